This is an optimization exercise on Yosys and OpenROAD, whose aim is small area and a short achievable clock period, not a production implementation.
Where RTL was checked, it was by simulation tests only, not by an equivalence proof against the original.
The runs stand in the order in which they began. Some may have run side by side, so a run need not build on the results above it, and the first need not be the original design.
The series may have gaps, and a smaller design here may also do less where the tests do not look.
The RTL of runs 2 to 4 and 9 was laid out without a check of its function.
Power figures rest on the tool's default switching activity, not on a simulated workload.

$ cat flow/config.mk
export PLATFORM = sky130hd
export DESIGN_NAME = cga_qenc
export DESIGN_NICKNAME = cga_qenc
export VERILOG_FILES = /design/flow/design.v
export SDC_FILE = /design/flow/constraint.sdc
export NUM_CORES = 4
export LEC_CHECK = 0
export CAP_MARGIN = 20
export CORE_MARGIN = 2
export CORE_UTILIZATION = 40
export PLACE_DENSITY = 0.6
export SLEW_MARGIN = 20
$ cat flow/design.v
module cga_qenc (
    input  wire       clk,
    input  wire       rst,         
    input  wire       in_valid,
    input  wire       in_sol,      
    input  wire [7:0] in_r,
    input  wire [7:0] in_g,
    input  wire [7:0] in_b,
    output reg        out_valid,
    output reg  [3:0] out_idx,
    output reg  [7:0] out_comp0,   
    output reg  [7:0] out_comp1    
);
    function [23:0] palette;      
        input [3:0] i;
        case (i)
            4'd0:  palette = 24'h000000;
            4'd1:  palette = 24'h0000AA;
            4'd2:  palette = 24'h00AA00;
            4'd3:  palette = 24'h00AAAA;
            4'd4:  palette = 24'hAA0000;
            4'd5:  palette = 24'hAA00AA;
            4'd6:  palette = 24'hAA5500;
            4'd7:  palette = 24'hAAAAAA;
            4'd8:  palette = 24'h555555;
            4'd9:  palette = 24'h5555FF;
            4'd10: palette = 24'h55FF55;
            4'd11: palette = 24'h55FFFF;
            4'd12: palette = 24'hFF5555;
            4'd13: palette = 24'hFF55FF;
            4'd14: palette = 24'hFFFF55;
            default: palette = 24'hFFFFFF;
        endcase
    endfunction
    function [63:0] wave_row;
        input [2:0] hue;
        case (hue)
            3'd0: wave_row = 64'h00_00_00_00_00_00_00_00;
            3'd1: wave_row = 64'h00_00_38_C8_FF_FF_B0_20;
            3'd2: wave_row = 64'hFF_D0_60_10_00_28_A0_F8;
            3'd3: wave_row = 64'hFF_FF_F0_A8_40_58_C0_FF;
            3'd4: wave_row = 64'h20_B0_FF_FF_C8_38_00_00;
            3'd5: wave_row = 64'h68_E0_FF_FF_F8_98_30_18;
            3'd6: wave_row = 64'h10_60_D0_FF_E8_78_08_00;
            default: wave_row = 64'hFF_FF_FF_FF_FF_FF_FF_FF;
        endcase
    endfunction
    function [7:0] wave_b;
        input [2:0] hue;
        input [2:0] p;
        reg [63:0] row;
        begin
            row = wave_row(hue);
            wave_b = row[63 - 8*p -: 8];
        end
    endfunction
    function [7:0] sample_i;
        input [3:0] idx;
        input [2:0] p;
        reg [17:0] prod;
        reg [8:0]  s;
        begin
            prod = wave_b(idx[2:0], p) * 18'd768;
            s    = {1'b0, prod[17:10]} + (idx[3] ? 9'd64 : 9'd0);
            sample_i = (s > 9'd255) ? 8'd255 : s[7:0];
        end
    endfunction
    function [17:0] pal_dist;
        input [7:0] r, g, b;
        input [3:0] i;
        reg [23:0] pe;
        reg signed [9:0] dr, dg, db;
        begin
            pe = palette(i);
            dr = $signed({2'b00, r}) - $signed({2'b00, pe[23:16]});
            dg = $signed({2'b00, g}) - $signed({2'b00, pe[15:8]});
            db = $signed({2'b00, b}) - $signed({2'b00, pe[7:0]});
            pal_dist = dr * dr + dg * dg + db * db;
        end
    endfunction
    reg  [1:0] col_cnt;                         
    wire [1:0] in_hdot = in_sol ? 2'd0 : col_cnt;
    reg        s1_valid;
    reg  [1:0] s1_hdot;
    reg  [7:0] s1_r, s1_g, s1_b;
    always @(posedge clk) begin
        if (rst) begin
            col_cnt  <= 2'd0;
            s1_valid <= 1'b0;
        end else begin
            s1_valid <= in_valid;
            if (in_valid)
                col_cnt <= in_hdot + 2'd1;
        end
        s1_hdot <= in_hdot;
        s1_r    <= in_r;
        s1_g    <= in_g;
        s1_b    <= in_b;
    end
    reg [3:0]  q_idx;
    reg [17:0] q_best_d;
    reg [17:0] q_d;
    integer    i;
    always @* begin
        q_idx    = 4'd0;
        q_best_d = pal_dist(s1_r, s1_g, s1_b, 4'd0);
        for (i = 1; i < 16; i = i + 1) begin
            q_d = pal_dist(s1_r, s1_g, s1_b, i[3:0]);
            if (q_d < q_best_d) begin
                q_idx    = i[3:0];
                q_best_d = q_d;
            end
        end
        if (s1_r == 8'h00 && s1_g == 8'h00 && s1_b == 8'h00)
            q_idx = 4'd0;
        if (s1_r == 8'hFF && s1_g == 8'hFF && s1_b == 8'hFF)
            q_idx = 4'd15;
    end
    reg        s2_valid;
    reg  [1:0] s2_hdot;
    reg  [3:0] s2_idx;
    always @(posedge clk) begin
        if (rst)
            s2_valid <= 1'b0;
        else
            s2_valid <= s1_valid;
        s2_hdot <= s1_hdot;
        s2_idx  <= q_idx;
    end
    always @(posedge clk) begin
        if (rst)
            out_valid <= 1'b0;
        else
            out_valid <= s2_valid;
        out_idx   <= s2_idx;
        out_comp0 <= sample_i(s2_idx, {s2_hdot, 1'b0});
        out_comp1 <= sample_i(s2_idx, {s2_hdot, 1'b1});
    end
endmodule
$ cat flow/run.sh
#!/bin/bash
# synth_recipe.tcl (not shown) runs the flow's synth.tcl, then flattens the netlist and writes it again
# the make line also repeats each setting of config.mk as NAME=value (left out here)
make -C /OpenROAD-flow-scripts/flow DESIGN_CONFIG=/design/flow/config.mk WORK_HOME=/design/flow/orfs CLKGATE_MAP_FILE= SYNTH_SCRIPT=/design/flow/synth_recipe.tcl finish
$ cat flow/constraint.sdc
create_clock -name core_clock -period 40.0 [get_ports {clk}]
set_input_delay 8.0000 -clock core_clock [delete_from_list [all_inputs] [get_ports {clk}]]
set_output_delay 8.0000 -clock core_clock [all_outputs]
set_load 0.01 [all_outputs]
==> summary.md, run 1 <==
| Metric | Value |
|---|---|
| Status | finished clean |
| Critical path type | flip-flop to flip-flop |
| Initial antenna violation count | 3 |
| #FFs+latches synth | 57 |
| Met3 routed WL | 7.545 mm |
| Max-cap viol count | 0 |
| Area Growth Syn to Fin | 9.072% |
| Clock Skew | 0.04496 ns |
| Clock Latency Late Sink | 0.46 ns |
| WP data required | 40.31 ns |
| DR WL met2 | 74.84 mm |
| Pins over their slew limit | 0 |
| Setup violations, final | 0 |
| Vias in the first global route | 45610 |
| Worst Hold End | s2_hdot[1] |
| WHS | 0.3326 ns |
| Die ar. | 0.1393 sq mm |
| Avg WL per Cell | 18.99 um |
| Post-synth cell types | 97 |
| Slowest cell on the critical path | fa_1 |
| Initial detailed-routing violation count | 2532 |
| Pin count of the biggest net entering global routing | 30 |
| Crit path time final | 37.78 ns |
| Fill count | 13620 |
| Fin crit share | 94.46% |
| Syn Std Cell Area | 0.05452 sq mm |
| Ports | 49 |
| Clock sinks | 57 |
| Reg2reg setup slack | 2.22 ns |
| CP peak stage delay | 0.53 ns |
| Clock buffer depth | 2 |
| Buf+Inv Stages, Crit Path | 25 |
| Ratio of cells with drive above 1 in the final layout | 6.337% |
| Syn Inst Count | 6670 |
| Root buffer cell | clkbuf_16 |
| Fin nets | 8623 |
| Commonest cells after routing, fill and taps aside | inv_1, ha_1, fa_1 |
| Port Buffer Count | 48 |
| WL met1 | 76.41 mm |
| Diode count | 0 |
| Most used DFF post-synth | dfxtp_1 |
| FF-to-FF path depth | 199 |
| Leading cell type in the layout, fill and taps excluded | inv_1 |
| CTS tree | built |
| Critical path's most frequent cell | a21oi_1 |
| Post-synth ARST share | 0% |
| Critical Path AT | 38.10 ns |
| GRT Total Usage | 23.74% |
| Critical Path End Type | flip-flop |
| CTS buffer count | 9 |
| Highest routed metal layer | met4 |
| Core Area | 0.1353 sq mm |
| Via Count | 44910 |
| Global placement routability congestion | 0.9881 |
| Min-Delay Path Depth | 0 |
| Reg2reg start | s1_r[3] |
| Routed Antenna Nets | 0 |
| Max Clk Rate | 26.47 MHz |
| Sequential area share after synthesis | 2.093% |
| Critical path launch point | s1_r[3] |
| Remaining global-route overflow | 0 |
| Synth warn | 1 |
| FF-to-FF End | s2_idx[3] |
| Vias per inst | 5.185 |
| Initial Util | 40.30% |
| H-tree levels | 3 |
| Die W | 373.2 um |
| Hold Path Class | flip-flop to flip-flop |
| Least-Margin Pin Slew | 1.121 ns |
| Post-Syn Area per Cell | 8.174 sq um |
| Drt drc | 0 |
| Final hold violations | 0 |
| Row cnt | 135 |
| Number of iterations in the first detailed-routing pass | 6 |
| Crit-path leading delay family | compound AO/OA/AOI/OAI gates |
| Dpl hpwl | 145.5 mm |
| First-pass GRT wire length | 259.2 mm |
| Detailed Route WL | 164.4 mm |
| Post-synth EDFFs | 0 |
| Clock-pin slew on the worst setup and hold paths | 0.08 ns |
| Chip height | 373.2 um |
| Worst Setup Start Kind | flip-flop |
| Worst Hold Launch | s1_hdot[1] |
| Max Fanout on Critical Path | 16 |
| Slew headroom | 25.02% |
[repair_timing]
| action | in CTS | in global routing |
|---|---|---|
| endpoints found under the hold margin | 0 | 0 |
| hold buffers | 0 | 0 |
| gates resized for setup | 0 | 99 |
| pin swaps | 2 | 13 |
| setup buffers | 6 | 30 |
| setup endpoints to repair | 4 | 4 |
[state kept, by name, summed over array words and instances (netlist names), 2 cells and up]
name,count
col_cnt,2
s1_r,8
s1_b,8
s1_hdot,2
s2_idx,4
out_comp0,8
s2_hdot,2
out_comp1,8
out_idx,4
s1_g,8
[kinds of logic after synthesis]
family	Yosys count	share of synthesized area [%]
compound gates	1360	15.71
xor+xnor	638	10.26
fa+ha+maj	1722	48.24
buf+inv	1537	10.69
flops	57	2.093
mux	137	2.632
other cells	2	0.01377
simple gates	1217	10.36
[worst max path at each step]
| stage | slack, ns | to | cells past startpoint |
|---|---|---|---|
| after floorplan | 0.18 | s2_idx[0] | 228 |
| after global placement | 0.36 | s2_idx[2] | 217 |
| after detailed placement | -0.58 | s2_idx[2] | 206 |
| after CTS | 0.05 | s2_idx[0] | 211 |
| after global routing | -0.25 | s2_idx[3] | 215 |
| final | 2.22 | s2_idx[3] | 199 |
[worst reg2reg max path, delay by kind of cell (launching register included)]
family                     cells  cell delay, ns
AOI/OAI and AO/OA             92           16.68
xor gates and xnor gates       4            0.84
adders and majority gates     22            6.84
buffers and inverters         25            3.44
DFF                            1            0.43
muxes                         10            2.80
and+or+nand+nor               46            6.61
[layer usage]
metal / GRT usage, % / up-vias
li1: - / 22070
met1: 32.57 / 21620
met2: 39.17 / 994
met3: 2.435 / 221
met4: 7.378 / 0
met5: 0 / -
[cell usage after synthesis (37+ instances only)]
cell / instances / area share [%]
dfxtp_1: 57 / 2.1
nor2_1: 455 / 3.1
o21a_1: 91 / 1.3
nand2_1: 309 / 2.1
inv_1: 1408 / 9.7
and2_1: 48 / 0.55
fa_1: 634 / 23
nor2b_1: 93 / 1.1
mux2i_1: 97 / 1.8
nand4_1: 46 / 0.53
xnor2_1: 505 / 8.1
ha_1: 1086 / 25
xor2_1: 132 / 2.1
o21ai_0: 189 / 1.7
a21oi_1: 549 / 5.0
nand2b_1: 90 / 1.0
clkbuf_1: 90 / 0.62
nor3_1: 60 / 0.55
a21o_1: 142 / 2.0
o21bai_1: 225 / 3.1
mux2_2: 37 / 0.76
[stage by stage]
stage | area, sq um | util (%) | std cells | TNS (ns) | setup WS [ns]
2_1_floorplan | 54530 | - | 6674 | 0 | 0.1790
3_3_place_gp | 58440 | 43.19 | 8609 | 0 | 0.3610
3_5_place_dp | 58440 | 43.19 | 8609 | -2.203 | -0.5838
4_1_cts | 58830 | 43.48 | 8631 | 0 | 0.05402
5_1_grt | 59470 | 43.95 | 8661 | -0.8816 | -0.2491
6_report | 59470 | 43.95 | 8661 | 0 | 2.216
[area by class of cell]
| cell class | instances | area, sq um | area share [%] |
|---|---|---|---|
| multi-input combinational | 5080 | 47930 | 80.59 |
| timing repair buffer | 304 | 2459 | 4.134 |
| tap | 1781 | 2228 | 3.747 |
| clock buffer | 9 | 225.2 | 0.3787 |
| clock inverter | 7 | 125.1 | 0.2104 |
| sequential | 57 | 1159 | 1.948 |
| inverter | 1423 | 5344 | 8.986 |
Power of run 1 is left out: the tool's default activity adds up to more than one toggle a clock period on the data nets, which glitch-free logic cannot reach.
==> run 2: changes to the inputs <==
==> flow/design.v (replaced) <==
module cga_qenc (
    input  wire       clk,
    input  wire       rst,         
    input  wire       in_valid,
    input  wire       in_sol,      
    input  wire [7:0] in_r,
    input  wire [7:0] in_g,
    input  wire [7:0] in_b,
    output reg        out_valid,
    output reg  [3:0] out_idx,
    output reg  [7:0] out_comp0,   
    output reg  [7:0] out_comp1    
);
    function [63:0] wave_row;
        input [2:0] hue;
        case (hue)
            3'd0: wave_row = 64'h00_00_00_00_00_00_00_00;
            3'd1: wave_row = 64'h00_00_38_C8_FF_FF_B0_20;
            3'd2: wave_row = 64'hFF_D0_60_10_00_28_A0_F8;
            3'd3: wave_row = 64'hFF_FF_F0_A8_40_58_C0_FF;
            3'd4: wave_row = 64'h20_B0_FF_FF_C8_38_00_00;
            3'd5: wave_row = 64'h68_E0_FF_FF_F8_98_30_18;
            3'd6: wave_row = 64'h10_60_D0_FF_E8_78_08_00;
            default: wave_row = 64'hFF_FF_FF_FF_FF_FF_FF_FF;
        endcase
    endfunction
    function [7:0] wave_b;
        input [2:0] hue;
        input [2:0] p;
        reg [63:0] row;
        begin
            row = wave_row(hue);
            wave_b = row[63 - 8*p -: 8];
        end
    endfunction
    function [7:0] sample_i;
        input [3:0] idx;
        input [2:0] p;
        reg [17:0] prod;
        reg [8:0]  s;
        begin
            prod = wave_b(idx[2:0], p) * 18'd768;
            s    = {1'b0, prod[17:10]} + (idx[3] ? 9'd64 : 9'd0);
            sample_i = (s > 9'd255) ? 8'd255 : s[7:0];
        end
    endfunction
    function [7:0] term_z;             
        input [7:0] c;
        term_z = c[7] ? 8'd128 : {1'b0, c[6:0]};
    endfunction
    function [7:0] term_t;             
        input [7:0] c;
        if (c >= 8'd170)      term_t = c - 8'd170;
        else if (c <= 8'd42)  term_t = 8'd128;
        else                  term_t = 8'd170 - c;
    endfunction
    function [6:0] term_m;             
        input [7:0] c;
        if (c <= 8'd85)       term_m = c[6:0];
        else if (c >= 8'd170) term_m = c - 8'd170;
        else                  term_m = 8'd170 - c;
    endfunction
    function [3:0] quant;
        input [7:0] r, g, b;
        reg [7:0] zr, zg, zb, tr, tg, tb, hg;
        reg [6:0] mg, mb;
        reg       gl, bl, bh;
        reg [9:0] cost0, ca, c7, kb, in1, cost1;
        reg       brown, awin, rb1, lowin;
        reg [3:0] idx0, idx1;
        begin
            zr = term_z(r); zg = term_z(g); zb = term_z(b);
            tr = term_t(r); tg = term_t(g); tb = term_t(b);
            mg = term_m(g); mb = term_m(b);
            gl = g > 8'd85;
            bl = b > 8'd85;
            hg = (g > 8'd170) ? {g[6:0] - 7'd42, 1'b0} : 8'd0;   
            cost0 = zr + mg + mb;
            idx0  = {2'b00, gl, bl};
            ca    = zg + mb;                  
            c7    = tg + tb;                  
            kb    = zb + hg + 10'd43;         
            brown = (kb <= ca) && (kb <= c7);
            awin  = !brown && (ca <= c7);
            in1   = brown ? kb : (awin ? ca : c7);
            idx1  = brown ? 4'd6 : (awin ? {3'b010, bl} : 4'd7);
            cost1 = tr + in1;
            rb1   = brown ? (cost1 <= cost0) : (cost1 < cost0);
            if (rb1)
                lowin = brown ? (cost1 <= 10'd128) : (cost1 <= 10'd127);
            else
                lowin = cost0 <= 10'd127;
            if (lowin)
                quant = rb1 ? idx1 : idx0;
            else
                quant = {1'b1, r > 8'd170, g > 8'd170, b > 8'd170};
        end
    endfunction
    reg  [1:0] col_cnt;                         
    wire [1:0] in_hdot = in_sol ? 2'd0 : col_cnt;
    reg  [1:0] s1_hdot;
    always @(posedge clk) begin
        if (rst) begin
            col_cnt   <= 2'd0;
            out_valid <= 1'b0;
        end else begin
            out_valid <= in_valid;
            if (in_valid)
                col_cnt <= in_hdot + 2'd1;
        end
        s1_hdot <= in_hdot;
        out_idx <= quant(in_r, in_g, in_b);
    end
    always @* begin
        out_comp0 = sample_i(out_idx, {s1_hdot, 1'b0});
        out_comp1 = sample_i(out_idx, {s1_hdot, 1'b1});
    end
endmodule
==> summary.md, run 2 <==
| Metric | Value |
|---|---|
| Post-Syn Area per Cell | 7.154 sq um (-12%) |
| #FFs+latches synth | 9 (-84%) |
| Post-synth cell types | 80 (-18%) |
| Remaining global-route overflow | 0 (unchanged) |
| FF-to-FF path depth | 5 (-97%) |
| Clock-pin slew on the worst setup and hold paths | 0.04 ns (-0.04 ns) |
| Slew headroom | 44.54% (+20 points) |
| Die W | 129.9 um (-65%) |
| Ranking of synthesized cells by area | ha_1, a21oi_1, inv_1 |
| Unrepaired setup endpoints after global routing | no |
| Ports | 49 (unchanged) |
| Final hold violations | 0 (unchanged) |
| Worst Setup Start Kind | input port |
| Fin crit share | 43.96% (-50 points) |
| Most used DFF post-synth | dfxtp_1 |
| Routed Antenna Nets | 0 (unchanged) |
| WP data required | 40.09 ns (-0.22 ns) |
| Vias per inst | 5.439 (+4.9%) |
| Critical Path End Type | flip-flop |
| Diode count | 0 (unchanged) |
| Initial antenna violation count | 0 (-3) |
| Critical path type | input port to flip-flop |
| CTS tree | built |
| Crit path time final | 17.59 ns (-20.20 ns) |
| Yosys top cell area share | 22.31% (-2.6 points) |
| GR Util met3 | 1.517% (-0.92 points) |
| Pin count of the biggest net entering global routing | 28 (-6.7%) |
| Fin Setup TNS | 0 ns (unchanged) |
| Synth area leader | ha_1 |
| Setup violations, final | 0 (unchanged) |
| Status | finished clean |
| Reg2reg setup slack | 39.10 ns (+36.88 ns) |
| Critical Path AT | 17.68 ns (-20.42 ns) |
| Area Growth Syn to Fin | 10.38% |
| Pins over their slew limit | 0 (unchanged) |
| Routing usage on met2 | 32.46% (-6.7 points) |
| First-pass GRT wire length | 27.09 mm (-90%) |
| Global placement routability congestion | 0.9014 (-8.8%) |
| # resized after CTS | 0 (unchanged) |
| Core Area | 0.01571 sq mm (-88%) |
| Clock buffer depth | 2 (unchanged) |
| Clock sinks | 9 (-84%) |
| Met1 Use GR | 27.46% (-5.1 points) |
| Commonest cells after routing, fill and taps aside | ha_1, inv_1, nor2_1, a21oi_1 |
| Hold Path Class | flip-flop to flip-flop |
| Top flop regs | out_idx (4), col_cnt (2), s1_hdot (2) |
| Largest Register | out_idx |
| Synth cell count leaders | ha_1, inv_1, a21oi_1, nor2_1 |
| Post-CTS Hold Buffers | 0 (unchanged) |
| Min-Delay Path Depth | 1 (+1) |
| Leading cell type in the layout, fill and taps excluded | ha_1 |
| Initial detailed-routing violation count | 385 (-85%) |
| Count leader, synth | ha_1 |
| Clock Latency Late Sink | 0.23 ns (-0.23 ns) |
| Root buffer cell | clkbuf_16 |
| Detailed Route WL | 16.53 mm (-90%) |
| Busiest grt layer | met2 |
| Post-CTS Setup Bufs | 0 (-6) |
| Avg WL per Cell | 14.77 um (-22%) |
| Row cnt | 46 (-66%) |
| Sequential area share after synthesis | 2.842% (+0.75 points) |
| Dpl hpwl | 13.65 mm (-91%) |
| H-tree levels | 1 (-2) |
| Die ar. | 0.01687 sq mm (-88%) |
| GRT Total Usage | 19.42% (-4.3 points) |
| Syn Inst Count | 886 (-87%) |
| Max Clk Rate | 56.86 MHz (+110%) |
| Vias in the first global route | 5484 (-88%) |
| FF-to-FF End | col_cnt[1] |
| Chip height | 129.9 um (-65%) |
| Post-synth ARST share | 0% (unchanged) |
| Worst Hold Launch | col_cnt[1] |
| Syn Std Cell Area | 0.006339 sq mm (-88%) |
| Via Count | 6086 (-86%) |
| CP peak stage delay | 0.53 ns (about the same) |
| Max-cap viol count | 0 (unchanged) |
| Clock Skew | 0.0001796 ns (-0.04478 ns) |
| Fin nets | 1059 (-88%) |
| Reg2reg start | col_cnt[0] |
| Synth warn | 1 (unchanged) |
| Drt drc | 0 (unchanged) |
| Port Buffer Count | 48 (unchanged) |
| CTS buffer count | 3 (-6) |
| Least-Margin Pin Slew | 0.8308 ns (-0.2901 ns) |
| Max Fanout on Critical Path | 13 (-3) |
| Slowest cell on the critical path | o31a_1 |
| Ratio of cells with drive above 1 in the final layout | 3.654% (-2.7 points) |
| Initial Util | 40.34% (+0.045 points) |
| Max FFs per register | 4 |
| Post-synth EDFFs | 0 (unchanged) |
| Number of iterations in the first detailed-routing pass | 5 (-1) |
| Worst Hold End | s1_hdot[1] |
run 2: final cells by class:
cell class	instances	area, sq um
Sequential cell	9	180.2
Fill cell	1666	8716
Timing Repair Buffer	49	488.0
Multi-Input combinational cell	758	5668
Inverter	83	311.5
Tap cell	216	270.3
Clock buffer	4	78.83
run 2: per-layer routing:
layer	vias up	share of wire, %
met5	-	0
met4	0	2.1
met3	24	3.4
met2	110	46
met1	2753	49
li1	3199	-
run 2: worst max-delay path by stage:
| stage | startpoint | endpoint |
|---|---|---|
| global placement | in_g[1] | out_idx[0] |
| global route | in_b[2] | out_idx[0] |
| detailed placement | in_g[1] | out_idx[0] |
| floorplan | in_g[2] | out_idx[1] |
| CTS | in_g[1] | out_idx[0] |
| finish | in_b[2] | out_idx[0] |
run 2: cell families after synthesis:
family	share of synthesized area [%]
flip-flops	2.842
multiplexers	2.270
XOR/XNOR	8.014
buffers and inverters	7.797
AND/OR/NAND/NOR	21.69
AO/OA/AOI/OAI	30.18
adder cells (fa/ha/maj)	27.20
run 2: worst max-delay path: cells and delay by family:
kind / cells / cell delay (ns)
AOI/OAI and AO/OA: 18 / 3.87
xor gates and xnor gates: 2 / 0.64
muxes: 3 / 0.60
buffers and inverters: 6 / 1.01
and+or+nand+nor: 10 / 1.88
adders and majority gates: 6 / 1.66
run 2: metrics by stage:
step	cells	setup slack [ns]	area (sq um)	hold slack (ns)	util [%]
2_1_floorplan	886	23.48	6339	0.4575	-
3_3_place_gp	1115	22.29	6914	0.4876	44.00
3_5_place_dp	1115	22.05	6914	0.4844	44.00
4_1_cts	1119	22.26	6993	0.4944	44.51
5_1_grt	1119	21.57	6997	0.5263	44.53
6_report	1119	22.41	6997	0.4990	44.53
Power of run 2 is not shown: the default activity estimate is doubtful for this run.
==> run 3: changes to the inputs <==
==> flow/design.v (replaced) <==
module cga_qenc (
    input  wire       clk,
    input  wire       rst,         
    input  wire       in_valid,
    input  wire       in_sol,      
    input  wire [7:0] in_r,
    input  wire [7:0] in_g,
    input  wire [7:0] in_b,
    output reg        out_valid,
    output reg  [3:0] out_idx,
    output reg  [7:0] out_comp0,   
    output reg  [7:0] out_comp1    
);
    function [63:0] wave_row;
        input [2:0] hue;
        case (hue)
            3'd0: wave_row = 64'h00_00_00_00_00_00_00_00;
            3'd1: wave_row = 64'h00_00_38_C8_FF_FF_B0_20;
            3'd2: wave_row = 64'hFF_D0_60_10_00_28_A0_F8;
            3'd3: wave_row = 64'hFF_FF_F0_A8_40_58_C0_FF;
            3'd4: wave_row = 64'h20_B0_FF_FF_C8_38_00_00;
            3'd5: wave_row = 64'h68_E0_FF_FF_F8_98_30_18;
            3'd6: wave_row = 64'h10_60_D0_FF_E8_78_08_00;
            default: wave_row = 64'hFF_FF_FF_FF_FF_FF_FF_FF;
        endcase
    endfunction
    function [511:0] enc_table;
        input dummy;
        integer h, p;
        reg [63:0] row;
        reg [17:0] prod;
        begin
            enc_table = 512'd0;
            for (h = 0; h < 8; h = h + 1) begin
                row = wave_row(h[2:0]);
                for (p = 0; p < 8; p = p + 1) begin
                    prod = row[63 - 8*p -: 8] * 18'd768;
                    enc_table[16*(4*h + p/2) + 8*(1 - p%2) +: 8] = prod[17:10];
                end
            end
        end
    endfunction
    localparam [511:0] ENC = enc_table(1'b0);
    function [7:0] bright;
        input [7:0] v;
        input       i3;
        bright = {v[7:6] + {1'b0, i3}, v[5:0]};
    endfunction
    function [6:0] dist_m;
        input [7:0] c;
        if (c <= 8'd85)       dist_m = c[6:0];
        else if (c >= 8'd170) dist_m = c - 8'd170;
        else                  dist_m = 8'd170 - c;
    endfunction
    function [3:0] quant;
        input [7:0] r, g, b;
        reg        lr, lg, lb, reg6;
        reg [6:0]  mr, mg, mb, hg7;
        reg [7:0]  mrb;
        reg [8:0]  msum, ksum;
        reg        k_ok, bbd, brown, dark;
        reg [3:0]  didx;
        begin
            lr = r > 8'd85;
            lg = g > 8'd85;
            lb = b > 8'd85;
            reg6 = lr & lg & ~lb;
            mr = dist_m(r); mg = dist_m(g); mb = dist_m(b);
            mrb  = mr + mb;
            msum = mrb + mg;
            hg7  = (g > 8'd170) ? {g[5:0] - 6'd42, 1'b0} : 7'd0;
            ksum = mrb + hg7;
            k_ok = (r >= 8'd85) && (b <= 8'd85) && (g <= 8'd212) && (ksum <= 9'd85);
            if (reg6)
                bbd = ({r, 1'b0} >= {1'b0, g} + 9'd43) && ({1'b0, g} + {b, 1'b0} <= 10'd297);
            else
                bbd = (g >= 8'd43) && (g <= 8'd127);
            brown = k_ok & bbd;
            if (reg6)
                dark = ({1'b0, msum} + {r, 1'b0} <= 10'd297) || (msum + 9'd43 <= {b, 1'b0});
            else
                dark = msum <= 9'd127;
            if (reg6)
                didx = ({1'b0, r} + {1'b0, b} <= 9'd170) ? 4'd2 : 4'd7;
            else
                didx = {1'b0, lr, lg, lb};
            if (brown)
                quant = 4'd6;
            else if (dark)
                quant = didx;
            else
                quant = {1'b1, r > 8'd170, g > 8'd170, b > 8'd170};
        end
    endfunction
    reg  [1:0] col_cnt;                         
    wire [1:0] in_hdot = in_sol ? 2'd0 : col_cnt;
    reg        s1_valid;
    reg  [1:0] s1_hdot;
    reg  [7:0] s1_r, s1_g, s1_b;
    always @(posedge clk) begin
        if (rst) begin
            col_cnt  <= 2'd0;
            s1_valid <= 1'b0;
        end else begin
            s1_valid <= in_valid;
            if (in_valid)
                col_cnt <= in_hdot + 2'd1;
        end
        s1_hdot <= in_hdot;
        s1_r    <= in_r;
        s1_g    <= in_g;
        s1_b    <= in_b;
    end
    reg  [1:0] s2_hdot;
    always @(posedge clk) begin
        if (rst)
            out_valid <= 1'b0;
        else
            out_valid <= s1_valid;
        s2_hdot <= s1_hdot;
        out_idx <= quant(s1_r, s1_g, s1_b);
    end
    reg  [15:0] enc_v;
    always @* begin
        enc_v     = ENC[16*{out_idx[2:0], s2_hdot} +: 16];
        out_comp0 = bright(enc_v[15:8], out_idx[3]);
        out_comp1 = bright(enc_v[7:0], out_idx[3]);
    end
endmodule
==> summary.md, run 3 <==
| Metric | Value |
|---|---|
| Status | finished clean |
| Routed Antenna Nets | 0 (unchanged) |
| Global placement routability congestion | 0.8865 (-1.7%) |
| Area Growth Syn to Fin | 14.54% |
| Post-synth ARST share | 0% (unchanged) |
| Clock sinks | 36 (+27) |
| Dpl hpwl | 10.87 mm (-20%) |
| Core Area | 0.01262 sq mm (-20%) |
| Remaining global-route overflow | 0 (unchanged) |
| Ranking of synthesized cells by area | ha_1, dfxtp_1, a21oi_1 |
| Pins over their slew limit | 0 (unchanged) |
| Setup violations, final | 0 (unchanged) |
| Dpl cells | 877 (-21%) |
| Post-synth cell types | 69 (-14%) |
| Clock Skew | 0.004102 ns (+0.003923 ns) |
| Vias in the first global route | 4686 (-15%) |
| Sequential area share after synthesis | 13.89% (+11 points) |
| Post-CTS Hold Buffers | 0 (unchanged) |
| H-tree levels | 2 (+1) |
| Leak Pwr | 2.611 nW |
| Chip height | 117.9 um (-9.2%) |
| Pin count of the biggest net entering global routing | 35 (+25%) |
| #FFs+latches synth | 36 (+27) |
| Max Clk Rate | 91.21 MHz (+60%) |
| Commonest cells after routing, fill and taps aside | ha_1, a21oi_1, nand2_1 |
| Vias per inst | 5.635 (+3.6%) |
| Max Fanout on Critical Path | 13 (unchanged) |
| Yosys top cell area share | 22.18% (-0.13 points) |
| Die W | 117.9 um (-9.2%) |
| Diode count | 0 (unchanged) |
| Sequential cell area | 720.7 sq um (+300%) |
| Slew headroom | 28.84% (-16 points) |
| Row cnt | 41 (-11%) |
| Synth warn | 1 (unchanged) |
| Port Buffer Count | 48 (unchanged) |
| VDD IR-drop max | 35.22 uV |
| Root buffer cell | clkbuf_16 |
| Initial detailed-routing violation count | 405 (+5.2%) |
| Post-Syn Area per Cell | 7.644 sq um (+6.8%) |
| Unrepaired setup endpoints after global routing | no |
| Least-Margin Pin Slew | 1.066 ns (+0.2351 ns) |
| GRT Total Usage | 19.98% (+0.55 points) |
| CTS buffer count | 5 (+2) |
| Detailed Route WL | 14.02 mm (-15%) |
| Syn Std Cell Area | 0.005190 sq mm (-18%) |
| WP data required | 32.00 ns (-8.09 ns) |
| Leading cell type in the layout, fill and taps excluded | ha_1 |
| Hold Path Class | flip-flop to flip-flop |
| Clock-pin slew on the worst setup and hold paths | 0.06 ns (+0.02 ns) |
| Clock Latency Late Sink | 0.29 ns (+0.06 ns) |
| Synth cell count leaders | ha_1, a21oi_1, nand2_1 |
| Avg WL per Cell | 15.84 um (+7.3%) |
| Slowest cell on the critical path | dfxtp_1 |
| Initial antenna violation count | 0 (unchanged) |
| Number of iterations in the first detailed-routing pass | 5 (unchanged) |
| Via Count | 4987 (-18%) |
| CTS tree | built |
| Ports | 49 (unchanged) |
| Final hold violations | 0 (unchanged) |
| Multi-input gate area | 0.004200 sq mm (-26%) |
| Fin nets | 838 (-21%) |
| Max-cap viol count | 0 (unchanged) |
| First-pass GRT wire length | 22.91 mm (-15%) |
| Post-synth EDFFs | 0 (unchanged) |
| Layout Cells excl Fill | 885 (-21%) |
| Count leader, synth | ha_1 |
| Ratio of cells with drive above 1 in the final layout | 3.787% (+0.13 points) |
| Syn Inst Count | 679 (-23%) |
| Fin Setup TNS | 0 ns (unchanged) |
| CP peak stage delay | 0.61 ns (+0.08 ns) |
| Crit path time final | 10.96 ns (-6.622 ns) |
| Initial Util | 41.13% (+0.79 points) |
| # resized after CTS | 0 (unchanged) |
| Die ar. | 0.01390 sq mm (-18%) |
| Critical Path AT | 2.96 ns (-14.72 ns) |
| Drt drc | 0 (unchanged) |
| Critical path type | flip-flop to output port |
| Top flop regs | s1_b (8), s1_g (8), s1_r (8) |
| Clock buffer depth | 2 (unchanged) |
| Pwr Density | 68.81 mW/mm^2 |
| Fin crit share | 27.41% (-17 points) |
| Worst Setup Start Kind | flip-flop |
| Critical-path cell list | inv_1, ha_1, nand2_1, o22ai_1, nand2_1, o21ai_0, ha_1, xnor2_1, clkdlybuf4s50_1 |
| Post-CTS Setup Bufs | 0 (unchanged) |
| Synth area leader | ha_1 |
| Fill count | 1293 (-22%) |
| Most used DFF post-synth | dfxtp_1 |
| Critical Path End Type | output port |
[run 3: through the flow]
stage	area, sq um	utilization (%)	hold WS [ns]	power (mW)	worst slack, ns
after floorplan	5190	-	0.3096	0.2858	30.10
after global placement	5801	45.96	0.3143	0.3577	29.45
after detailed placement	5801	45.96	0.3128	0.3661	29.39
after CTS	5944	47.10	0.3207	0.4085	29.07
after global routing	5944	47.10	0.3244	0.4466	28.80
final	5944	47.10	0.3224	0.4090	29.04
[run 3: layout make-up]
class                      count  area share, %
clock buffer                   5          2.105
inverter                      49          3.094
clock inverter                 3         0.3157
multi-input combinational    572          70.66
tap                          172          3.620
timing repair buffer          48          8.083
sequential                    36          12.12
[run 3: cells by family after synthesis]
logic type      count (synthesis)  synth area share, %
compound gates                220                27.31
simple gates                  198                19.14
fa+ha+maj                      98                24.49
buf+inv                        71                5.183
xor+xnor                       45                7.594
flops                          36                13.89
mux                            11                2.387
[run 3: worst paths after layout]
kind	start	to	slack, ns	cells after the start
max	s2_hdot[1]	out_comp1[7]	29.04	9
min	s1_hdot[0]	s2_hdot[0]	0.32	0
max reg2reg	s1_b[1]	out_idx[2]	32.29	29
min reg2reg	s1_hdot[0]	s2_hdot[0]	0.32	0
[run 3: report_power, final]
group          internal, mW  switching [mW]
combinational         0.149           0.163
sequential           0.0399          0.0176
clock                0.0230          0.0164
[run 3: metal layers]
metal / wire length, um / part of all wire, % / vias to the layer above / GRT usage (%)
met2: 6525 / 47 / 133 / 33.76
met1: 6556 / 47 / 2309 / 25.99
met5: 0 / 0 / - / 0
met3: 622 / 4.4 / 28 / 2.810
li1: - / - / 2517 / -
met4: 318 / 2.3 / 0 / 6.852
[run 3: critical path, delay by kind of cell (launching register included)]
kind / cells / cell delay (ns)
buffers and inverters: 2 / 0.74
XOR/XNOR: 1 / 0.11
adder cells (fa/ha/maj): 2 / 0.66
AND/OR/NAND/NOR: 2 / 0.22
flip-flops: 1 / 0.61
AO/OA/AOI/OAI: 2 / 0.34
==> run 4: changes to the inputs <==
--- a/flow/design.v
+++ b/flow/design.v
@@ -46,42 +46,85 @@
         input       i3;
         bright = {v[7:6] + {1'b0, i3}, v[5:0]};
     endfunction
+    function [10:0] radd;             
+        input [9:0] a, b;
+        input       ci;
+        integer k;
+        reg c;
+        begin
+            c = ci;
+            for (k = 0; k < 10; k = k + 1) begin
+                radd[k] = a[k] ^ b[k] ^ c;
+                c = (a[k] & b[k]) | (a[k] & c) | (b[k] & c);
+            end
+            radd[10] = c;
+        end
+    endfunction
+    function rge;                     
+        input [9:0] a, b;
+        reg [10:0] t;
+        begin
+            t   = radd(a, ~b, 1'b1);
+            rge = t[10];
+        end
+    endfunction
+    function [9:0] rsum;
+        input [9:0] a, b;
+        reg [10:0] t;
+        begin
+            t    = radd(a, b, 1'b0);
+            rsum = t[9:0];
+        end
+    endfunction
     function [6:0] dist_m;
         input [7:0] c;
-        if (c <= 8'd85)       dist_m = c[6:0];
-        else if (c >= 8'd170) dist_m = c - 8'd170;
-        else                  dist_m = 8'd170 - c;
+        reg [9:0] t;
+        begin
+            if (!rge({2'b00, c}, 10'd86))
+                dist_m = c[6:0];
+            else if (rge({2'b00, c}, 10'd170))
+                begin t = rsum({2'b00, c}, 10'h356); dist_m = t[6:0]; end    
+            else
+                begin t = rsum({2'b00, ~c}, 10'd171); dist_m = t[6:0]; end   
+        end
     endfunction
     function [3:0] quant;
         input [7:0] r, g, b;
-        reg        lr, lg, lb, reg6;
-        reg [6:0]  mr, mg, mb, hg7;
-        reg [7:0]  mrb;
-        reg [8:0]  msum, ksum;
+        reg        lr, lg, lb, hr, hg, hb, reg6;
+        reg [6:0]  mr, mg, mb, hg7, tg;
+        reg [9:0]  mrb, msum, ksum, r2, b2, g1;
         reg        k_ok, bbd, brown, dark;
         reg [3:0]  didx;
         begin
-            lr = r > 8'd85;
-            lg = g > 8'd85;
-            lb = b > 8'd85;
+            lr = rge({2'b00, r}, 10'd86);
+            lg = rge({2'b00, g}, 10'd86);
+            lb = rge({2'b00, b}, 10'd86);
+            hr = rge({2'b00, r}, 10'd171);
+            hg = rge({2'b00, g}, 10'd171);
+            hb = rge({2'b00, b}, 10'd171);
             reg6 = lr & lg & ~lb;
             mr = dist_m(r); mg = dist_m(g); mb = dist_m(b);
-            mrb  = mr + mb;
-            msum = mrb + mg;
-            hg7  = (g > 8'd170) ? {g[5:0] - 6'd42, 1'b0} : 7'd0;
-            ksum = mrb + hg7;
-            k_ok = (r >= 8'd85) && (b <= 8'd85) && (g <= 8'd212) && (ksum <= 9'd85);
+            mrb  = rsum({3'b000, mr}, {3'b000, mb});
+            msum = rsum(mrb, {3'b000, mg});
+            tg   = rsum({2'b00, g}, 10'h3D6);                   
+            hg7  = hg ? {tg[5:0], 1'b0} : 7'd0;                
+            ksum = rsum(mrb, {3'b000, hg7});
+            k_ok = rge({2'b00, r}, 10'd85) && !rge({2'b00, b}, 10'd86) &&
+                   !rge({2'b00, g}, 10'd213) && !rge(ksum, 10'd86);
+            r2 = {1'b0, r, 1'b0};
+            b2 = {1'b0, b, 1'b0};
+            g1 = {2'b00, g};
             if (reg6)
-                bbd = ({r, 1'b0} >= {1'b0, g} + 9'd43) && ({1'b0, g} + {b, 1'b0} <= 10'd297);
+                bbd = rge(r2, rsum(g1, 10'd43)) && !rge(rsum(g1, b2), 10'd298);
             else
-                bbd = (g >= 8'd43) && (g <= 8'd127);
+                bbd = rge(g1, 10'd43) && !rge(g1, 10'd128);
             brown = k_ok & bbd;
             if (reg6)
-                dark = ({1'b0, msum} + {r, 1'b0} <= 10'd297) || (msum + 9'd43 <= {b, 1'b0});
+                dark = !rge(rsum(msum, r2), 10'd298) || rge(b2, rsum(msum, 10'd43));
             else
-                dark = msum <= 9'd127;
+                dark = !rge(msum, 10'd128);
             if (reg6)
-                didx = ({1'b0, r} + {1'b0, b} <= 9'd170) ? 4'd2 : 4'd7;
+                didx = !rge(rsum({2'b00, r}, {2'b00, b}), 10'd171) ? 4'd2 : 4'd7;
             else
                 didx = {1'b0, lr, lg, lb};
             if (brown)
@@ -89,7 +132,7 @@
             else if (dark)
                 quant = didx;
             else
-                quant = {1'b1, r > 8'd170, g > 8'd170, b > 8'd170};
+                quant = {1'b1, hr, hg, hb};
         end
     endfunction
     reg  [1:0] col_cnt;                         
@@ -111,19 +154,15 @@
         s1_g    <= in_g;
         s1_b    <= in_b;
     end
-    reg  [1:0] s2_hdot;
+    wire [3:0]  q_idx = quant(s1_r, s1_g, s1_b);
+    wire [15:0] enc_v = ENC[16*{q_idx[2:0], s1_hdot} +: 16];
     always @(posedge clk) begin
         if (rst)
             out_valid <= 1'b0;
         else
             out_valid <= s1_valid;
-        s2_hdot <= s1_hdot;
-        out_idx <= quant(s1_r, s1_g, s1_b);
-    end
-    reg  [15:0] enc_v;
-    always @* begin
-        enc_v     = ENC[16*{out_idx[2:0], s2_hdot} +: 16];
-        out_comp0 = bright(enc_v[15:8], out_idx[3]);
-        out_comp1 = bright(enc_v[7:0], out_idx[3]);
+        out_idx   <= q_idx;
+        out_comp0 <= bright(enc_v[15:8], q_idx[3]);
+        out_comp1 <= bright(enc_v[7:0], q_idx[3]);
     end
 endmodule
--- a/flow/config.mk
+++ b/flow/config.mk
@@ -5,6 +5,7 @@
 export SDC_FILE = /design/flow/constraint.sdc
 export NUM_CORES = 4
 export LEC_CHECK = 0
+export ABC_AREA = 1
 export CAP_MARGIN = 20
 export CORE_MARGIN = 2
 export CORE_UTILIZATION = 40
==> summary.md, run 4 <==
| Metric | Value |
|---|---|
| Synth cell count leaders | nand2_1, inv_1, ha_1 |
| Ranking of synthesized cells by area | dfxtp_1, ha_1, nand2_1 |
| Syn Inst Count | 695 (+2.4%) |
| Pins over their slew limit | 0 (unchanged) |
| Yosys top cell area share | 20.08% (-2.1 points) |
| Placed inst area | 0.005589 sq mm (-3.6%) |
| Number of iterations in the first detailed-routing pass | 5 (unchanged) |
| Simple-gate share of the synthesized area | 27.88% (+8.7 points) |
| Final hold violations | 0 (unchanged) |
| Clock Latency Late Sink | 0.31 ns (+0.02 ns) |
| VDD IR-drop max | 25.22 uV (-28%) |
| Clock buffer depth | 2 (unchanged) |
| Most used DFF post-synth | dfxtp_1 |
| Die ar. | 0.01337 sq mm (-3.8%) |
| Area Growth Syn to Fin | 15.18% |
| Via Count | 4398 (-12%) |
| Initial Util | 41.17% (about the same) |
| Chip height | 115.6 um (-1.9%) |
| Fin Setup TNS | 0 ns (unchanged) |
| Buf+Inv Stages, Crit Path | 1 (-1) |
| Critical path type | flip-flop to output port |
| Syn Std Cell Area | 0.004986 sq mm (-3.9%) |
| Initial antenna violation count | 0 (unchanged) |
| Mux contribution to synthesized area | 0.4015% (-2.0 points) |
| DR WL met2 | 5.361 mm (-18%) |
| Post-synth EDFFs | 0 (unchanged) |
| Slowest cell on the critical path | clkdlybuf4s50_1 |
| Adder-cell area share of the yosys netlist | 28.26% (+3.8 points) |
| Compound-Gate Fraction of Synth Area | 10.19% (-17 points) |
| # resized after CTS | 0 (unchanged) |
| Core Area | 0.01211 sq mm (-4.0%) |
| First-pass GRT wire length | 19.75 mm (-14%) |
| Post-Syn Area per Cell | 7.174 sq um (-6.1%) |
| Met3 routed WL | 573 um (-7.9%) |
| Vias in the first global route | 4192 (-11%) |
| Main combinational cell family by area after synthesis | adder cells |
| Diode count | 0 (unchanged) |
| Status | finished clean |
| Routed Antenna Nets | 0 (unchanged) |
| Critical Path AT | 1.16 ns (-1.80 ns) |
| Post-synth cell types | 45 (-35%) |
| Crit path time final | 9.162 ns (-1.802 ns) |
| Clock Skew | 0.009724 ns (+0.005622 ns) |
| Finished Cell Area | 0.005743 sq mm (-3.4%) |
| Commonest cells after routing, fill and taps aside | nand2_1, inv_1, ha_1 |
| H-tree levels | 2 (unchanged) |
| Slew headroom | 50.70% (+22 points) |
| Ports | 49 (unchanged) |
| Fin crit share | 22.91% (-4.5 points) |
| Fin nets | 864 (+3.1%) |
| Max-cap viol count | 0 (unchanged) |
| Crit-path leading delay family | buffers and inverters |
| Post-CTS Setup Bufs | 0 (unchanged) |
| Dpl hpwl | 9.760 mm (-10%) |
| Clock-pin slew on the worst setup and hold paths | 0.08 ns (+0.02 ns) |
| Critical-path cell list | clkdlybuf4s50_1 |
| Total design power | 0.3423 mW (-16%) |
| CTS buffer count | 5 (unchanged) |
| Worst Setup Start Kind | flip-flop |
| XOR/XNOR Fraction of Synth Area | 0.8783% (-6.7 points) |
| Detailed Route WL | 11.80 mm (-16%) |
| Remaining global-route overflow | 0 (unchanged) |
| CP peak stage delay | 0.53 ns (-0.08 ns) |
| Vias per inst | 4.844 (-14%) |
| CTS tree | built |
| Unrepaired setup endpoints after global routing | no |
| Max Clk Rate | 109.1 MHz (+20%) |
| Post-CTS Hold Buffers | 0 (unchanged) |
| Count leader, synth | nand2_1 |
| Leak Pwr | 3.006 nW (+15%) |
| Critical Path End Type | output port |
| Port Buffer Count | 48 (unchanged) |
| Setup violations, final | 0 (unchanged) |
| Leading cell type in the layout, fill and taps excluded | nand2_1 |
| Clock sinks | 50 (+39%) |
| WL met1 | 5.595 mm (-15%) |
| Synth warn | 1 (unchanged) |
| Pwr Density | 59.61 mW/mm^2 (-13%) |
| WP data required | 32.00 ns (about the same) |
| Max Fanout on Critical Path | 1 (-12) |
| Least-Margin Pin Slew | 0.7338 ns (-0.3321 ns) |
| Hold Path Class | flip-flop to flip-flop |
| GRT Total Usage | 18.81% (-1.2 points) |
| Post-synth ARST share | 0% (unchanged) |
| Highest routed metal layer | met4 |
| Root buffer cell | clkbuf_16 |
| Die W | 115.6 um (-1.9%) |
| Post-Place Setup Slack | 31.08 ns (+1.699 ns) |
| Synth area leader | dfxtp_1 |
| Initial detailed-routing violation count | 308 (-24%) |
| #FFs+latches synth | 50 (+39%) |
| Pin count of the biggest net entering global routing | 19 (-46%) |
| Avg WL per Cell | 12.99 um (-18%) |
| Final WS setup | 30.84 ns (+1.802 ns) |
| Row cnt | 40 (-2.4%) |
| Global placement routability congestion | 0.9066 (+2.3%) |
| Drt drc | 0 (unchanged) |
| Final core utilization | 47.42% (+0.31 points) |
| Sequential area share after synthesis | 20.08% (+6.2 points) |
| Ratio of cells with drive above 1 in the final layout | 7.432% (+3.6 points) |
==> run 4: cell families after synthesis <==
kind of cell,Yosys count
adders and majority gates,97
DFF,50
buffers and inverters,150
and+or+nand+nor,305
AOI/OAI and AO/OA,86
xor gates and xnor gates,5
muxes,2
==> run 4: per-layer routing <==
metal | track usage [%] | up-vias
met1 | 25.37 | 1998
met3 | 2.981 | 18
met4 | 6.270 | 0
met2 | 30.88 | 108
li1 | - | 2274
met5 | 0 | -
==> run 4: path summary, 6_finish.rpt <==
path                     start      endpoint  slack, ns  cells past startpoint
setup / recovery  out_comp1[5]  out_comp1[5]      30.84                      1
hold / removal        s1_valid     out_valid       0.41                      2
setup reg to reg       s1_b[1]  out_comp0[7]      31.50                     46
hold reg to reg       s1_valid     out_valid       0.41                      2
==> run 4: layout make-up <==
type	instances	area [sq um]
multi-input combinational	495	3371
inverter	139	526.8
clock buffer	5	125.1
tap	168	210.2
timing repair buffer	48	480.5
clock inverter	3	28.78
sequential	50	1001
fill	1250	6369
==> run 4: per-stage QoR <==
step	cells	hold WS, ns
finish	908	0.4086
global route	908	0.4382
CTS	908	0.4106
detailed placement	900	0.4018
global placement	900	0.4070
floorplan	695	0.3883
==> run 4: report_power, final <==
group	internal, mW	total (mW)	leakage [nW]	switching (mW)
sequential	0.0624	0.0677	0.420	0.00533
combinational	0.0925	0.229	2.51	0.137
clock	0.0239	0.0452	0.0759	0.0213
==> run 5: changes to the inputs <==
--- a/flow/design.v
+++ b/flow/design.v
@@ -135,24 +135,23 @@
                 quant = {1'b1, hr, hg, hb};
         end
     endfunction
-    reg  [1:0] col_cnt;                         
-    wire [1:0] in_hdot = in_sol ? 2'd0 : col_cnt;
+    reg  [1:0] last_hdot;
+    wire [1:0] in_hdot = in_sol ? 2'd0 : last_hdot + 2'd1;
     reg        s1_valid;
-    reg  [1:0] s1_hdot;
     reg  [7:0] s1_r, s1_g, s1_b;
+    wire [1:0] s1_hdot = last_hdot;
     always @(posedge clk) begin
         if (rst) begin
-            col_cnt  <= 2'd0;
-            s1_valid <= 1'b0;
+            last_hdot <= 2'd3;
+            s1_valid  <= 1'b0;
         end else begin
             s1_valid <= in_valid;
             if (in_valid)
-                col_cnt <= in_hdot + 2'd1;
+                last_hdot <= in_hdot;
         end
-        s1_hdot <= in_hdot;
-        s1_r    <= in_r;
-        s1_g    <= in_g;
-        s1_b    <= in_b;
+        s1_r <= in_r;
+        s1_g <= in_g;
+        s1_b <= in_b;
     end
     wire [3:0]  q_idx = quant(s1_r, s1_g, s1_b);
     wire [15:0] enc_v = ENC[16*{q_idx[2:0], s1_hdot} +: 16];
==> flow/flow/run.sh (new file) <==
#!/bin/bash
# The standard layout (standard.sh), with three changes:
#  - synthesis maps the logic with flow/abc_area.script (area-oriented),
#  - no separate full/half-adder extraction before that mapping,
#  - the port buffers are buf_1 cells.
set -euo pipefail
here=$PWD
export MY_ABC_SCRIPT=$here/flow/abc_area.script
bash standard.sh SYNTH_SCRIPT=$here/flow/my_synth.tcl ADDER_MAP_FILE= \
  "BUFFER_PORTS_ARGS=-buffer_cell sky130_fd_sc_hd__buf_1" finish > standard.log 2>&1
==> flow/flow/abc_area.script (new file) <==
strash
&get -n
&deepsyn -T 30
&put
dch -f
map -a
topo
==> flow/flow/my_synth.tcl (new file) <==
# synth_recipe.tcl, with the logic mapped by this flow's own ABC script
# (flow/abc_area.script) in place of the platform's. Registers, their names
# and everything else are as in the standard synthesis.
proc synth {args} { yosys synth -nofsm -noshare {*}$args }
proc abc {args} {
  set i [lsearch -exact $args -script]
  if { $i >= 0 } { lset args [expr { $i + 1 }] $::env(MY_ABC_SCRIPT) }
  yosys abc {*}$args
}
source $::env(SCRIPTS_DIR)/synth.tcl
# left out here: clear keep_hierarchy, flatten, clean up, hide names made inside functions, write 1_2_yosys.v
==> flow/standard.sh (new file) <==
#!/bin/bash
# synth_recipe.tcl (not shown) runs the flow's synth.tcl, then flattens the netlist and writes it again
# the make line also repeats each setting of config.mk as NAME=value (left out here)
make -C /OpenROAD-flow-scripts/flow DESIGN_CONFIG=/design/flow/config.mk WORK_HOME=/design/flow/orfs CLKGATE_MAP_FILE= SYNTH_SCRIPT=/design/flow/synth_recipe.tcl "${@:-finish}"
removed: flow/run.sh
==> summary.md, run 5 <==
| Metric | Value |
|---|---|
| Root buffer cell | clkbuf_8 |
| Pin count of the biggest net entering global routing | 17 (-2) |
| CP peak stage delay | 0.68 ns (+0.15 ns) |
| H-tree levels | 2 (unchanged) |
| Initial detailed-routing violation count | 311 (+0.97%) |
| Post-Syn Area per Cell | 6.350 sq um (-11%) |
| Pwr Density | 63.27 mW/mm^2 (+6.1%) |
| Fill count | 820 (-34%) |
| Critical Path AT | 9.40 ns (+8.24 ns) |
| XOR/XNOR Fraction of Synth Area | 6.939% (+6.1 points) |
| Routed Antenna Nets | 0 (unchanged) |
| Worst Hold Launch | s1_valid |
| Fin Setup TNS | 0 ns (unchanged) |
| Ports | 49 (unchanged) |
| Leak Pwr | 1.327 nW (-56%) |
| Crit-path leading delay family | simple AND/OR/NAND/NOR gates |
| Drt drc | 0 (unchanged) |
| Max Fanout on Critical Path | 7 (+6) |
| Reg2reg start | s1_r[1] |
| Vias per inst | 5.294 (+9.3%) |
| Die ar. | 0.008285 sq mm (-38%) |
| Slowest cell on the critical path | o31ai_1 |
| Total design power | 0.2182 mW (-36%) |
| Syn Inst Count | 477 (-31%) |
| Ratio of cells with drive above 1 in the final layout | 3.189% (-4.2 points) |
| Diode count | 0 (unchanged) |
| Initial antenna violation count | 0 (unchanged) |
| Clock buffer depth | 2 (unchanged) |
| Mux contribution to synthesized area | 0.3304% (-0.071 points) |
| Compound-Gate Fraction of Synth Area | 23.30% (+13 points) |
| Critical Path End Type | flip-flop |
| # resized after CTS | 0 (unchanged) |
| Hold Path Class | flip-flop to flip-flop |
| Synth warn | 1 (unchanged) |
| Dpl hpwl | 6.764 mm (-31%) |
| Port Buffer Count | 48 (unchanged) |
| Commonest cells after routing, fill and taps aside | clkinv_1, nor2_1, nand2_1 |
| Syn Std Cell Area | 0.003029 sq mm (-39%) |
| Setup violations, final | 0 (unchanged) |
| CTS buffer count | 5 (unchanged) |
| Via Count | 3346 (-24%) |
| Synth cell count leaders | clkinv_1, nor2_1, nand2_1 |
| Adder-cell area share of the yosys netlist | 0.3304% (-28 points) |
| Status | finished clean |
| Clock Skew | 0.007443 ns (-0.002281 ns) |
| GRT Total Usage | 20.89% (+2.1 points) |
| Leading cell type in the layout, fill and taps excluded | clkinv_1 |
| Critical path launch point | s1_r[1] |
| Main combinational cell family by area after synthesis | simple AND/OR/NAND/NOR gates |
| Crit path time final | 9.170 ns (+0.007300 ns) |
| VDD IR-drop max | 26.48 uV (+5.0%) |
| Critical path's most frequent cell | clkinv_1 |
| Synth area leader | dfxtp_1 |
| Clock Latency Late Sink | 0.30 ns (about the same) |
| Unrepaired setup endpoints after global routing | no |
| Worst Setup Start Kind | flip-flop |
| Clock sinks | 48 (-4.0%) |
| Critical path type | flip-flop to flip-flop |
| Vias in the first global route | 2915 (-30%) |
| #FFs+latches synth | 48 (-4.0%) |
| Area Growth Syn to Fin | 13.84% |
| WP data required | 40.23 ns (+8.23 ns) |
| Number of iterations in the first detailed-routing pass | 5 (unchanged) |
| Ranking of synthesized cells by area | dfxtp_1, clkinv_1, nor2_1 |
| Fin nets | 560 (-35%) |
| CTS tree | built |
| Sequential area share after synthesis | 31.72% (+12 points) |
| Post-synth cell types | 34 (-24%) |
| Avg WL per Cell | 13.28 um (+2.2%) |
| Post-synth ARST share | 0% (unchanged) |
| Count leader, synth | clkinv_1 |
| Clock-pin slew on the worst setup and hold paths | 0.09 ns (about the same) |
| Die W | 91.02 um (-21%) |
| Post-synth EDFFs | 0 (unchanged) |
| First-pass GRT wire length | 14.26 mm (-28%) |
| Multi-input gate area | 0.001768 sq mm (-48%) |
| Sequential cell area | 960.9 sq um (-4.0%) |
| Most used DFF post-synth | dfxtp_1 |
| Final hold violations | 0 (unchanged) |
| Detailed Route WL | 8.393 mm (-29%) |
| Slew headroom | 44.28% (-6.4 points) |
| Core Area | 0.007292 sq mm (-40%) |
| Least-Margin Pin Slew | 0.8286 ns (+0.09482 ns) |
| Final core utilization | 47.29% (-0.13 points) |
| Yosys top cell area share | 31.72% (+12 points) |
| Fin crit share | 22.92% (about the same) |
| Max-cap viol count | 0 (unchanged) |
| Row cnt | 31 (-23%) |
| Chip height | 91.02 um (-21%) |
| Initial Util | 41.54% (+0.37 points) |
| Max Clk Rate | 109.1 MHz (about the same) |
| Simple-gate share of the synthesized area | 27.47% (-0.41 points) |
| Post-CTS Hold Buffers | 0 (unchanged) |
| Remaining global-route overflow | 0 (unchanged) |
| Pins over their slew limit | 0 (unchanged) |
| Post-CTS Setup Bufs | 0 (unchanged) |
| Global placement routability congestion | 0.9715 (+7.2%) |
| Buf+Inv Stages, Crit Path | 9 (+8) |
-- run 5: cells by family (layout without fill, tap and decap cells) --
logic type | after synthesis | in the layout
and+or+nand+nor | 202 | 202
AOI/OAI and AO/OA | 121 | 121
buffers and inverters | 80 | 136
DFF | 48 | 48
xor gates and xnor gates | 24 | 24
adders and majority gates | 1 | 1
muxes | 1 | 1
-- run 5: area by class of cell --
type / instances / share of cell area (%)
timing repair buffer: 48 / 5.225
clock inverter: 3 / 1.343
multi-input combinational: 349 / 51.27
clock buffer: 5 / 1.996
tap: 99 / 3.592
sequential: 48 / 27.87
inverter: 80 / 8.708
-- run 5: through the flow --
step                      instance area, sq um  std cells  hold slack (ns)  setup slack [ns]
final                                     3448        632           0.4033             30.83
after global routing                      3448        632           0.4240             29.78
after CTS                                 3448        632           0.4068             31.01
after detailed placement                  3333        624           0.3889             31.06
after global placement                    3333        624           0.3956             31.33
after floorplan                           3029        477           0.3833             31.45
-- run 5: worst paths after layout --
path | end | slack (ns) | cells after the start
max | out_comp1[5] | 30.83 | 46
max reg2reg | out_comp1[5] | 30.83 | 46
min | out_valid | 0.40 | 2
min reg2reg | out_valid | 0.40 | 2
-- run 5: power breakdown --
group          leakage, nW  internal (mW)  switching [mW]  total, mW
Clock               0.0548         0.0188          0.0169     0.0358
Combinational        0.868         0.0385          0.0788      0.117
Sequential           0.404         0.0600         0.00508     0.0651
Total                 1.33          0.117           0.101      0.218
-- run 5: metal layers --
layer | vias up | track usage [%] | wire length [um]
met5 | - | 0 | 0
li1 | 1708 | - | -
met2 | 136 | 29.88 | 3521
met1 | 1498 | 32.25 | 4197
met3 | 4 | 3.817 | 643
met4 | 0 | 4.419 | 30
-- run 5: worst register-to-register path: cells and delay by family, from the launching register on --
family / cells / cell delay, ns
AOI/OAI and AO/OA: 13 / 2.84
xor gates and xnor gates: 2 / 0.54
adders and majority gates: 1 / 0.37
buffers and inverters: 9 / 1.40
DFF: 1 / 0.47
muxes: 1 / 0.14
and+or+nand+nor: 20 / 3.35
==> run 6: changes to the inputs <==
--- a/flow/config.mk
+++ b/flow/config.mk
@@ -9,5 +9,7 @@
 export CAP_MARGIN = 20
 export CORE_MARGIN = 2
 export CORE_UTILIZATION = 40
+export CTS_CLUSTER_DIAMETER = 500
+export CTS_CLUSTER_SIZE = 100
 export PLACE_DENSITY = 0.6
 export SLEW_MARGIN = 20
==> summary.md, run 6 <==
| Metric | Value |
|---|---|
| Leading cell type in the layout, fill and taps excluded | clkinv_1 |
| Clock-pin slew on the worst setup and hold paths | 0.09 ns (about the same) |
| Diode count | 0 (unchanged) |
| Vias per inst | 5.294 (unchanged) |
| Ranking of synthesized cells by area | dfxtp_1, clkinv_1, nor2_1 |
| Syn Std Cell Area | 0.003029 sq mm (unchanged) |
| Compound-Gate Fraction of Synth Area | 23.30% (unchanged) |
| Area Growth Syn to Fin | 13.84% (unchanged) |
| Mux contribution to synthesized area | 0.3304% (unchanged) |
| Least-Margin Pin Slew | 0.8286 ns (unchanged) |
| Synth cell count leaders | clkinv_1, nor2_1, nand2_1 |
| Dpl hpwl | 6.764 mm (unchanged) |
| Crit-path leading delay family | simple AND/OR/NAND/NOR gates |
| Post-synth EDFFs | 0 (unchanged) |
| CTS tree | built |
| Number of iterations in the first detailed-routing pass | 5 (unchanged) |
| Chip height | 91.02 um (unchanged) |
| Count leader, synth | clkinv_1 |
| Most used DFF post-synth | dfxtp_1 |
| Critical path type | flip-flop to flip-flop |
| Ratio of cells with drive above 1 in the final layout | 3.189% (unchanged) |
| Post-Place Setup Slack | 31.06 ns (unchanged) |
| Critical Path AT | 9.40 ns (about the same) |
| Remaining global-route overflow | 0 (unchanged) |
| Setup violations, final | 0 (unchanged) |
| Commonest cells after routing, fill and taps aside | clkinv_1, nor2_1, nand2_1 |
| GRT Total Usage | 20.89% (unchanged) |
| Root buffer cell | clkbuf_8 |
| Clock sinks | 48 (unchanged) |
| CTS buffer count | 5 (unchanged) |
| Pwr Density | 63.27 mW/mm^2 (unchanged) |
| Synth warn | 1 (unchanged) |
| Max-cap viol count | 0 (unchanged) |
| Avg WL per Cell | 13.28 um (unchanged) |
| Die W | 91.02 um (unchanged) |
| Port Buffer Count | 48 (unchanged) |
| Sequential cell area | 960.9 sq um (unchanged) |
| Slew headroom | 44.28% (unchanged) |
| Simple-gate share of the synthesized area | 27.47% (unchanged) |
| Fin nets | 560 (unchanged) |
| Crit path time final | 9.170 ns (unchanged) |
| Yosys top cell area share | 31.72% (unchanged) |
| Multi-input gate area | 0.001768 sq mm (unchanged) |
| CP peak stage delay | 0.68 ns (about the same) |
| Drt drc | 0 (unchanged) |
| Post-synth ARST share | 0% (unchanged) |
| # resized after CTS | 0 (unchanged) |
| Initial detailed-routing violation count | 311 (unchanged) |
| WHS | 0.4033 ns (unchanged) |
| Vias in the first global route | 2915 (unchanged) |
| Initial antenna violation count | 0 (unchanged) |
| Routed Antenna Nets | 0 (unchanged) |
| Post-synth cell types | 34 (unchanged) |
| Fill count | 820 (unchanged) |
| Clock Latency Late Sink | 0.30 ns (about the same) |
| Critical Path End Type | flip-flop |
| Buf+Inv Stages, Crit Path | 9 (unchanged) |
| Post-Syn Area per Cell | 6.350 sq um (unchanged) |
| Via Count | 3346 (unchanged) |
| Fin Setup TNS | 0 ns (unchanged) |
| Sequential area share after synthesis | 31.72% (unchanged) |
| Adder-cell area share of the yosys netlist | 0.3304% (unchanged) |
| Final WS setup | 30.83 ns (unchanged) |
| Hold Path Class | flip-flop to flip-flop |
| Global placement routability congestion | 0.9715 (unchanged) |
| Pin count of the biggest net entering global routing | 17 (unchanged) |
| Initial Util | 41.54% (unchanged) |
| Unrepaired setup endpoints after global routing | no |
| Final hold violations | 0 (unchanged) |
| VDD IR-drop max | 26.48 uV (unchanged) |
| Max Clk Rate | 109.1 MHz (unchanged) |
| First-pass GRT wire length | 14.26 mm (unchanged) |
| WP data required | 40.23 ns (about the same) |
| Slowest cell on the critical path | o31ai_1 |
| Ports | 49 (unchanged) |
| Die ar. | 0.008285 sq mm (unchanged) |
| Clock Skew | 0.007443 ns (unchanged) |
| Detailed Route WL | 8.393 mm (unchanged) |
| H-tree levels | 2 (unchanged) |
| Post-CTS Hold Buffers | 0 (unchanged) |
| Post-CTS Setup Bufs | 0 (unchanged) |
| Fin crit share | 22.92% (unchanged) |
| Syn Inst Count | 477 (unchanged) |
| Leak Pwr | 1.327 nW (unchanged) |
| Core Area | 0.007292 sq mm (unchanged) |
| Reg2reg setup slack | 30.83 ns (about the same) |
| Clock buffer depth | 2 (unchanged) |
| Main combinational cell family by area after synthesis | simple AND/OR/NAND/NOR gates |
| Worst Setup Start Kind | flip-flop |
| Pins over their slew limit | 0 (unchanged) |
| Max Fanout on Critical Path | 7 (unchanged) |
| Row cnt | 31 (unchanged) |
| Status | finished clean |
| XOR/XNOR Fraction of Synth Area | 6.939% (unchanged) |
| #FFs+latches synth | 48 (unchanged) |
| Synth area leader | dfxtp_1 |
| Critical path's most frequent cell | clkinv_1 |
## run 6: cell counts in the layout (fill, tap and decap cells not counted)
No cell type changed its count.
## run 6: kinds of logic after synthesis
kind of cell    after synthesis
compound gates              121
xor+xnor                     24
fa+ha+maj                     1
buf+inv                      80
flops                        48
mux                           1
simple gates                202
## run 6: area by class of cell
class	instances	share of cell area, %
clock buffers	5	1.996
clock inverters	3	1.343
inverters	80	8.708
multi-input cells	349	51.27
flip-flops and latches	48	27.87
well taps	99	3.592
repair buffers	48	5.225
## run 6: where the power goes
group	total, mW	leakage (nW)	internal (mW)	switching [mW]
clock	0.0358	0.0548	0.0188	0.0169
sequential	0.0651	0.404	0.0600	0.00508
combinational	0.117	0.868	0.0385	0.0788
total	0.218	1.33	0.117	0.101
## run 6: worst paths after layout
path            start            to  depth (start not counted)
min reg2reg  s1_valid     out_valid                          2
min          s1_valid     out_valid                          2
max           s1_r[1]  out_comp1[5]                         46
max reg2reg   s1_r[1]  out_comp1[5]                         46
## run 6: through the flow
| step | utilization (%) | cells | area, sq um | total power, mW |
|---|---|---|---|---|
| final | 47.29 | 632 | 3448 | 0.2182 |
| after detailed placement | 45.71 | 624 | 3333 | 0.1815 |
| after global placement | 45.71 | 624 | 3333 | 0.1820 |
| after floorplan | - | 477 | 3029 | 0.1517 |
| after global routing | 47.29 | 632 | 3448 | 0.2389 |
| after CTS | 47.29 | 632 | 3448 | 0.2184 |
## run 6: routing by layer
metal  global-route usage [%]  routed length, um
met1                    32.25               4197
met2                    29.88               3521
met3                    3.817                643
met4                    4.419                 30
met5                        0                  0
## run 6: worst register-to-register path: cells and delay by family, from the launching register on
family | cells | cell delay (ns)
xor+xnor | 2 | 0.54
mux | 1 | 0.14
fa+ha+maj | 1 | 0.37
compound gates | 13 | 2.84
buf+inv | 9 | 1.40
flops | 1 | 0.47
simple gates | 20 | 3.35
==> run 7: changes to the inputs <==
--- a/flow/design.v
+++ b/flow/design.v
@@ -90,9 +90,9 @@
     endfunction
     function [3:0] quant;
         input [7:0] r, g, b;
-        reg        lr, lg, lb, hr, hg, hb, reg6;
-        reg [6:0]  mr, mg, mb, hg7, tg;
-        reg [9:0]  mrb, msum, ksum, r2, b2, g1;
+        reg        lr, lg, lb, hr, hg, hb, reg6, pick2;
+        reg [6:0]  mr, mg, mb, mm, hg7, tg;
+        reg [9:0]  mrb, msum, ksum, m2, t;
         reg        k_ok, bbd, brown, dark;
         reg [3:0]  didx;
         begin
@@ -102,31 +102,28 @@
             hr = rge({2'b00, r}, 10'd171);
             hg = rge({2'b00, g}, 10'd171);
             hb = rge({2'b00, b}, 10'd171);
-            reg6 = lr & lg & ~lb;
             mr = dist_m(r); mg = dist_m(g); mb = dist_m(b);
             mrb  = rsum({3'b000, mr}, {3'b000, mb});
             msum = rsum(mrb, {3'b000, mg});
+            reg6  = lr & lg & ~lb;
+            pick2 = ~hr & rge({3'b000, mr}, {3'b000, mb});
+            mm    = pick2 ? mr : mb;
+            m2    = {2'b00, mm, 1'b0};
+            if (reg6)
+                dark = rge(m2, rsum(msum, 10'd43));
+            else
+                dark = !rge(msum, 10'd128);
+            didx = reg6 ? (pick2 ? 4'd2 : 4'd7) : {1'b0, lr, lg, lb};
             tg   = rsum({2'b00, g}, 10'h3D6);                   
             hg7  = hg ? {tg[5:0], 1'b0} : 7'd0;                
             ksum = rsum(mrb, {3'b000, hg7});
-            k_ok = rge({2'b00, r}, 10'd85) && !rge({2'b00, b}, 10'd86) &&
+            k_ok = rge({2'b00, r}, 10'd85) && !lb &&
                    !rge({2'b00, g}, 10'd213) && !rge(ksum, 10'd86);
-            r2 = {1'b0, r, 1'b0};
-            b2 = {1'b0, b, 1'b0};
-            g1 = {2'b00, g};
             if (reg6)
-                bbd = rge(r2, rsum(g1, 10'd43)) && !rge(rsum(g1, b2), 10'd298);
+                bbd = !rge(rsum({2'b00, g}, m2), 10'd298);
             else
-                bbd = rge(g1, 10'd43) && !rge(g1, 10'd128);
+                bbd = rge({2'b00, g}, 10'd43) && !rge({2'b00, g}, 10'd128);
             brown = k_ok & bbd;
-            if (reg6)
-                dark = !rge(rsum(msum, r2), 10'd298) || rge(b2, rsum(msum, 10'd43));
-            else
-                dark = !rge(msum, 10'd128);
-            if (reg6)
-                didx = !rge(rsum({2'b00, r}, {2'b00, b}), 10'd171) ? 4'd2 : 4'd7;
-            else
-                didx = {1'b0, lr, lg, lb};
             if (brown)
                 quant = 4'd6;
             else if (dark)
==> flow/flow/abc_area.script (replaced) <==
strash
&get -n
&deepsyn -T 60
&put
dch -f
amap
topo
--- a/flow/config.mk
+++ b/flow/config.mk
@@ -9,7 +9,5 @@
 export CAP_MARGIN = 20
 export CORE_MARGIN = 2
 export CORE_UTILIZATION = 40
-export CTS_CLUSTER_DIAMETER = 500
-export CTS_CLUSTER_SIZE = 100
 export PLACE_DENSITY = 0.6
 export SLEW_MARGIN = 20
==> summary.md, run 7 <==
| Metric | Value |
|---|---|
| CP peak stage delay | 0.53 ns (-0.15 ns) |
| #FFs+latches synth | 48 (unchanged) |
| Pins over their slew limit | 0 (unchanged) |
| Ports | 49 (unchanged) |
| Critical path type | flip-flop to flip-flop |
| Area Growth Syn to Fin | 13.87% (about the same) |
| Buf+Inv Stages, Crit Path | 7 (-2) |
| Status | finished clean |
| Least-Margin Pin Slew | 0.8271 ns (-0.001545 ns) |
| Row cnt | 29 (-6.5%) |
| Syn Std Cell Area | 0.002688 sq mm (-11%) |
| Slowest cell on the critical path | dfxtp_1 |
| Pin count of the biggest net entering global routing | 16 (-1) |
| Post-CTS Hold Buffers | 0 (unchanged) |
| Vias in the first global route | 2659 (-8.8%) |
| Max Fanout on Critical Path | 11 (+4) |
| Unrepaired setup endpoints after global routing | no |
| Max-cap viol count | 0 (unchanged) |
| Crit-path leading delay family | compound AO/OA/AOI/OAI gates |
| Post-synth cell types | 36 (+5.9%) |
| CTS buffer count | 5 (unchanged) |
| Post-Syn Area per Cell | 6.686 sq um (+5.3%) |
| Ratio of cells with drive above 1 in the final layout | 1.747% (-1.4 points) |
| Synth warn | 1 (unchanged) |
| GRT Total Usage | 19.99% (-0.90 points) |
| Syn Inst Count | 402 (-16%) |
| Vias per inst | 5.441 (+2.8%) |
| Placed inst area | 0.002964 sq mm (-11%) |
| Clock-pin slew on the worst setup and hold paths | 0.10 ns (about the same) |
| Clock sinks | 48 (unchanged) |
| Synth area leader | dfxtp_1 |
| H-tree levels | 2 (unchanged) |
| Final hold violations | 0 (unchanged) |
| Clock Latency Late Sink | 0.31 ns (about the same) |
| Setup violations, final | 0 (unchanged) |
| Critical Path End Type | flip-flop |
| First-pass GRT wire length | 11.96 mm (-16%) |
| Fin Setup TNS | 0 ns (unchanged) |
| Chip height | 85.97 um (-5.5%) |
| # resized after CTS | 0 (unchanged) |
| CTS tree | built |
| Number of iterations in the first detailed-routing pass | 4 (-1) |
| Die W | 85.97 um (-5.5%) |
| Via Count | 2911 (-13%) |
| Detailed Route WL | 7.175 mm (-15%) |
| Finished Cell Area | 0.003060 sq mm (-11%) |
| Synth cell count leaders | nor2_1, o21ai_0, clkinv_1 |
| Leak Pwr | 1.140 nW (-14%) |
| Initial detailed-routing violation count | 151 (-51%) |
| WHS | 0.4613 ns (+0.05802 ns) |
| Worst Setup Start Kind | flip-flop |
| Leading cell type in the layout, fill and taps excluded | nor2_1 |
| Drt drc | 0 (unchanged) |
| Port Buffer Count | 48 (unchanged) |
| WP data required | 40.17 ns (-0.06 ns) |
| Post-synth ARST share | 0% (unchanged) |
| Initial Util | 41.85% (+0.31 points) |
| Crit path time final | 8.936 ns (-0.2331 ns) |
| Diode count | 0 (unchanged) |
| Post-CTS Setup Bufs | 0 (unchanged) |
| Critical Path AT | 9.11 ns (-0.29 ns) |
| Commonest cells after routing, fill and taps aside | nor2_1, o21ai_0, clkinv_1 |
| Avg WL per Cell | 13.41 um (+0.99%) |
| Ranking of synthesized cells by area | dfxtp_1, nor2_1, o21ai_0 |
| Global placement routability congestion | 0.9791 (+0.78%) |
| Sequential area share after synthesis | 35.75% (+4.0 points) |
| Core Area | 0.006422 sq mm (-12%) |
| Max Clk Rate | 111.9 MHz (+2.6%) |
| VDD IR-drop max | 32.78 uV (+24%) |
| Die ar. | 0.007391 sq mm (-11%) |
| Hold Path Class | flip-flop to flip-flop |
| Remaining global-route overflow | 0 (unchanged) |
| Fin nets | 485 (-13%) |
| Count leader, synth | nor2_1 |
| Slew headroom | 44.28% (about the same) |
| Fin crit share | 22.34% (-0.58 points) |
| Pwr Density | 58.14 mW/mm^2 (-8.1%) |
| Clock buffer depth | 2 (unchanged) |
| Clock Skew | 0.01302 ns (+0.005579 ns) |
| Routed Antenna Nets | 0 (unchanged) |
| Yosys top cell area share | 35.75% (+4.0 points) |
| Dpl hpwl | 5.753 mm (-15%) |
| Root buffer cell | clkbuf_8 |
| Initial antenna violation count | 0 (unchanged) |
| Critical path's most frequent cell | o21ai_0 |
| Post-synth EDFFs | 0 (unchanged) |
| Most used DFF post-synth | dfxtp_1 |
[run 7: changes by cell type after synthesis, moves of 4 or more]
cell      change
a31oi_1       +6
nor2b_1       +6
clkinv_1     -30
nand2_1      -38
o21ai_0      +12
a21oi_1       -6
xor2_1       -15
xnor2_1       -7
nand3_1      -12
or2_2         -5
a21o_1        +4
[run 7: per-stage QoR]
stage               util [%]  std cells  worst slack [ns]  power, mW
finish                 47.65        535             31.06     0.1779
CTS                    47.65        535             31.18     0.1781
floorplan                  -        402             31.44     0.1232
detailed placement     46.15        527             31.33     0.1458
global placement       46.15        527             31.33     0.1465
global route           47.65        535             29.99     0.1927
[run 7: routing by layer]
layer | vias up | GRT usage, % | wire, um
met5 | - | 0 | 0
met4 | 0 | 5.772 | 131
met3 | 19 | 3.850 | 390
met2 | 97 | 32.70 | 3196
met1 | 1276 | 26.74 | 3456
li1 | 1519 | - | -
[run 7: power by group]
| group | total [mW] | switching (mW) | internal (mW) | leakage [nW] |
|---|---|---|---|---|
| clock network | 0.0314 | 0.0172 | 0.0142 | 0.0516 |
| logic | 0.0824 | 0.0548 | 0.0276 | 0.684 |
| registers | 0.0641 | 0.00441 | 0.0597 | 0.404 |
[run 7: kinds of logic (layout without fill, tap and decap cells)]
kind of cell	Yosys count	in the layout	synth area share [%]
xor gates and xnor gates	2	2	0.6519
and+or+nand+nor	159	159	24.95
AOI/OAI and AO/OA	143	143	31.66
DFF	48	48	35.75
buffers and inverters	50	106	6.983
[run 7: final cells by class]
class | count | area (sq um)
Tap cell | 77 | 96.34
Fill cell | 685 | 3362
Inverter | 50 | 187.7
Clock buffer | 6 | 82.58
Clock inverter | 2 | 13.76
Sequential cell | 48 | 960.9
Timing Repair Buffer | 48 | 180.2
Multi-Input combinational cell | 304 | 1539
[run 7: path summary, 6_finish.rpt]
check | startpoint | to | slack, ns | cells past startpoint
worst max-delay path | s1_r[7] | out_comp0[5] | 31.06 | 46
worst min-delay path | s1_valid | out_valid | 0.46 | 1
worst max register to register | s1_r[7] | out_comp0[5] | 31.06 | 46
worst min register to register | s1_valid | out_valid | 0.46 | 1
==> run 8: changes to the inputs <==
==> flow/flow/abc_area.script (replaced) <==
strash
&get -n
&deepsyn -T 60
&put
dch -f
amap
topo
upsize -D 5400
dnsize -D 5400
topo
==> summary.md, run 8 <==
| Metric | Value |
|---|---|
| Via Count | 2895 (-0.55%) |
| Pwr Density | 60.43 mW/mm^2 (+3.9%) |
| CTS tree | built |
| Avg WL per Cell | 12.73 um (-5.1%) |
| Area Growth Syn to Fin | 15.20% |
| Fin nets | 485 (unchanged) |
| Commonest cells after routing, fill and taps aside | nor2_1, buf_1, dfxtp_1 |
| Layout Cells excl Fill | 557 (+4.1%) |
| Sequential area share after synthesis | 33.06% (-2.7 points) |
| Pins over their slew limit | 0 (unchanged) |
| Chip height | 89.24 um (+3.8%) |
| WP data required | 32.00 ns (-8.17 ns) |
| H-tree levels | 2 (unchanged) |
| Max Fanout on Critical Path | 1 (-10) |
| Multi-input gate area | 0.001755 sq mm (+14%) |
| Critical Path End Type | output port |
| Setup violations, final | 0 (unchanged) |
| Vias per inst | 5.197 (-4.5%) |
| Synth cell count leaders | nor2_1, dfxtp_1, nand2_1 |
| Ratio of cells with drive above 1 in the final layout | 15.50% (+14 points) |
| #FFs+latches synth | 48 (unchanged) |
| Hold Path Class | flip-flop to flip-flop |
| Initial detailed-routing violation count | 82 (-46%) |
| Ranking of synthesized cells by area | dfxtp_1, nor2_1, a21oi_1 |
| Row cnt | 31 (+6.9%) |
| CP peak stage delay | 0.34 ns (-0.19 ns) |
| Remaining global-route overflow | 0 (unchanged) |
| Sequential cell area | 960.9 sq um (unchanged) |
| Crit path time final | 8.801 ns (-0.1360 ns) |
| Post-synth ARST share | 0% (unchanged) |
| Fin crit share | 22.00% (-0.34 points) |
| Routed Antenna Nets | 0 (unchanged) |
| Critical path type | flip-flop to output port |
| Vias in the first global route | 2581 (-2.9%) |
| Post-Syn Area per Cell | 7.230 sq um (+8.1%) |
| Post-synth EDFFs | 0 (unchanged) |
| GRT Total Usage | 18.79% (-1.2 points) |
| CTS buffer count | 5 (unchanged) |
| Max-cap viol count | 0 (unchanged) |
| Diode count | 0 (unchanged) |
| Count leader, synth | nor2_1 |
| Post-CTS Setup Bufs | 0 (unchanged) |
| Buf+Inv Stages, Crit Path | 1 (-6) |
| Synth area leader | dfxtp_1 |
| Worst Setup Start Kind | flip-flop |
| Die W | 89.24 um (+3.8%) |
| Ports | 49 (unchanged) |
| Core Area | 0.007137 sq mm (+11%) |
| Post-CTS Hold Buffers | 0 (unchanged) |
| Die ar. | 0.007964 sq mm (+7.8%) |
| Clock Skew | 0.01105 ns (-0.001970 ns) |
| Fill count | 765 (+12%) |
| Clock-pin slew on the worst setup and hold paths | 0.10 ns (about the same) |
| Final hold violations | 0 (unchanged) |
| Leading cell type in the layout, fill and taps excluded | nor2_1 |
| Pin count of the biggest net entering global routing | 17 (+1) |
| Drt drc | 0 (unchanged) |
| Fin Setup TNS | 0 ns (unchanged) |
| Number of iterations in the first detailed-routing pass | 4 (unchanged) |
| Least-Margin Pin Slew | 0.7981 ns (-0.02896 ns) |
| Crit-path leading delay family | flip-flops |
| First-pass GRT wire length | 11.72 mm (-2.0%) |
| Dpl cells | 549 (+4.2%) |
| Synth warn | 1 (unchanged) |
| Most used DFF post-synth | dfxtp_1 |
| Clock sinks | 48 (unchanged) |
| Post-Place Setup Slack | 31.32 ns (-0.006600 ns) |
| Syn Std Cell Area | 0.002907 sq mm (+8.1%) |
| Clock buffer depth | 2 (unchanged) |
| Finished Cell Area | 0.003348 sq mm (+9.4%) |
| Leak Pwr | 1.267 nW (+11%) |
| Critical-path cell list | buf_1 |
| Total design power | 0.2023 mW (+14%) |
| Detailed Route WL | 7.092 mm (-1.2%) |
| Initial Util | 40.73% (-1.1 points) |
| Unrepaired setup endpoints after global routing | no |
| Slew headroom | 46.79% (+2.5 points) |
| Placed inst area | 0.003211 sq mm (+8.3%) |
| WHS | 0.4641 ns (+0.002836 ns) |
| Final core utilization | 46.91% (-0.74 points) |
| Final WS setup | 31.20 ns (+0.1360 ns) |
| Status | finished clean |
| Syn Inst Count | 402 (unchanged) |
| Post-synth cell types | 60 (+67%) |
| Root buffer cell | clkbuf_8 |
| Critical Path AT | 0.80 ns (-8.31 ns) |
| Slowest cell on the critical path | dfxtp_1 |
| # resized after CTS | 0 (unchanged) |
| Port Buffer Count | 48 (unchanged) |
| Clock Latency Late Sink | 0.30 ns (about the same) |
| Yosys top cell area share | 33.06% (-2.7 points) |
| Global placement routability congestion | 0.8981 (-8.3%) |
| VDD IR-drop max | 24.78 uV (-24%) |
| Dpl hpwl | 5.755 mm (about the same) |
| Initial antenna violation count | 0 (unchanged) |
| Max Clk Rate | 113.6 MHz (+1.5%) |
-- run 8: changes by cell type in the layout (fill, tap and decap cells not counted), sizes merged --
cell / before / now
bufinv: 0 / 2
nor2b: 6 / 5
clkbuf: 6 / 5
clkinv: 51 / 30
and2b: 0 / 1
inv: 1 / 21
-- run 8: area by class of cell --
| cell class | count | area share [%] |
|---|---|---|
| Sequential cell | 48 | 28.70 |
| Clock inverter | 3 | 2.055 |
| Inverter | 50 | 5.680 |
| Clock buffer | 5 | 2.055 |
| Tap cell | 99 | 3.700 |
| Multi-Input combinational cell | 304 | 52.43 |
| Timing Repair Buffer | 48 | 5.381 |
-- run 8: worst reg2reg max path: cells and delay by family, from the launching register on --
family	cells	cell delay [ns]
compound gates	25	4.39
simple gates	18	1.91
flops	1	0.37
buf+inv	5	0.53
-- run 8: cell families (layout without fill, tap and decap cells) --
logic type	count (synthesis)	count (layout)	share of synthesized area [%]
AND/OR/NAND/NOR	159	159	26.39
AO/OA/AOI/OAI	143	143	33.41
buffers and inverters	50	106	6.544
flip-flops	48	48	33.06
XOR/XNOR	2	2	0.6028
-- run 8: metal layers --
metal	up-vias	wire (um)	global-route usage [%]
met4	0	122	5.292
met1	1273	3408	26.10
met2	85	3117	29.90
li1	1525	-	-
met3	12	443	3.416
met5	-	0	0
-- run 8: path summary, 6_finish.rpt --
kind | startpoint | depth (start not counted) | end | slack (ns)
worst max-delay path | out_idx[0] | 1 | out_idx[0] | 31.20
worst min-delay path | s1_valid | 1 | out_valid | 0.46
worst max register to register | s1_r[1] | 48 | out_comp0[5] | 32.65
worst min register to register | s1_valid | 1 | out_valid | 0.46
-- run 8: power by group --
part / switching [mW] / leakage [nW] / internal (mW)
combinational: 0.0613 / 0.795 / 0.0343
sequential: 0.00458 / 0.404 / 0.0596
clock: 0.0173 / 0.0687 / 0.0252
==> run 9: changes to the inputs <==
--- a/flow/design.v
+++ b/flow/design.v
@@ -150,15 +150,19 @@
         s1_g <= in_g;
         s1_b <= in_b;
     end
-    wire [3:0]  q_idx = quant(s1_r, s1_g, s1_b);
-    wire [15:0] enc_v = ENC[16*{q_idx[2:0], s1_hdot} +: 16];
+    reg  [1:0]  s2_hdot;
     always @(posedge clk) begin
         if (rst)
             out_valid <= 1'b0;
         else
             out_valid <= s1_valid;
-        out_idx   <= q_idx;
-        out_comp0 <= bright(enc_v[15:8], q_idx[3]);
-        out_comp1 <= bright(enc_v[7:0], q_idx[3]);
+        out_idx <= quant(s1_r, s1_g, s1_b);
+        s2_hdot <= s1_hdot;
+    end
+    reg  [15:0] enc_v;
+    always @* begin
+        enc_v     = ENC[16*{out_idx[2:0], s2_hdot} +: 16];
+        out_comp0 = bright(enc_v[15:8], out_idx[3]);
+        out_comp1 = bright(enc_v[7:0], out_idx[3]);
     end
 endmodule
==> flow/flow/abc_area.script (replaced) <==
strash
&get -n
&deepsyn -T 60
&put
dch -f
amap
topo
==> summary.md, run 9 <==
| Metric | Value |
|---|---|
| Syn Inst Count | 386 (-4.0%) |
| Ratio of cells with drive above 1 in the final layout | 1.810% (-14 points) |
| Worst Setup Start Kind | flip-flop |
| Final hold violations | 0 (unchanged) |
| Post-CTS Hold Buffers | 0 (unchanged) |
| Max Fanout on Critical Path | 8 (+7) |
| Crit path time final | 10.78 ns (+1.975 ns) |
| Max-cap viol count | 0 (unchanged) |
| Slew headroom | 56.29% (+9.5 points) |
| Critical path type | flip-flop to output port |
| Logic pwr share | 51.9% (+4.6 points) |
| Clock Latency Late Sink | 0.28 ns (-0.02 ns) |
| Fin nets | 469 (-3.3%) |
| Synth warn | 1 (unchanged) |
| Synth area leader | dfxtp_1 |
| Dpl hpwl | 5.590 mm (-2.9%) |
| CP peak stage delay | 0.48 ns (+0.14 ns) |
| H-tree levels | 2 (unchanged) |
| Initial Util | 40.95% (+0.23 points) |
| Clock-pin slew on the worst setup and hold paths | 0.08 ns (-0.02 ns) |
| Clock buffer depth | 2 (unchanged) |
| Hold Path Class | flip-flop to flip-flop |
| P_int | 0.07421 mW (-38%) |
| Commonest cells after routing, fill and taps aside | nor2_1, clkinv_1, buf_1 |
| WHS | 0.3712 ns (-0.09292 ns) |
| Least-Margin Pin Slew | 0.6488 ns (-0.1494 ns) |
| Clock share of power | 18.0% (-3.0 points) |
| Root buffer cell | clkbuf_8 |
| Drt drc | 0 (unchanged) |
| Multi-input gate area | 0.001513 sq mm (-14%) |
| Post-synth EDFFs | 0 (unchanged) |
| First-pass GRT wire length | 11.04 mm (-5.8%) |
| Diode count | 0 (unchanged) |
| GRT Total Usage | 21.41% (+2.6 points) |
| Most used DFF post-synth | dfxtp_1 |
| Post-Syn Area per Cell | 6.207 sq um (-14%) |
| WP data required | 32.00 ns (about the same) |
| Switch Pwr | 0.06665 mW (-20%) |
| Busiest grt layer | met2 |
| Dpl cells | 509 (-7.3%) |
| Fill count | 613 (-20%) |
| Initial detailed-routing violation count | 126 (+54%) |
| Sw Share | 47.32% (+6.2 points) |
| Sequential cell area | 680.7 sq um (-29%) |
| Pins over their slew limit | 0 (unchanged) |
| VDD IR-drop max | 27.03 uV (+9.1%) |
| Post-CTS Setup Bufs | 0 (unchanged) |
| Yosys top cell area share | 28.41% (-4.7 points) |
| Port Buffer Count | 48 (unchanged) |
| Setup violations, final | 0 (unchanged) |
| Ports | 49 (unchanged) |
| Total design power | 0.1409 mW (-30%) |
| CTS tree | built |
| Post-synth cell types | 33 (-45%) |
| Max Clk Rate | 92.81 MHz (-18%) |
| Vias in the first global route | 2482 (-3.8%) |
| Ranking of synthesized cells by area | dfxtp_1, nor2_1, o21ai_0 |
| Vias per inst | 5.333 (+2.6%) |
| Crit-path leading delay family | compound AO/OA/AOI/OAI gates |
| Met1 Use GR | 24.53% (-1.6 points) |
| Buf+Inv Stages, Crit Path | 3 (+2) |
| Die ar. | 0.006625 sq mm (-17%) |
| Post-synth ARST share | 0% (unchanged) |
| Routing usage on met2 | 39.26% (+9.4 points) |
| Clock Skew | 0.003711 ns (-0.007342 ns) |
| Synth cell count leaders | nor2_1, clkinv_1, o21ai_0 |
| Fin crit share | 26.94% (+4.9 points) |
| Flop pwr share | 30.1% (-1.6 points) |
| Core Area | 0.005851 sq mm (-18%) |
| Unrepaired setup endpoints after global routing | no |
| Top flop regs | s1_b (8), s1_g (8), s1_r (8) |
| Layout Cells excl Fill | 517 (-7.2%) |
| Slowest cell on the critical path | dfxtp_1 |
| Avg WL per Cell | 13.16 um (+3.4%) |
| Fin Setup TNS | 0 ns (unchanged) |
| #FFs+latches synth | 34 (-29%) |
| Via Count | 2757 (-4.8%) |
| Critical Path End Type | output port |
| Initial antenna violation count | 0 (unchanged) |
| Global placement routability congestion | 0.9178 (+2.2%) |
| Pwr Density | 51.03 mW/mm^2 (-16%) |
| Detailed Route WL | 6.804 mm (-4.1%) |
| Status | finished clean |
| GR Util met3 | 3.111% (-0.31 points) |
| Leading cell type in the layout, fill and taps excluded | nor2_1 |
| Count leader, synth | nor2_1 |
| Leak Pwr | 0.9756 nW (-23%) |
| Row cnt | 28 (-9.7%) |
| Chip height | 81.40 um (-8.8%) |
| Syn Std Cell Area | 0.002396 sq mm (-18%) |
| Number of iterations in the first detailed-routing pass | 5 (+1) |
| Remaining global-route overflow | 0 (unchanged) |
| Area Growth Syn to Fin | 15.20% (about the same) |
| Critical path's most frequent cell | clkinv_1 |
| Sequential area share after synthesis | 28.41% (-4.7 points) |
| Routed Antenna Nets | 0 (unchanged) |
| Critical-path cell list | clkinv_1, o21ai_0, o22ai_1, a31oi_1, and3_1, nor2_1, nand4_1, clkinv_1, a22oi_1, buf_1 |
| Pin count of the biggest net entering global routing | 13 (-4) |
| Die W | 81.40 um (-8.8%) |
| # resized after CTS | 0 (unchanged) |
| Critical Path AT | 2.78 ns (+1.98 ns) |
| Clock sinks | 34 (-29%) |
| CTS buffer count | 5 (unchanged) |
[run 9: cell types whose count changed after synthesis, sizes merged, moves of 6 or more]
cell | previous run | this run
clkinv | 30 | 54
inv | 20 | 0
dfxtp | 48 | 34
nor3 | 13 | 6
o22ai | 9 | 16
a31oi | 9 | 3
nand2 | 40 | 34
nor4 | 2 | 8
o21ai | 53 | 47
[run 9: path summary, 6_finish.rpt]
check | cells after the start | end | start | slack [ns]
min reg2reg | 0 | s2_hdot[0] | last_hdot[0] | 0.37
max | 10 | out_comp1[7] | out_idx[0] | 29.22
max reg2reg | 30 | out_idx[0] | s1_b[3] | 34.40
min | 0 | s2_hdot[0] | last_hdot[0] | 0.37
[run 9: cell type report]
class | count | area share, %
multi-input cells | 298 | 54.80
flip-flops and latches | 34 | 24.66
inverters | 54 | 7.344
repair buffers | 48 | 6.528
well taps | 75 | 3.400
clock buffers | 5 | 2.493
clock inverters | 3 | 0.7706
[run 9: kinds of logic after synthesis]
| family | Yosys count | share of synthesized area [%] |
|---|---|---|
| DFF | 34 | 28.41 |
| buffers and inverters | 54 | 8.459 |
| AOI/OAI and AO/OA | 140 | 34.94 |
| and+or+nand+nor | 158 | 28.20 |
[run 9: layer usage]
| layer | up-vias | wire, um | share of wire [%] |
|---|---|---|---|
| met1 | 1165 | 2899 | 43 |
| met3 | 18 | 353 | 5.2 |
| met4 | 0 | 216 | 3.2 |
| li1 | 1479 | - | - |
| met5 | - | 0 | 0 |
| met2 | 95 | 3335 | 49 |
[run 9: worst reg2reg max path, delay by kind of cell, from the launching register on]
| kind | cells | cell delay, ns |
|---|---|---|
| AOI/OAI and AO/OA | 14 | 3.02 |
| buffers and inverters | 3 | 0.54 |
| DFF | 1 | 0.41 |
| and+or+nand+nor | 13 | 1.56 |
[run 9: power by group through the flow]
stage | clock, mW | sequential, mW | combinational, mW
6_report | 0.0254 | 0.0424 | 0.0731
3_3_place_gp | 0 | 0.0434 | 0.0729
5_1_grt | 0.0275 | 0.0432 | 0.0821
2_1_floorplan | 0 | 0.0427 | 0.0508
4_1_cts | 0.0266 | 0.0423 | 0.0723
3_5_place_dp | 0 | 0.0431 | 0.0720
[run 9: metrics by stage]
| step | area [sq um] | util [%] | setup WS [ns] |
|---|---|---|---|
| after floorplan | 2396 | - | 29.63 |
| final | 2760 | 47.18 | 29.22 |
| after global routing | 2760 | 47.18 | 28.97 |
| after detailed placement | 2670 | 45.64 | 29.56 |
| after CTS | 2760 | 47.18 | 29.25 |
| after global placement | 2670 | 45.64 | 29.59 |
==> run 10: changes to the inputs <==
--- a/flow/design.v
+++ b/flow/design.v
@@ -150,19 +150,15 @@
         s1_g <= in_g;
         s1_b <= in_b;
     end
-    reg  [1:0]  s2_hdot;
+    wire [3:0]  q_idx = quant(s1_r, s1_g, s1_b);
+    wire [15:0] enc_v = ENC[16*{q_idx[2:0], s1_hdot} +: 16];
     always @(posedge clk) begin
         if (rst)
             out_valid <= 1'b0;
         else
             out_valid <= s1_valid;
-        out_idx <= quant(s1_r, s1_g, s1_b);
-        s2_hdot <= s1_hdot;
-    end
-    reg  [15:0] enc_v;
-    always @* begin
-        enc_v     = ENC[16*{out_idx[2:0], s2_hdot} +: 16];
-        out_comp0 = bright(enc_v[15:8], out_idx[3]);
-        out_comp1 = bright(enc_v[7:0], out_idx[3]);
+        out_idx   <= q_idx;
+        out_comp0 <= bright(enc_v[15:8], q_idx[3]);
+        out_comp1 <= bright(enc_v[7:0], q_idx[3]);
     end
 endmodule
==> flow/flow/abc_area.script (replaced) <==
strash
&get -n
&deepsyn -T 60
&put
dch -f
amap
topo
upsize -D 6000
dnsize -D 6000
topo
==> summary.md, run 10 <==
| Metric | Value |
|---|---|
| Multi-input gate area | 0.001680 sq mm (+11%) |
| WP data required | 32.00 ns (about the same) |
| Count leader, synth | nor2_1 |
| Slew headroom | 59.80% (+3.5 points) |
| Ports | 49 (unchanged) |
| Ranking of synthesized cells by area | dfxtp_1, nor2_1, o21ai_0 |
| Leak Pwr | 1.223 nW (+25%) |
| Syn Std Cell Area | 0.002829 sq mm (+18%) |
| CTS buffer count | 5 (unchanged) |
| Clock Latency Late Sink | 0.30 ns (+0.02 ns) |
| Root buffer cell | clkbuf_8 |
| Least-Margin Pin Slew | 0.5967 ns (-0.05207 ns) |
| Worst Setup Start Kind | flip-flop |
| Final core utilization | 47.22% (about the same) |
| Post-synth EDFFs | 0 (unchanged) |
| Area Growth Syn to Fin | 14.02% |
| Pwr Density | 57.78 mW/mm^2 (+13%) |
| Synth warn | 1 (unchanged) |
| Clock share of power | 16.9% (-1.1 points) |
| Leading cell type in the layout, fill and taps excluded | nor2_1 |
| Clock buffer depth | 2 (unchanged) |
| Hold Path Class | flip-flop to flip-flop |
| Via Count | 2855 (+3.6%) |
| Critical path type | flip-flop to output port |
| FF-to-FF End | out_comp0[7] |
| H-tree levels | 2 (unchanged) |
| Finished Cell Area | 0.003226 sq mm (+17%) |
| Total stage count of the critical path | 1 (-9) |
| Clock Skew | 0.009763 ns (+0.006052 ns) |
| Commonest cells after routing, fill and taps aside | nor2_1, buf_1, dfxtp_1 |
| Worst Hold End | out_valid |
| Worst Hold Launch | s1_valid |
| Routed Antenna Nets | 0 (unchanged) |
| Initial Util | 41.41% (+0.46 points) |
| Clock-pin slew on the worst setup and hold paths | 0.10 ns (+0.02 ns) |
| Synth cell count leaders | nor2_1, dfxtp_1, nand2_1 |
| Slowest cell on the critical path | dfxtp_1 |
| Reg2reg setup slack | 32.40 ns (-2.00 ns) |
| Pin count of the biggest net entering global routing | 16 (+3) |
| Unrepaired setup endpoints after global routing | no |
| Crit path time final | 8.789 ns (-1.986 ns) |
| First-pass GRT wire length | 12.12 mm (+9.8%) |
| Min-Delay Path Depth | 1 (+1) |
| Ratio of cells with drive above 1 in the final layout | 10.92% (+9.1 points) |
| Synth area leader | dfxtp_1 |
| Max-cap viol count | 0 (unchanged) |
| Die W | 88.10 um (+8.2%) |
| Syn Inst Count | 402 (+4.1%) |
| Sequential cell area | 960.9 sq um (+41%) |
| Final hold violations | 0 (unchanged) |
| Placed inst area | 0.003129 sq mm (+17%) |
| Diode count | 0 (unchanged) |
| Remaining global-route overflow | 0 (unchanged) |
| Reg2reg start | s1_b[2] |
| CTS tree | built |
| Dpl hpwl | 5.748 mm (+2.8%) |
| VDD IR-drop max | 30.97 uV (+15%) |
| Max Fanout on Critical Path | 1 (-7) |
| Number of iterations in the first detailed-routing pass | 4 (-1) |
| Critical Path AT | 0.79 ns (-1.99 ns) |
| Critical Path End Type | output port |
| Avg WL per Cell | 12.97 um (-1.5%) |
| Initial detailed-routing violation count | 108 (-14%) |
| Vias in the first global route | 2641 (+6.4%) |
| Clock sinks | 48 (+41%) |
| Flop pwr share | 34.4% (+4.3 points) |
| Fin crit share | 21.97% (-5.0 points) |
| Drt drc | 0 (unchanged) |
| Fin Setup TNS | 0 ns (unchanged) |
| Dpl cells | 546 (+7.3%) |
| Vias per inst | 5.153 (-3.4%) |
| FF-to-FF path depth | 42 (+40%) |
| Logic pwr share | 48.7% (-3.2 points) |
| WHS | 0.4585 ns (+0.08732 ns) |
| Initial antenna violation count | 0 (unchanged) |
| P_int | 0.1056 mW (+42%) |
| Pins over their slew limit | 0 (unchanged) |
| CP peak stage delay | 0.32 ns (-0.16 ns) |
| Die ar. | 0.007761 sq mm (+17%) |
| Critical-path cell list | buf_1 |
| Most used DFF post-synth | dfxtp_1 |
| #FFs+latches synth | 48 (+41%) |
| Layout Cells excl Fill | 554 (+7.2%) |
| Switch Pwr | 0.08080 mW (+21%) |
| Fill count | 739 (+21%) |
| Post-Syn Area per Cell | 7.037 sq um (+13%) |
| Post-CTS Hold Buffers | 0 (unchanged) |
| Max Clk Rate | 113.8 MHz (+23%) |
| Fin nets | 485 (+3.4%) |
| Detailed Route WL | 7.184 mm (+5.6%) |
| Yosys top cell area share | 33.97% (+5.6 points) |
| Buf+Inv Stages, Crit Path | 1 (-2) |
| Core Area | 0.006832 sq mm (+17%) |
| Port Buffer Count | 48 (unchanged) |
| # resized after CTS | 0 (unchanged) |
| Crit-path leading delay family | flip-flops |
| Row cnt | 30 (+7.1%) |
| Post-CTS Setup Bufs | 0 (unchanged) |
| Status | finished clean |
| GRT Total Usage | 19.87% (-1.5 points) |
| Global placement routability congestion | 0.8766 (-4.5%) |
| Sw Share | 43.35% (-4.0 points) |
| Sequential area share after synthesis | 33.97% (+5.6 points) |
| Post-synth ARST share | 0% (unchanged) |
| Setup violations, final | 0 (unchanged) |
| Post-synth cell types | 53 (+61%) |
| Chip height | 88.10 um (+8.2%) |
-- run 10: changes by cell type after synthesis, moves of 5 or more --
cell      change
a21oi_1      -11
a21oi_2       +7
a31oi_1       +5
clkinv_1     -18
dfxtp_1      +14
inv_2        +11
nand2_1       +6
nor2_1        -9
nor4_1        -7
o21ai_0      -12
o21ai_1      +12
o21ai_2       +6
o22ai_1       -8
-- run 10: how the worst max path moves through the flow --
stage	startpoint	endpoint
2_1_floorplan	in_valid	last_hdot[1]
3_3_place_gp	in_valid	last_hdot[1]
3_5_place_dp	in_valid	last_hdot[1]
4_1_cts	out_comp0[4]	out_comp0[4]
5_1_grt	out_idx[0]	out_idx[0]
6_report	out_comp0[4]	out_comp0[4]
-- run 10: area by class of cell --
class | count | area share (%)
multi-input combinational | 304 | 52.09
sequential | 48 | 29.79
inverter | 50 | 5.818
timing repair buffer | 48 | 5.586
tap | 96 | 3.724
clock buffer | 6 | 2.560
clock inverter | 2 | 0.4267
-- run 10: kinds of logic (layout without fill, tap and decap cells) --
group,after synthesis,count (layout),share of synthesized area [%]
AND/OR/NAND/NOR,159,159,25.92
XOR/XNOR,2,2,0.6193
buffers and inverters,50,106,6.634
flip-flops,48,48,33.97
AO/OA/AOI/OAI,143,143,32.86
-- run 10: layer usage --
| layer | track usage [%] | routed length, um | up-vias |
|---|---|---|---|
| met4 | 5.785 | 85 | 0 |
| met3 | 3.959 | 329 | 7 |
| met2 | 30.72 | 3123 | 58 |
| met5 | 0 | 0 | - |
| li1 | - | - | 1528 |
| met1 | 28.10 | 3645 | 1262 |
-- run 10: per-stage QoR --
stage	total power [mW]	worst slack, ns
2_1_floorplan	0.1322	31.44
3_5_place_dp	0.1552	31.31
6_report	0.1864	31.21
4_1_cts	0.1879	31.19
3_3_place_gp	0.1550	31.35
5_1_grt	0.2031	31.14
-- run 10: power by group through the flow --
stage,registers (mW),clock network [mW],logic [mW]
after detailed placement,0.0651,0,0.0901
after global placement,0.0650,0,0.0900
after floorplan,0.0698,0,0.0624
final,0.0641,0.0315,0.0908
after CTS,0.0642,0.0330,0.0908
after global routing,0.0653,0.0352,0.103
==> run 11: changes to the inputs <==
--- a/flow/config.mk
+++ b/flow/config.mk
@@ -8,6 +8,6 @@
 export ABC_AREA = 1
 export CAP_MARGIN = 20
 export CORE_MARGIN = 2
-export CORE_UTILIZATION = 40
-export PLACE_DENSITY = 0.6
+export CORE_UTILIZATION = 70
+export PLACE_DENSITY = 0.85
 export SLEW_MARGIN = 20
==> summary.md, run 11 <==
| Metric | Value |
|---|---|
| Status | finished clean |
| Synth cell count leaders | nor2_1, dfxtp_1, nand2_1 |
| Slowest cell on the critical path | dfxtp_1 |
| Post-synth EDFFs | 0 (unchanged) |
| Core Area | 0.003943 sq mm (-42%) |
| H-tree levels | 2 (unchanged) |
| Area Growth Syn to Fin | 11.90% |
| Root buffer cell | clkbuf_8 |
| Syn Std Cell Area | 0.002829 sq mm (unchanged) |
| Dpl hpwl | 5.829 mm (+1.4%) |
| FF-to-FF path depth | 41 (-2.4%) |
| Port Buffer Count | 48 (unchanged) |
| Worst Hold Launch | s1_valid |
| Pin count of the biggest net entering global routing | 15 (-1) |
| Least-Margin Pin Slew | 0.7115 ns (+0.1148 ns) |
| Diode count | 0 (unchanged) |
| Synth area leader | dfxtp_1 |
| Leading cell type in the layout, fill and taps excluded | nor2_1 |
| WP data required | 32.00 ns (about the same) |
| Critical Path End Type | output port |
| Sequential area share after synthesis | 33.97% (unchanged) |
| Unrepaired setup endpoints after global routing | no |
| Ports | 49 (unchanged) |
| Setup violations, final | 0 (unchanged) |
| Detailed Route WL | 7.415 mm (+3.2%) |
| Syn Inst Count | 402 (unchanged) |
| Final core utilization | 80.29% (+33 points) |
| Clock Latency Late Sink | 0.29 ns (about the same) |
| Yosys top cell area share | 33.97% (unchanged) |
| First-pass GRT wire length | 12.33 mm (+1.7%) |
| Post-CTS Setup Bufs | 0 (unchanged) |
| # resized after CTS | 0 (unchanged) |
| Initial Util | 71.75% (+30 points) |
| Ratio of cells with drive above 1 in the final layout | 10.70% (-0.22 points) |
| Total stage count of the critical path | 1 (unchanged) |
| Post-synth cell types | 53 (unchanged) |
| Ranking of synthesized cells by area | dfxtp_1, nor2_1, o21ai_0 |
| Critical-path cell list | buf_1 |
| Clock buffer depth | 2 (unchanged) |
| Clock-pin slew on the worst setup and hold paths | 0.08 ns (-0.02 ns) |
| Die ar. | 0.004566 sq mm (-41%) |
| #FFs+latches synth | 48 (unchanged) |
| Synth warn | 1 (unchanged) |
| Hold Path Class | flip-flop to flip-flop |
| Min-Delay Path Depth | 1 (unchanged) |
| Vias in the first global route | 2830 (+7.2%) |
| Fin Setup TNS | 0 ns (unchanged) |
| Count leader, synth | nor2_1 |
| CTS buffer count | 5 (unchanged) |
| Row cnt | 23 (-23%) |
| VDD IR-drop max | 36.37 uV (+17%) |
| Remaining global-route overflow | 0 (unchanged) |
| Max Clk Rate | 113.7 MHz (about the same) |
| Die W | 67.57 um (-23%) |
| GRT Total Usage | 34.94% (+15 points) |
| Slew headroom | 52.42% (-7.4 points) |
| Commonest cells after routing, fill and taps aside | nor2_1, buf_1, dfxtp_1 |
| Critical Path AT | 0.79 ns (about the same) |
| Drt drc | 0 (unchanged) |
| Crit-path leading delay family | flip-flops |
| Reg2reg start | s1_b[5] |
| Final hold violations | 0 (unchanged) |
| Avg WL per Cell | 14.60 um (+13%) |
| FF-to-FF End | out_comp0[5] |
| Worst Setup Start Kind | flip-flop |
| Buf+Inv Stages, Crit Path | 1 (unchanged) |
| Max-cap viol count | 0 (unchanged) |
| Most used DFF post-synth | dfxtp_1 |
| Layout Cells excl Fill | 508 (-8.3%) |
| CP peak stage delay | 0.34 ns (+0.02 ns) |
| Fin crit share | 21.99% (about the same) |
| Clock Skew | 0.004906 ns (-0.004857 ns) |
| Routed Antenna Nets | 0 (unchanged) |
| CTS tree | built |
| Pwr Density | 58.72 mW/mm^2 (+1.6%) |
| Vias per inst | 6.181 (+20%) |
| Chip height | 67.57 um (-23%) |
| Initial antenna violation count | 0 (unchanged) |
| Leak Pwr | 1.215 nW (-0.58%) |
| Global placement routability congestion | 0.9379 (+7.0%) |
| Number of iterations in the first detailed-routing pass | 5 (+1) |
| Crit path time final | 8.795 ns (+0.005400 ns) |
| Initial detailed-routing violation count | 260 (+140%) |
| Worst Hold End | out_valid |
| Via Count | 3140 (+10%) |
| Post-synth ARST share | 0% (unchanged) |
| Pins over their slew limit | 0 (unchanged) |
| Dpl cells | 500 (-8.4%) |
| Critical path type | flip-flop to output port |
| Post-Syn Area per Cell | 7.037 sq um (unchanged) |
| Post-CTS Hold Buffers | 0 (unchanged) |
| Max Fanout on Critical Path | 1 (unchanged) |
| Fin nets | 485 (unchanged) |
| Reg2reg setup slack | 32.18 ns (-0.22 ns) |
| Clock sinks | 48 (unchanged) |
run 11: cell counts after synthesis:
Identical to the previous run, type by type.
run 11: logic make-up after synthesis:
family,synth area share [%]
AOI/OAI and AO/OA,32.86
xor gates and xnor gates,0.6193
buffers and inverters,6.634
DFF,33.97
and+or+nand+nor,25.92
run 11: final cells by class:
type	count	area, sq um
inverter	50	187.7
clock buffer	7	86.33
fill	295	777.0
tap	50	62.56
multi-input combinational	304	1680
sequential	48	960.9
clock inverter	1	7.507
timing repair buffer	48	180.2
run 11: metal layers:
layer | up-vias | share of wire [%] | GRT usage, %
met1 | 1395 | 42 | 44.22
li1 | 1523 | - | -
met4 | 0 | 2.4 | 10.71
met2 | 195 | 45 | 58.58
met5 | - | 0 | 0
met3 | 27 | 10 | 8.167
run 11: worst max path at each step:
| stage | start | to | slack [ns] |
|---|---|---|---|
| after global routing | out_comp0[2] | out_comp0[2] | 31.16 |
| after global placement | in_valid | last_hdot[1] | 31.35 |
| after CTS | out_comp0[2] | out_comp0[2] | 31.20 |
| final | out_comp0[2] | out_comp0[2] | 31.21 |
| after floorplan | in_valid | last_hdot[1] | 31.44 |
| after detailed placement | in_valid | last_hdot[1] | 31.31 |
run 11: through the flow:
stage / hold slack (ns) / instance area, sq um / setup WS [ns] / power, mW
final: 0.4574 / 3166 / 31.21 / 0.1859
after global routing: 0.4702 / 3166 / 31.16 / 0.2003
after CTS: 0.4593 / 3166 / 31.20 / 0.1843
after detailed placement: 0.4388 / 3072 / 31.31 / 0.1553
after global placement: 0.4416 / 3072 / 31.35 / 0.1527
after floorplan: 0.4138 / 2829 / 31.44 / 0.1322
run 11: report_power, final:
part | switching (mW) | leakage (nW) | internal, mW
combinational | 0.0609 | 0.767 | 0.0317
clock | 0.0151 | 0.0445 | 0.0140
sequential | 0.00445 | 0.404 | 0.0596
total | 0.0804 | 1.22 | 0.105
==> run 12: changes to the inputs <==
==> flow/flow/abc_area.script (replaced) <==
strash
&get -n
&deepsyn -T 60
&put
dch -f
amap
topo
upsize -D 6500
dnsize -D 6500
topo
--- a/flow/config.mk
+++ b/flow/config.mk
@@ -8,6 +8,6 @@
 export ABC_AREA = 1
 export CAP_MARGIN = 20
 export CORE_MARGIN = 2
-export CORE_UTILIZATION = 70
-export PLACE_DENSITY = 0.85
+export CORE_UTILIZATION = 40
+export PLACE_DENSITY = 0.6
 export SLEW_MARGIN = 20
==> summary.md, run 12 <==
| Metric | Value |
|---|---|
| Status | finished clean |
| Synth warn | 1 (unchanged) |
| Ports | 49 (unchanged) |
| Setup violations, final | 0 (unchanged) |
| Post-Syn Area per Cell | 6.704 sq um (-4.7%) |
| Clock Latency Late Sink | 0.30 ns (about the same) |
| Max Fanout on Critical Path | 1 (unchanged) |
| # resized after CTS | 0 (unchanged) |
| Sequential area share after synthesis | 35.65% (+1.7 points) |
| Vias per inst | 5.434 (-12%) |
| Final WS setup | 31.22 ns (+0.01250 ns) |
| Post-CTS Hold Buffers | 0 (unchanged) |
| Root buffer cell | clkbuf_8 |
| H-tree levels | 2 (unchanged) |
| Critical Path End Type | output port |
| Diode count | 0 (unchanged) |
| Die ar. | 0.007411 sq mm (+62%) |
| Worst Setup Start Kind | flip-flop |
| Least-Margin Pin Slew | 0.7639 ns (+0.05239 ns) |
| Clock Skew | 0.007558 ns (+0.002652 ns) |
| Leading cell type in the layout, fill and taps excluded | nor2_1 |
| Post-CTS Setup Bufs | 0 (unchanged) |
| WP data required | 32.00 ns (about the same) |
| Post-synth cell types | 40 (-25%) |
| Initial antenna violation count | 0 (unchanged) |
| GRT Total Usage | 19.77% (-15 points) |
| Syn Std Cell Area | 0.002695 sq mm (-4.7%) |
| Number of iterations in the first detailed-routing pass | 5 (unchanged) |
| Ratio of cells with drive above 1 in the final layout | 3.063% (-7.6 points) |
| Post-synth ARST share | 0% (unchanged) |
| Final hold violations | 0 (unchanged) |
| Pins over their slew limit | 0 (unchanged) |
| Fill count | 679 (+130%) |
| Pwr Density | 57.62 mW/mm^2 (-1.9%) |
| Port Buffer Count | 48 (unchanged) |
| VDD IR-drop max | 34.82 uV (-4.3%) |
| Sequential cell area | 960.9 sq um (unchanged) |
| Total design power | 0.1765 mW (-5.1%) |
| Max Clk Rate | 113.9 MHz (+0.14%) |
| Crit-path leading delay family | flip-flops |
| Fin nets | 485 (unchanged) |
| Commonest cells after routing, fill and taps aside | nor2_1, o21ai_0, buf_1, dfxtp_1, clkinv_1 |
| Critical Path AT | 0.78 ns (about the same) |
| Slew headroom | 48.54% (-3.9 points) |
| Fin crit share | 21.96% (-0.031 points) |
| Multi-input gate area | 0.001546 sq mm (-8.0%) |
| Clock-pin slew on the worst setup and hold paths | 0.09 ns (about the same) |
| Remaining global-route overflow | 0 (unchanged) |
| Synth cell count leaders | nor2_1, dfxtp_1, o21ai_0 |
| Fin Setup TNS | 0 ns (unchanged) |
| Count leader, synth | nor2_1 |
| Drt drc | 0 (unchanged) |
| Area Growth Syn to Fin | 13.65% |
| Critical-path cell list | buf_1 |
| Chip height | 86.09 um (+27%) |
| Via Count | 2902 (-7.6%) |
| Crit path time final | 8.782 ns (-0.01250 ns) |
| Max-cap viol count | 0 (unchanged) |
| Initial detailed-routing violation count | 119 (-54%) |
| Ranking of synthesized cells by area | dfxtp_1, nor2_1, o21ai_0 |
| #FFs+latches synth | 48 (unchanged) |
| Slowest cell on the critical path | dfxtp_1 |
| Critical path type | flip-flop to output port |
| Synth area leader | dfxtp_1 |
| Core Area | 0.006422 sq mm (+63%) |
| Avg WL per Cell | 12.83 um (-12%) |
| CTS tree | built |
| Global placement routability congestion | 0.9073 (-3.3%) |
| Pin count of the biggest net entering global routing | 15 (unchanged) |
| Detailed Route WL | 6.852 mm (-7.6%) |
| Buf+Inv Stages, Crit Path | 1 (unchanged) |
| First-pass GRT wire length | 11.79 mm (-4.4%) |
| Initial Util | 41.96% (-30 points) |
| Dpl hpwl | 5.507 mm (-5.5%) |
| Syn Inst Count | 402 (unchanged) |
| Hold Path Class | flip-flop to flip-flop |
| Die W | 86.09 um (+27%) |
| CTS buffer count | 5 (unchanged) |
| CP peak stage delay | 0.32 ns (-0.02 ns) |
| Most used DFF post-synth | dfxtp_1 |
| Clock buffer depth | 2 (unchanged) |
| Row cnt | 29 (+26%) |
| Vias in the first global route | 2622 (-7.3%) |
| Leak Pwr | 1.152 nW (-5.2%) |
| Routed Antenna Nets | 0 (unchanged) |
| Unrepaired setup endpoints after global routing | no |
| Post-Place Setup Slack | 31.32 ns (+0.01200 ns) |
| Yosys top cell area share | 35.65% (+1.7 points) |
| Clock sinks | 48 (unchanged) |
| Post-synth EDFFs | 0 (unchanged) |
## run 12: changes by cell type in the layout (fill, tap and decap cells not counted), sizes merged
cell,delta
inv,-9
clkbuf,-1
clkinv,+10
clkinvlp,-1
## run 12: cells by family after synthesis
group / share of synthesized area, %
buffers and inverters: 6.964
DFF: 35.65
xor gates and xnor gates: 0.6501
AOI/OAI and AO/OA: 31.71
and+or+nand+nor: 25.02
## run 12: path summary, 6_finish.rpt
check	start	to	slack (ns)	depth (start not counted)
worst min register to register	s1_valid	out_valid	0.46	1
worst max-delay path	out_idx[2]	out_idx[2]	31.22	1
worst max register to register	s1_r[7]	out_comp0[7]	31.67	46
worst min-delay path	s1_valid	out_valid	0.46	1
## run 12: through the flow
step	area (sq um)	cells	util, %	hold slack, ns
after global routing	3063	534	47.69	0.4849
after global placement	2972	527	46.27	0.4402
after detailed placement	2972	527	46.27	0.4432
after floorplan	2695	402	-	0.4138
after CTS	3063	534	47.69	0.4597
final	3063	534	47.69	0.4588
## run 12: where the power goes
group          internal (mW)  leakage [nW]  total [mW]  switching, mW
logic                 0.0282         0.701      0.0824         0.0542
registers             0.0596         0.404      0.0639        0.00425
clock network         0.0138        0.0473      0.0302         0.0164
## run 12: layout make-up
| class | count | share of cell area [%] |
|---|---|---|
| timing repair buffer | 48 | 5.882 |
| multi-input combinational | 304 | 50.49 |
| sequential | 48 | 31.37 |
| clock buffer | 6 | 2.696 |
| inverter | 50 | 6.127 |
| clock inverter | 1 | 0.2859 |
| tap | 77 | 3.145 |
## run 12: layer usage
| layer | vias up | wire (um) | global-route usage (%) |
|---|---|---|---|
| met5 | - | 0 | 0 |
| met4 | 0 | 145 | 7.071 |
| met3 | 13 | 437 | 3.272 |
| met2 | 103 | 3005 | 30.58 |
| met1 | 1267 | 3264 | 27.68 |
| li1 | 1519 | - | - |
==> run 13: changes to the inputs <==
==> flow/flow/abc_area.script (replaced) <==
strash
&get -n
&deepsyn -T 60
&put
dch -f
amap
topo
upsize -D 6800
dnsize -D 6800
topo
==> summary.md, run 13 <==
| Metric | Value |
|---|---|
| Status | finished clean |
| #FFs+latches synth | 48 (unchanged) |
| Max Clk Rate | 113.5 MHz (-0.28%) |
| Fin Setup TNS | 0 ns (unchanged) |
| Setup violations, final | 0 (unchanged) |
| Slowest cell on the critical path | dfxtp_1 |
| FF-to-FF End | out_comp0[7] |
| Synth cell count leaders | nor2_1, o21ai_0, clkinv_1, dfxtp_1, nand2_1 |
| Critical path launch point | out_comp0[4] |
| Reg2reg setup slack | 31.37 ns (-0.30 ns) |
| Port Buffer Count | 48 (unchanged) |
| Via Count | 2846 (-1.9%) |
| Buf+Inv Stages, Crit Path | 1 (unchanged) |
| Post-CTS Setup Bufs | 0 (unchanged) |
| # resized after CTS | 0 (unchanged) |
| Syn Std Cell Area | 0.002698 sq mm (about the same) |
| Dpl hpwl | 5.458 mm (-0.89%) |
| Global placement routability congestion | 0.8792 (-3.1%) |
| Post-synth EDFFs | 0 (unchanged) |
| Most used DFF post-synth | dfxtp_1 |
| Yosys top cell area share | 35.62% (about the same) |
| Diode count | 0 (unchanged) |
| Critical Path Sink | out_comp0[4] |
| Clock buffer depth | 2 (unchanged) |
| Initial antenna violation count | 0 (unchanged) |
| WP data required | 32.00 ns (about the same) |
| Pins over their slew limit | 0 (unchanged) |
| Post-Syn Area per Cell | 6.710 sq um (about the same) |
| CP peak stage delay | 0.33 ns (about the same) |
| Root buffer cell | clkbuf_8 |
| Leading cell type in the layout, fill and taps excluded | nor2_1 |
| Clock Skew | 0.01887 ns (+0.01131 ns) |
| Routed Antenna Nets | 0 (unchanged) |
| Slew headroom | 46.09% (-2.4 points) |
| Clock Latency Late Sink | 0.31 ns (about the same) |
| Hold Path Class | flip-flop to flip-flop |
| Remaining global-route overflow | 0 (unchanged) |
| Synth area leader | dfxtp_1 |
| Vias in the first global route | 2524 (-3.7%) |
| Pin count of the biggest net entering global routing | 16 (+1) |
| Leak Pwr | 1.149 nW (-0.24%) |
| Fin crit share | 22.02% (+0.062 points) |
| Crit path time final | 8.807 ns (+0.02490 ns) |
| Number of iterations in the first detailed-routing pass | 4 (-1) |
| Critical path type | flip-flop to output port |
| Die W | 86.12 um (about the same) |
| Least-Margin Pin Slew | 0.8002 ns (+0.03630 ns) |
| Sequential area share after synthesis | 35.62% (about the same) |
| VDD IR-drop max | 35.36 uV (+1.5%) |
| GRT Total Usage | 19.33% (-0.44 points) |
| Die ar. | 0.007417 sq mm (about the same) |
| Unrepaired setup endpoints after global routing | no |
| Drt drc | 0 (unchanged) |
| Critical Path AT | 0.81 ns (+0.03 ns) |
| Ports | 49 (unchanged) |
| Commonest cells after routing, fill and taps aside | nor2_1, o21ai_0, clkinv_1, buf_1, dfxtp_1 |
| Initial detailed-routing violation count | 181 (+52%) |
| Final hold violations | 0 (unchanged) |
| Critical-path cell list | buf_1 |
| Worst Setup Start Kind | flip-flop |
| Ratio of cells with drive above 1 in the final layout | 2.620% (-0.44 points) |
| Core Area | 0.006422 sq mm (unchanged) |
| Detailed Route WL | 6.820 mm (-0.47%) |
| Fin nets | 485 (unchanged) |
| Count leader, synth | nor2_1 |
| First-pass GRT wire length | 11.56 mm (-1.9%) |
| Crit-path leading delay family | flip-flops |
| Synth warn | 1 (unchanged) |
| Post-synth ARST share | 0% (unchanged) |
| FF-to-FF path depth | 47 (+2.2%) |
| Clock sinks | 48 (unchanged) |
| Avg WL per Cell | 12.75 um (-0.65%) |
| Pwr Density | 57.77 mW/mm^2 (+0.27%) |
| CTS tree | built |
| Critical Path End Type | output port |
| CTS buffer count | 5 (unchanged) |
| Reg2reg start | s1_r[7] |
| Total stage count of the critical path | 1 (unchanged) |
| Chip height | 86.12 um (about the same) |
| Ranking of synthesized cells by area | dfxtp_1, nor2_1, o21ai_0 |
| Row cnt | 29 (unchanged) |
| Clock-pin slew on the worst setup and hold paths | 0.11 ns (+0.02 ns) |
| Layout Cells excl Fill | 535 (+0.19%) |
| Post-synth cell types | 41 (+2.5%) |
| Post-CTS Hold Buffers | 0 (unchanged) |
| Worst Hold Launch | s1_valid |
| Dpl cells | 527 (unchanged) |
| Initial Util | 42.00% (about the same) |
| Max-cap viol count | 0 (unchanged) |
| H-tree levels | 2 (unchanged) |
| Area Growth Syn to Fin | 13.82% |
| Max Fanout on Critical Path | 1 (unchanged) |
| Syn Inst Count | 402 (unchanged) |
| Vias per inst | 5.320 (-2.1%) |
==> run 13: cell types whose count changed after synthesis, moves of 2 or more <==
cell | previous run | this run
clkinv_1 | 45 | 48
inv_2 | 5 | 2
o21ai_0 | 48 | 50
o21ai_1 | 4 | 2
==> run 13: cells by family (layout without fill, tap and decap cells) <==
kind of cell	count (synthesis)	after routing	synth area share [%]
and+or+nand+nor	159	159	24.91
buffers and inverters	50	106	6.957
DFF	48	48	35.62
xor gates and xnor gates	2	2	0.6495
AOI/OAI and AO/OA	143	143	31.86
==> run 13: how the worst min path moves through the flow <==
stage,endpoint,slack [ns],cells after the start
2_1_floorplan,out_valid,0.41,1
3_3_place_gp,out_valid,0.44,1
3_5_place_dp,out_valid,0.44,1
4_1_cts,out_valid,0.45,1
5_1_grt,out_valid,0.46,1
6_report,out_valid,0.45,1
==> run 13: cell type report <==
class	instances	area, sq um
Sequential cell	48	960.9
Timing Repair Buffer	48	180.2
Multi-Input combinational cell	304	1549
Fill cell	677	3352
Clock inverter	2	13.76
Inverter	50	187.7
Clock buffer	6	82.58
Tap cell	77	96.34
==> run 13: through the flow <==
| step | util, % | hold slack (ns) | instance area (sq um) | total power, mW | setup slack (ns) |
|---|---|---|---|---|---|
| after floorplan | - | 0.4138 | 2698 | 0.1236 | 31.44 |
| after global placement | 46.31 | 0.4396 | 2974 | 0.1457 | 31.35 |
| after detailed placement | 46.31 | 0.4363 | 2974 | 0.1454 | 31.33 |
| after CTS | 47.81 | 0.4496 | 3070 | 0.1785 | 31.19 |
| after global routing | 47.81 | 0.4580 | 3070 | 0.1934 | 30.39 |
| final | 47.81 | 0.4542 | 3070 | 0.1774 | 31.19 |
==> run 13: layer usage <==
layer / part of all wire, % / vias to the layer above / GRT usage (%)
met5: 0 / - / 0
met4: 0.76 / 0 / 4.185
met2: 44 / 83 / 30.16
met1: 49 / 1236 / 27.72
li1: - / 1523 / -
met3: 6.5 / 4 / 3.561
==> run 13: where the power goes <==
| group | switching, mW | internal, mW | total (mW) |
|---|---|---|---|
| clock | 0.0178 | 0.0142 | 0.0320 |
| sequential | 0.00427 | 0.0596 | 0.0639 |
| combinational | 0.0537 | 0.0278 | 0.0815 |
| total | 0.0758 | 0.102 | 0.177 |

-- what the ideal ports hide --
The results above use ideal ports. As a check the final layouts listed here were re-extracted and re-timed, cells and wires unchanged.
Step 1, drivers: a clkbuf_16 drives clk and a buf_2 each remaining input, both assumed.
Step 2 adds t to the input delays and takes it off the output delays; t is the mean of the earliest and latest rising clock arrival at the registers after step 1. Input paths then give back, and output paths get back, about the clock's delay inside the block.
Three values: ideal, step 1, step 2; two values: the first two.
| run | t (ns) | slack for setup (ns) | hold slack, ns | cell pins on the clock port's net |
|---|---|---|---|---|
| run 1 | 0.502 | 2.216 / 2.216 / 2.216 | 0.333 / 0.333 / 0.333 | 1 |
| run 2 | 0.262 | 22.414 / 22.419 / 22.157 | 0.499 / 0.499 / 0.499 | 1 |
| run 3 | 0.324 | 29.036 / 28.999 / 29.322 | 0.322 / 0.322 / 0.322 | 1 |
| run 4 | 0.339 | 30.838 / 30.800 / 31.059 | 0.409 / 0.409 / 0.409 | 1 |
| run 5 | 0.324 | 30.830 / 30.830 / 30.830 | 0.403 / 0.403 / 0.403 | 1 |
| run 6 | 0.324 | 30.830 / 30.830 / 30.830 | 0.403 / 0.403 / 0.403 | 1 |
| run 7 | 0.328 | 31.063 / 31.063 / 31.063 | 0.461 / 0.461 / 0.461 | 1 |
| run 8 | 0.331 | 31.200 / 31.168 / 31.335 | 0.464 / 0.464 / 0.464 | 1 |
| run 9 | 0.310 | 29.225 / 29.195 / 29.506 | 0.371 / 0.371 / 0.371 | 1 |
| run 10 | 0.333 | 31.211 / 31.178 / 31.314 | 0.459 / 0.459 / 0.459 | 1 |
| run 11 | 0.318 | 31.205 / 31.180 / 31.295 | 0.457 / 0.457 / 0.457 | 1 |
| run 12 | 0.333 | 31.218 / 31.187 / 31.319 | 0.459 / 0.459 / 0.459 | 1 |
| run 13 | 0.333 | 31.193 / 31.163 / 31.321 | 0.454 / 0.454 / 0.454 | 1 |
After both steps every run listed still meets setup and hold. For run 2, which loses most, drivers alone change the setup slack by +0.005 ns; drivers and shift together by -0.257 ns.
